This is an optimization exercise on Yosys and OpenROAD, whose aim is small area, not a production implementation. In this exercise RTL edits were held to simulation tests only and were not proved equivalent to the original. Order is by start time. A run may have started before the one above it ended, and the first run may already hold edits. Not every run is shown, and edits may drop behaviour that the tests do not exercise. No activity file was given, so power comes from the tool's default toggle rates.

<file path="design/flow/design.v">
module tinybasu_core (
    input  wire        clk,
    input  wire        rst,           
    input  wire [15:0] budget,
    input  wire [2:0]  strategy,
    output wire        mem_en,
    output wire        mem_we,
    output wire [8:0]  mem_addr,
    output wire [15:0] mem_wdata,
    input  wire [15:0] mem_rdata,
    output wire        done,
    output reg  [1:0]  run_state,
    output reg  [2:0]  fault_cause,
    output wire [15:0] fault_pc,
    output wire [15:0] fault_info,
    output wire [15:0] pc_out,
    output reg  [16:0] cycles,
    output reg  [16:0] executed,
    output reg  [16:0] stalls,
    output wire [16:0] flushes,
    input  wire [2:0]  dbg_sel,
    output wire [15:0] dbg_reg
);
    localparam S_CLR    = 5'd0;
    localparam S_F      = 5'd1;
    localparam S_D      = 5'd2;
    localparam S_EALU   = 5'd3;
    localparam S_ESLT   = 5'd4;
    localparam S_EIMM   = 5'd5;
    localparam S_MUL    = 5'd6;
    localparam S_DV0    = 5'd7;
    localparam S_DV1    = 5'd8;
    localparam S_DIVA   = 5'd9;
    localparam S_DIVB   = 5'd10;
    localparam S_DVF1   = 5'd11;
    localparam S_DVF2   = 5'd12;
    localparam S_SH0    = 5'd13;
    localparam S_SHIFT  = 5'd14;
    localparam S_BP     = 5'd15;
    localparam S_COMMIT = 5'd16;
    localparam S_WR     = 5'd17;
    localparam S_LWA    = 5'd18;
    localparam S_LWD    = 5'd19;
    localparam S_LWW    = 5'd20;
    localparam S_FW     = 5'd21;
    localparam S_DONE   = 5'd22;
    reg [4:0]   state;
    reg [12:0]  pc;           
    reg [15:0]  A;
    reg [15:0]  B;
    reg [4:0]   cnt;
    reg         tk;
    reg [4:0]   pos;          
    reg [15:0]  budget_q;
    reg [2:0]   strat_q;
    reg [127:0] rf;           
    reg [383:0] pr;           
    wire [15:0] pcx = {{3{pc[12]}}, pc};
    assign done       = (state == S_DONE);
    assign pc_out     = pcx;
    assign fault_pc   = pcx;
    assign fault_info = A;
    assign flushes    = stalls;
    wire [15:0] w      = mem_rdata;
    wire [3:0]  opcode = w[15:12];
    wire [2:0]  rd     = w[11:9];
    wire [2:0]  rs     = w[8:6];
    wire [2:0]  rt     = w[5:3];
    wire [2:0]  func   = w[2:0];
    wire op_r    = (opcode == 4'd0);
    wire op_addi = (opcode == 4'd1);
    wire op_lui  = (opcode == 4'd3);
    wire op_lw   = (opcode == 4'd4);
    wire op_sw   = (opcode == 4'd5);
    wire op_br   = (opcode[3:1] == 3'b011);
    wire op_jmp  = (opcode == 4'd11);
    wire op_jal  = (opcode == 4'd12);
    wire op_mem  = op_lw | op_sw;
    wire sh_left = op_r ? (func == 3'd5) : (opcode == 4'd8);
    wire sh_arith = (opcode == 4'd10);
    reg [2:0] rsel;
    always @(*) begin
        case (state)
            S_D, S_DV1, S_DVF1:                        rsel = rs;
            S_EALU, S_MUL, S_DV0, S_DIVA, S_DIVB,
            S_DVF2, S_SH0:                             rsel = rt;
            S_DONE:                                    rsel = dbg_sel;
            default:                                   rsel = rd;    
        endcase
    end
    wire [2:0]  rphys = rsel + pos[2:0];
    wire [15:0] R = rf[{rphys, 4'd0} +: 16];
    assign dbg_reg = R;
    wire first = cnt[4];
    wire div_st = (state == S_DIVA) | (state == S_DIVB);
    wire [15:0] x_shl = {A[14:0] & {15{~first}}, div_st & B[15]};
    wire [15:0] imm6  = {{10{w[5]}}, w[5:0]};
    wire [15:0] imm12 = {{4{w[11]}}, w[11:0]};
    wire [15:0] immv  = op_lui ? {w[5:0], 10'd0} :
                        (op_jmp | op_jal) ? imm12 : imm6;
    reg [1:0] xsel;    
    reg [2:0] ysel;    
    reg       inv;
    reg       cin;
    reg       rgate;
    reg       igate;
    always @(*) begin
        xsel  = 2'd0;
        ysel  = 3'd0;
        inv   = 1'b0;
        cin   = 1'b0;
        rgate = 1'b1;
        igate = 1'b1;
        case (state)
            S_F:     xsel = 2'd3;
            S_D:     ysel = 3'd1;
            S_EALU:  begin xsel = 2'd1; ysel = 3'd1; inv = (func != 3'd0); cin = (func != 3'd0); end
            S_ESLT:  cin = tk;
            S_EIMM:  begin xsel = (op_addi | op_mem) ? 2'd1 : 2'd0; ysel = 3'd2; end
            S_MUL:   begin xsel = 2'd2; ysel = 3'd1; rgate = B[15]; end
            S_DV0:   ysel = 3'd1;
            S_DV1:   begin ysel = 3'd1; inv = R[15]; cin = R[15]; end
            S_DIVA:  begin xsel = 2'd2; ysel = 3'd1; inv = ~R[15]; cin = ~R[15]; end
            S_DIVB:  begin xsel = 2'd2; ysel = 3'd1; rgate = tk; inv = ~R[15] & tk; cin = ~R[15] & tk; end
            S_DVF2:  begin ysel = 3'd4; inv = tk ^ R[15]; cin = tk ^ R[15]; end
            S_SH0:   ysel = op_r ? 3'd1 : 3'd2;
            S_SHIFT: xsel = 2'd2;
            S_BP:    begin xsel = 2'd1; ysel = 3'd1; inv = 1'b1; cin = 1'b1; end
            S_COMMIT: begin xsel = 2'd3; ysel = 3'd2; cin = 1'b1;
                            igate = op_jmp | op_jal | (op_br & tk); end
            S_LWD, S_FW: ysel = 3'd3;
            default: ;
        endcase
    end
    reg [15:0] xv;
    always @(*) begin
        case (xsel)
            2'd0: xv = 16'd0;
            2'd1: xv = A;
            2'd2: xv = x_shl;
            default: xv = pcx;
        endcase
    end
    reg [15:0] yv;
    always @(*) begin
        case (ysel)
            3'd1:    yv = R & {16{rgate}};
            3'd2:    yv = immv & {16{igate}};
            3'd3:    yv = mem_rdata;
            3'd4:    yv = B;
            default: yv = 16'd0;
        endcase
    end
    wire [16:0] sum17 = {1'b0, xv} + {1'b0, yv ^ {16{inv}}} + {16'd0, cin};
    wire [15:0] sum  = sum17[15:0];
    wire        cout = sum17[16];
    wire        zero = (sum == 16'd0);
    wire [11:0] pgrp  = pr[383:372];
    wire [4:0]  gkey  = {opcode[0], rd, rs[2]};
    wire        match = (gkey == ~pos);
    wire [1:0]  ent   = rs[1:0];
    wire [2:0]  pe    = pgrp[({1'b0, ent, 1'b0} + {2'b0, ent}) +: 3];
    wire st_1b = (strat_q == 3'd2);
    wire st_2b = (strat_q == 3'd3);
    wire st_8s = strat_q[2];
    wire [2:0] pinit = {st_8s, st_2b, st_1b};
    wire taken = zero ^ opcode[0];
    reg pred;
    always @(*) begin
        case (strat_q)
            3'd0: pred = 1'b1;
            3'd1: pred = 1'b0;
            3'd2: pred = pe[0];
            3'd3: pred = pe[1];
            default: pred = pe[2];
        endcase
    end
    wire [2:0] pmax = st_2b ? 3'd3 : 3'd7;
    reg  [2:0] pnext;
    always @(*) begin
        if (st_1b)
            pnext = {2'b00, taken};
        else if (taken)
            pnext = (pe == pmax) ? pe : pe + 3'd1;
        else
            pnext = (pe == 3'd0) ? pe : pe - 3'd1;
    end
    wire bp_fire = (state == S_BP) & match;
    reg [11:0] phead;
    always @(*) begin
        phead = pgrp;
        if (state == S_CLR)
            phead = {4{pinit}};
        else if (bp_fire)
            phead[({1'b0, ent, 1'b0} + {2'b0, ent}) +: 3] = pnext;
    end
    wire [2:0] wtarget = op_jal ? 3'd7 : rd;
    wire at_head  = ((wtarget + pos[2:0]) == 3'd7);
    wire lw_ready = ((rd + pos[2:0]) == 3'd5);
    wire rf_we = (state == S_CLR) | (state == S_LWW) | ((state == S_WR) & at_head);
    wire timeout = (cycles > {1'b0, budget_q});
    wire pc_bad  = pc[12] | (pc[11:9] != 3'd0);
    assign mem_en = ((state == S_F) & ~timeout & ~pc_bad) |
                    ((state == S_COMMIT) & op_sw) |
                    ((state == S_LWA) & lw_ready);
    assign mem_we = (state == S_COMMIT);
    assign mem_addr  = (state == S_F) ? pc[8:0] : A[8:0];
    assign mem_wdata = R;
    wire lt = (A[15] ^ R[15]) ? A[15] : sum[15];
    wire ea_bad = (A[15] ^ w[5] ^ cout) | (sum[15:9] != 7'd0);
    wire illegal = (opcode[3:2] == 2'b11 && opcode[1:0] != 2'b00) ||
                   (op_r && func == 3'd7);
    always @(posedge clk) begin
        pos <= pos + 5'd1;
        rf  <= {rf[111:0], rf_we ? A : rf[127:112]};
        pr  <= {pr[371:0], phead};
        if (rst) begin
            state       <= S_CLR;
            pos         <= 5'd0;
            pc          <= 13'd0;
            run_state   <= 2'd0;
            fault_cause <= 3'd0;
            cycles      <= 17'd0;
            executed    <= 17'd0;
            stalls      <= 17'd0;
            budget_q    <= budget;
            strat_q     <= strategy;
        end else begin
            case (state)
                S_CLR: begin
                    A <= sum;
                    if (pos == 5'd31) state <= S_F;
                end
                S_F: begin
                    if (timeout) begin
                        run_state <= 2'd2;
                        state     <= S_DONE;
                    end else if (pc_bad) begin
                        A           <= sum;
                        run_state   <= 2'd3;
                        fault_cause <= 3'd2;
                        state       <= S_DONE;
                    end else begin
                        state <= S_D;
                    end
                end
                S_D: begin
                    A   <= sum;
                    B   <= sum;
                    cnt <= 5'd16;
                    if (w == 16'd0) begin
                        run_state <= 2'd1;
                        state     <= S_DONE;
                    end else if (illegal) begin
                        fault_cause <= 3'd3;
                        state       <= S_FW;
                    end else begin
                        case (opcode)
                            4'd0: case (func)
                                      3'd3:    state <= S_MUL;
                                      3'd4:    state <= S_DV0;
                                      3'd5, 3'd6: state <= S_SH0;
                                      default: state <= S_EALU;
                                  endcase
                            4'd6, 4'd7:        state <= S_BP;
                            4'd8, 4'd9, 4'd10: state <= S_SH0;
                            4'd11, 4'd12:      state <= S_COMMIT;
                            default:           state <= S_EIMM;
                        endcase
                    end
                end
                S_EALU: begin
                    tk <= lt;
                    if (func == 3'd2) state <= S_ESLT;
                    else begin
                        A     <= sum;
                        state <= S_COMMIT;
                    end
                end
                S_ESLT: begin
                    A     <= sum;
                    state <= S_COMMIT;
                end
                S_EIMM: begin
                    A <= sum;
                    if (op_mem && ea_bad) begin
                        run_state   <= 2'd3;
                        fault_cause <= 3'd1;
                        state       <= S_DONE;
                    end else begin
                        state <= S_COMMIT;
                    end
                end
                S_MUL: begin
                    A   <= sum;
                    B   <= {B[14:0], 1'b0};
                    cnt <= cnt - 5'd1;
                    if (cnt == 5'd1) state <= S_COMMIT;
                end
                S_DV0: begin
                    if (zero) begin
                        fault_cause <= 3'd4;
                        state       <= S_FW;
                    end else begin
                        state <= S_DV1;
                    end
                end
                S_DV1: begin
                    B     <= sum;
                    state <= S_DIVA;
                end
                S_DIVA: begin
                    tk    <= cout;
                    state <= S_DIVB;
                end
                S_DIVB: begin
                    A   <= sum;
                    B   <= {B[14:0], tk};
                    cnt <= cnt - 5'd1;
                    state <= (cnt == 5'd1) ? S_DVF1 : S_DIVA;
                end
                S_DVF1: begin
                    tk    <= R[15];
                    state <= S_DVF2;
                end
                S_DVF2: begin
                    A     <= sum;
                    state <= S_COMMIT;
                end
                S_SH0: begin
                    if (sum[15]) begin
                        fault_cause <= 3'd5;
                        state       <= S_FW;
                    end else begin
                        cnt   <= (sum[14:4] != 11'd0) ? 5'd16 : {1'b0, sum[3:0]};
                        state <= S_SHIFT;
                    end
                end
                S_SHIFT: begin
                    if (cnt == 5'd0) state <= S_COMMIT;
                    else begin
                        A   <= sh_left ? sum : {sh_arith & A[15], A[15:1]};
                        cnt <= cnt - 5'd1;
                    end
                end
                S_BP: begin
                    if (match) begin
                        tk <= taken;
                        if (pred != taken) stalls <= stalls + 17'd1;
                        state <= S_COMMIT;
                    end
                end
                S_COMMIT: begin
                    pc       <= sum[12:0];
                    executed <= executed + 17'd1;
                    cycles   <= cycles + {15'd0, op_br & tk, 1'b1};
                    if (op_jal) A <= sum;
                    if (op_lw)                         state <= S_LWA;
                    else if (op_sw | op_br | op_jmp)   state <= S_F;
                    else                               state <= S_WR;
                end
                S_WR: begin
                    if (at_head) state <= S_F;
                end
                S_LWA: begin
                    if (lw_ready) state <= S_LWD;
                end
                S_LWD: begin
                    A     <= sum;
                    state <= S_LWW;
                end
                S_LWW: begin
                    state <= S_F;
                end
                S_FW: begin
                    A         <= sum;
                    run_state <= 2'd3;
                    state     <= S_DONE;
                end
                default: begin
                    state <= S_DONE;
                end
            endcase
        end
    end
endmodule
</file>
<file path="design/flow/config.mk">
export PLATFORM = sky130hd
export DESIGN_NAME = tinybasu_core
export DESIGN_NICKNAME = tinybasu_core
export VERILOG_FILES = /design/flow/design.v
export SDC_FILE = /design/flow/constraint.sdc
export NUM_CORES = 4
export LEC_CHECK = 0
export CAP_MARGIN = 20
export CORE_MARGIN = 2
export CORE_UTILIZATION = 40
export SLEW_MARGIN = 20
</file>
<file path="design/flow/run.sh">
#!/bin/bash
# synth_recipe.tcl (not shown) runs the flow's synth.tcl, then flattens the netlist and writes it again
# the make line also repeats each setting of config.mk as NAME=value (left out here)
make -C /OpenROAD-flow-scripts/flow DESIGN_CONFIG=/design/flow/config.mk WORK_HOME=/design/flow/orfs CLKGATE_MAP_FILE= SYNTH_SCRIPT=/design/flow/synth_recipe.tcl finish
</file>
<file path="design/flow/constraint.sdc">
create_clock -name core_clock -period 55.0 [get_ports {clk}]
set_input_delay 11.0000 -clock core_clock [delete_from_list [all_inputs] [get_ports {clk}]]
set_output_delay 11.0000 -clock core_clock [all_outputs]
set_load 0.01 [all_outputs]
</file>
==> results of run 1 <==
sequential cells by signal, summed over array words and instances (netlist names), 13 cells and up:
| name | flops |
|---|---|
| cycles | 17 |
| rf | 128 |
| B | 16 |
| budget_q | 16 |
| A | 16 |
| executed | 17 |
| pc | 13 |
| stalls | 17 |
| pr | 384 |
final timing paths:
check | startpoint | to | slack (ns) | depth (start not counted)
worst min-delay path | pr[218]$_DFF_P_ | pr[230]$_DFF_P_ | 0.31 | 0
worst max register to register | state[3]$_SDFFE_PP0P_ | stalls[13]$_SDFFE_PP0P_ | 45.44 | 34
worst max-delay path | mem_rdata[6] | mem_wdata[12] | 29.56 | 10
worst min register to register | pr[218]$_DFF_P_ | pr[230]$_DFF_P_ | 0.31 | 0
power groups by stage:
stage | logic (uW) | clock network (uW) | registers (uW)
after detailed placement | 604 | 0 | 768
after global placement | 599 | 0 | 763
final | 610 | 447 | 760
after CTS | 607 | 461 | 763
after global routing | 660 | 480 | 781
after floorplan | 404 | 0 | 737
cells by family after synthesis:
logic type / synth area share
AOI/OAI and AO/OA: 0.101
xor gates and xnor gates: 0.0363
adders and majority gates: 0.0348
buffers and inverters: 0.0453
muxes: 0.0709
DFF: 0.603
and+or+nand+nor: 0.108
per-stage QoR:
step	std cells	power (uW)
final	2909	1820
after global routing	2909	1920
after CTS	2909	1830
after detailed placement	2789	1370
after global placement	2789	1360
after floorplan	1957	1140
area by class of cell:
cell class,instances,area [um2]
Clock buffer,101,2100
Clock inverter,19,150
Fill cell,5034,28200
Inverter,61,229
Multi-Input combinational cell,1104,7940
Sequential cell,648,13500
Tap cell,748,936
Timing Repair Buffer,228,2220
worst max-delay path, stage by stage:
cell	delay, ns
clkdlybuf4s50_1	0.41
buf_4	0.25
a22o_1	0.23
a221o_1	0.29
ha_4	0.17
fa_1	0.47
buf_4	0.38
mux4_2	0.37
mux2_2	0.31
clkdlybuf4s50_1	0.51
routing by layer:
metal / track usage / share of wire / vias up
li1: - / - / 7124
met1: 0.260 / 0.45 / 7288
met2: 0.287 / 0.43 / 583
met3: 0.0486 / 0.083 / 103
met4: 0.0737 / 0.034 / 0
met5: 0 / 0 / -
cells in the final DEF, fill, tap and decap left out, types with 9 or more instances in the layout:
cell and n:
xnor2_1 41, inv_1 59, a22oi_1 13, clkbuf_16 73, mux4_2 37, a211oi_1 10
edfxtp_1 57, nand2_1 152, o21a_1 9, clkbuf_1 11, nor2_1 130, a22o_1 11
a222oi_1 10, a21oi_1 111, xor2_1 47, nor2b_1 30, clkbuf_8 17, mux2i_1 10
nand4_1 15, and3_1 21, dfxtp_1 591, nand3_1 46, nor3_1 34, a21o_1 10
ha_1 51, or3_1 25, buf_4 25, o22ai_1 11, mux2_2 57, clkdlybuf4s50_1 203
a31oi_1 15, o21ai_0 68
==> impl_summary.txt, run 1 <==
----------------------------------------------------
[Outcome]
  Result of the run ... timing/DRC/antenna clean

[Clock network]
  Maximum clock path buffer count ... 3
  Buffer type at the clock tree root ... clkbuf_16
  Postcts setup bufs ... 0
  Clock latency on the worst-skew pair ... 0.59 ns
  CTS HTree Levels ... 3
  Clock tree from TritonCTS ... done
  CTS resizes ... 0
  Number of CTS-inserted buffers ... 67
  CTS sink cnt ... 648
  Clock slew at reported path FFs ... 0.06 ns
  Count of hold buffers inserted by post-cts repair ... 0

[STA]
  Final hold slack ... 0.309 ns
  Final period utilization ... 0.463
  Post-route setup TNS ... 0 ns
  Pin slew with the least headroom to its limit ... 1.02 ns
  Worst clock skew on the final layout ... 0.0350 ns
  Unrepaired setup endpoints after global routing ... no
  Clock period minus worst slack ... 25.44 ns
  Count of pins over their slew limit ... 0
  Min setup slack post-route ... 29.56 ns
  Hold Fails Final Rpt ... 0
  Highest Clock Rate ... 39.3 MHz
  Tightest slew margin relative to the limit ... 0.320
  Final setup viols ... 0

[Route]
  Routed WL ... 53900 um
  DR vias ... 15100
  Router iterations before antenna repair ... 6
  Number of remaining DRC errors ... 0
  Post-route ant nets ... 0
  Post-DR vias/cell ... 5.19
  Average wire length per cell after detail routing ... 18.5 um
  Drt first-iter violations ... 1151

[Yosys]
  Area of the mapped netlist ... 22400 um2
  Top-count cell post-synth ... dfxtp_1
  Ys flop type ... dfxtp_1
  Cells after Synth ... 1957
  Syn_nets ... 2055
  Most common library cells after synthesis ... dfxtp_1 (591), nand2_1 (152), nor2_1 (130)
  Yosys warnings ... 1
  Dominant cell type by area after synthesis ... dfxtp_1
  Distinct cell type count of the synthesized netlist ... 87
  Dominant cells by area after synthesis ... dfxtp_1 (53%), edfxtp_1 (7.6%), mux4_2 (3.7%), ha_1 (2.9%), mux2_2 (2.9%)
  Synthesized flop and latch total ... 648
  Async set-or-reset flop fraction in the synthesized netlist ... 0
  Part of the Yosys area used for sequential elements ... 0.603
  Count of flip-flops with a built-in enable after synthesis ... 57
  Yosys top cell area share ... 0.527
  Mean instance size in the synthesized netlist ... 11.5 um2

[Setup path]
  Critical path startpoint category ... primary input
  Signal arrival time at the worst endpoint ... 14.44 ns
  CP Data Required Time ... 44.00 ns
  Critical path start-end classification ... in2out
  Max Fanout on Critical Path ... 32
  Type of destination of the critical path ... output pin

[Layout]
  Final Core Density ... 0.490
  Final-stage net count ... 2208
  Ant diodes ... 0
  Layout overhead on the synthesized area ... 20.8%
  Non-Filler Cell Area, Final ... 27100 um2
  Share of post-route cells with drive strength above 1 ... 0.115

[Floorplanning]
  Floorplan row count ... 86
  Initial cell density of the core ... 0.406
  Floorplan core area ... 55300 um2
  Die height ... 241 um
  Area of the die ... 58000 um2
  Die width ... 241 um
  I/O pin count ... 205

[Global route]
  Global-route wire length before repair ... 85200 um
  Antenna violations before repair ... 0
  Via count of the first global-routing pass ... 15100
  Overall track demand over capacity in global routing ... 0.190
  Residual overflow from global routing ... 0
  Pin count of the biggest net entering global routing ... 53

[Power and ir drop]
  Worst-case vdd ir drop ... 0.0000305 V
  Combinational group share of total power ... 0.336
  Proportion of power drawn by the clock network ... 0.246
  Part of the total power dissipated in sequential elements ... 0.418
  Internal power consumption ... 1230 uW
  Switching part of the total power ... 0.322
  Leakage ... 0.0105 uW
  Total power per unit cell area ... 67.0 nW/um2
  Net switching power ... 585 uW

[Place]
  IO Port Bufs ... 204
  Pre-CTS WS ... 29.24 ns
  Hpwl dp ... 37400 um
  Placed inst area ... 24900 um2
  Gpl congestion ... 0.908

[Hold path]
  Type of the tightest min-delay check ... reg2reg

[Job]
  Number of maximum-capacitance constraint violations ... 0

----------------------------------------------------
==> run 2, diff against run 1 <==
--- a/design/flow/design.v
+++ b/design/flow/design.v
@@ -56,4 +56,58 @@
     reg [127:0] rf;           
     reg [383:0] pr;           
+    function [4:0] inc5;
+        input [4:0] v;
+        reg c;
+        integer i;
+        begin
+            c = 1'b1;
+            for (i = 0; i < 5; i = i + 1) begin
+                inc5[i] = v[i] ^ c;
+                c = c & v[i];
+            end
+        end
+    endfunction
+    function [4:0] dec5;
+        input [4:0] v;
+        reg b;
+        integer i;
+        begin
+            b = 1'b1;
+            for (i = 0; i < 5; i = i + 1) begin
+                dec5[i] = v[i] ^ b;
+                b = b & ~v[i];
+            end
+        end
+    endfunction
+    function [2:0] add3;
+        input [2:0] a;
+        input [2:0] b;
+        reg c;
+        integer i;
+        begin
+            c = 1'b0;
+            for (i = 0; i < 3; i = i + 1) begin
+                add3[i] = a[i] ^ b[i] ^ c;
+                c = (a[i] & b[i]) | (c & (a[i] ^ b[i]));
+            end
+        end
+    endfunction
+    function [16:0] cstep;
+        input [16:0] q;
+        input        a0;
+        input        a1;
+        reg c;
+        integer i;
+        begin
+            cstep[0] = q[0] ^ a0;
+            c = q[0] & a0;
+            cstep[1] = q[1] ^ a1 ^ c;
+            c = (q[1] & a1) | (c & (q[1] ^ a1));
+            for (i = 2; i < 17; i = i + 1) begin
+                cstep[i] = q[i] ^ c;
+                c = c & q[i];
+            end
+        end
+    endfunction
     wire [15:0] pcx = {{3{pc[12]}}, pc};
     assign done       = (state == S_DONE);
@@ -89,5 +143,5 @@
         endcase
     end
-    wire [2:0]  rphys = rsel + pos[2:0];
+    wire [2:0]  rphys = add3(rsel, pos[2:0]);
     wire [15:0] R = rf[{rphys, 4'd0} +: 16];
     assign dbg_reg = R;
@@ -152,7 +206,16 @@
         endcase
     end
-    wire [16:0] sum17 = {1'b0, xv} + {1'b0, yv ^ {16{inv}}} + {16'd0, cin};
-    wire [15:0] sum  = sum17[15:0];
-    wire        cout = sum17[16];
+    wire [15:0] yi = yv ^ {16{inv}};
+    wire [16:0] ac;
+    wire [15:0] sum;
+    assign ac[0] = cin;
+    genvar gi;
+    generate
+        for (gi = 0; gi < 16; gi = gi + 1) begin : g_add
+            assign sum[gi]    = xv[gi] ^ yi[gi] ^ ac[gi];
+            assign ac[gi + 1] = (xv[gi] & yi[gi]) | (ac[gi] & (xv[gi] ^ yi[gi]));
+        end
+    endgenerate
+    wire        cout = ac[16];
     wire        zero = (sum == 16'd0);
     wire [11:0] pgrp  = pr[383:372];
@@ -182,9 +245,10 @@
             pnext = {2'b00, taken};
         else if (taken)
-            pnext = (pe == pmax) ? pe : pe + 3'd1;
+            pnext = (pe == pmax) ? pe : add3(pe, 3'd1);
         else
-            pnext = (pe == 3'd0) ? pe : pe - 3'd1;
+            pnext = (pe == 3'd0) ? pe : add3(pe, 3'd7);
     end
     wire bp_fire = (state == S_BP) & match;
+    wire commit  = (state == S_COMMIT);
     reg [11:0] phead;
     always @(*) begin
@@ -196,8 +260,16 @@
     end
     wire [2:0] wtarget = op_jal ? 3'd7 : rd;
-    wire at_head  = ((wtarget + pos[2:0]) == 3'd7);
-    wire lw_ready = ((rd + pos[2:0]) == 3'd5);
+    wire at_head  = (wtarget == ~pos[2:0]);
+    wire lw_ready = (add3(rd, 3'd2) == ~pos[2:0]);
     wire rf_we = (state == S_CLR) | (state == S_LWW) | ((state == S_WR) & at_head);
-    wire timeout = (cycles > {1'b0, budget_q});
+    wire [16:0] bq = {1'b0, budget_q};
+    wire [17:0] tc;
+    assign tc[0] = 1'b0;
+    generate
+        for (gi = 0; gi < 17; gi = gi + 1) begin : g_tmo
+            assign tc[gi + 1] = (cycles[gi] & ~bq[gi]) | (tc[gi] & (cycles[gi] | ~bq[gi]));
+        end
+    endgenerate
+    wire timeout = tc[17];
     wire pc_bad  = pc[12] | (pc[11:9] != 3'd0);
     assign mem_en = ((state == S_F) & ~timeout & ~pc_bad) |
@@ -212,8 +284,17 @@
                    (op_r && func == 3'd7);
     always @(posedge clk) begin
-        pos <= pos + 5'd1;
+        pos <= inc5(pos);
         rf  <= {rf[111:0], rf_we ? A : rf[127:112]};
         pr  <= {pr[371:0], phead};
         if (rst) begin
+            cycles   <= 17'd0;
+            executed <= 17'd0;
+            stalls   <= 17'd0;
+        end else begin
+            cycles   <= cstep(cycles, commit, commit & op_br & tk);
+            executed <= cstep(executed, commit, 1'b0);
+            stalls   <= cstep(stalls, bp_fire & (pred != taken), 1'b0);
+        end
+        if (rst) begin
             state       <= S_CLR;
             pos         <= 5'd0;
@@ -221,7 +302,4 @@
             run_state   <= 2'd0;
             fault_cause <= 3'd0;
-            cycles      <= 17'd0;
-            executed    <= 17'd0;
-            stalls      <= 17'd0;
             budget_q    <= budget;
             strat_q     <= strategy;
@@ -295,5 +373,5 @@
                     A   <= sum;
                     B   <= {B[14:0], 1'b0};
-                    cnt <= cnt - 5'd1;
+                    cnt <= dec5(cnt);
                     if (cnt == 5'd1) state <= S_COMMIT;
                 end
@@ -317,5 +395,5 @@
                     A   <= sum;
                     B   <= {B[14:0], tk};
-                    cnt <= cnt - 5'd1;
+                    cnt <= dec5(cnt);
                     state <= (cnt == 5'd1) ? S_DVF1 : S_DIVA;
                 end
@@ -341,5 +419,5 @@
                     else begin
                         A   <= sh_left ? sum : {sh_arith & A[15], A[15:1]};
-                        cnt <= cnt - 5'd1;
+                        cnt <= dec5(cnt);
                     end
                 end
@@ -347,5 +425,4 @@
                     if (match) begin
                         tk <= taken;
-                        if (pred != taken) stalls <= stalls + 17'd1;
                         state <= S_COMMIT;
                     end
@@ -353,6 +430,4 @@
                 S_COMMIT: begin
                     pc       <= sum[12:0];
-                    executed <= executed + 17'd1;
-                    cycles   <= cycles + {15'd0, op_br & tk, 1'b1};
                     if (op_jal) A <= sum;
                     if (op_lw)                         state <= S_LWA;
--- a/design/flow/config.mk
+++ b/design/flow/config.mk
@@ -9,3 +9,5 @@
 export CORE_MARGIN = 2
 export CORE_UTILIZATION = 40
+export CTS_BUF_LIST = sky130_fd_sc_hd__clkbuf_4 sky130_fd_sc_hd__clkbuf_8
+export CTS_CLUSTER_SIZE = 25
 export SLEW_MARGIN = 20
==> impl_summary.txt, run 2 <==
----------------------------------------------------
[Floorplanning]
  Floorplan core area ... 52600 um2 (-5.0%)
  Die width ... 235 um (-2.6%)
  Initial cell density of the core ... 0.405 (-0.000873)
  Floorplan row count ... 84 (-2.3%)
  I/O pin count ... 205 (unchanged)
  Die height ... 235 um (-2.6%)
  Area of the die ... 55100 um2 (-5.1%)

[Route]
  Met1 routed wirelength after detailed routing ... 23300 um (-4.6%)
  Post-route ant nets ... 0 (unchanged)
  DR vias ... 13600 (-10%)
  Router iterations before antenna repair ... 5 (-1)
  Number of remaining DRC errors ... 0 (unchanged)
  Average wire length per cell after detail routing ... 19.0 um (+2.5%)
  Detailed route wirelength on metal3 ... 3950 um (-11%)
  Drt first-iter violations ... 1124 (-2.3%)
  Uppermost routed layer ... met5
  Routed length on met2 ... 22300 um (-4.0%)
  Post-DR vias/cell ... 5.05 (-2.7%)
  Routed WL ... 51000 um (-5.3%)

[Power and ir drop]
  Overall power consumption ... 1750 uW (-3.5%)
  Internal power consumption ... 1190 uW (-3.5%)
  Total power per unit cell area ... 67.7 nW/um2 (+1.0%)
  Combinational group share of total power ... 0.320 (-0.016)
  Switching part of the total power ... 0.322 (about the same)
  Leakage ... 0.0104 uW (-1.1%)
  Proportion of power drawn by the clock network ... 0.241 (-0.005)
  Net switching power ... 565 uW (-3.5%)
  Part of the total power dissipated in sequential elements ... 0.439 (+0.021)
  Worst-case vdd ir drop ... 0.0000282 V (-7.4%)

[Yosys]
  Ys flop type ... dfxtp_1
  Syn_nets ... 1836 (-11%)
  Dominant cells by area after synthesis ... dfxtp_1 (56%), edfxtp_1 (8.0%), mux4_2 (3.9%), ha_1 (3.9%), mux2_2 (3.1%)
  Top-count cell post-synth ... dfxtp_1
  Most common library cells after synthesis ... dfxtp_1 (591), nand2_1 (112), nor2_1 (94)
  Mean instance size in the synthesized netlist ... 12.4 um2 (+8.4%)
  Distinct cell type count of the synthesized netlist ... 74 (-15%)
  Count of flip-flops with a built-in enable after synthesis ... 57 (unchanged)
  Async set-or-reset flop fraction in the synthesized netlist ... 0 (unchanged)
  Part of the Yosys area used for sequential elements ... 0.636 (+0.0330)
  Synthesized flop and latch total ... 648 (unchanged)
  Cells after Synth ... 1712 (-13%)
  Area of the mapped netlist ... 21300 um2 (-5.2%)
  Yosys warnings ... 1 (unchanged)
  Yosys top cell area share ... 0.556 (+0.0289)
  Dominant cell type by area after synthesis ... dfxtp_1

[Place]
  IO Port Bufs ... 204 (unchanged)
  Placed cell count ... 2504 (-10%)
  Pre-CTS WS ... 29.16 ns (-0.0793 ns)
  Gpl congestion ... 0.901 (-0.78%)
  Hpwl dp ... 35500 um (-5.1%)
  Placed inst area ... 23700 um2 (-4.7%)

[Setup path]
  CP Data Required Time ... 44.00 ns (about the same)
  Critical path start-end classification ... in2out
  Signal arrival time at the worst endpoint ... 14.69 ns (+0.25 ns)
  Type of destination of the critical path ... output pin
  Max Fanout on Critical Path ... 22 (-31%)
  Critical path startpoint category ... primary input

[Layout]
  Commonest non-fill, non-tap cell in the layout ... dfxtp_1
  Finished Layout Cells ... 2688 (-7.6%)
  Largest registers ranked by flip-flop count ... pr x384, rf x128
  Register name with the most flops ... pr
  Layout overhead on the synthesized area ... 21.8%
  Commonest cells after routing, fill and taps aside ... dfxtp_1 (591), clkdlybuf4s50_1 (203), clkbuf_8 (127)
  Non-Filler Cell Area, Final ... 25900 um2 (-4.4%)
  Final-stage net count ... 2039 (-7.7%)
  # fillers ... 4707 (-6.5%)
  Ant diodes ... 0 (unchanged)
  Share of post-route cells with drive strength above 1 ... 0.162 (+0.0472)
  Number of flip-flops in the largest register ... 384 (unchanged)

[Global route]
  Residual overflow from global routing ... 0 (unchanged)
  Global-route wire length before repair ... 79100 um (-7.2%)
  Antenna violations before repair ... 1 (+1)
  Via count of the first global-routing pass ... 13700 (-9.2%)
  Overall track demand over capacity in global routing ... 0.183 (-0.00674)
  Pin count of the biggest net entering global routing ... 58 (+9.4%)

[STA]
  Clock period minus worst slack ... 25.69 ns (+0.247 ns)
  Highest Clock Rate ... 38.9 MHz (-0.96%)
  Min setup slack post-route ... 29.31 ns (-0.247 ns)
  Unrepaired setup endpoints after global routing ... no
  Post-route setup TNS ... 0 ns (unchanged)
  Final setup viols ... 0 (unchanged)
  Tightest slew margin relative to the limit ... 0.287 (-0.0329)
  Worst clock skew on the final layout ... 0.0487 ns (+0.0137 ns)
  Pin slew with the least headroom to its limit ... 1.07 ns (+0.0458 ns)
  Final period utilization ... 0.467 (+0.00450)
  Count of pins over their slew limit ... 0 (unchanged)
  Hold Fails Final Rpt ... 0 (unchanged)

[Clock network]
  Maximum clock path buffer count ... 3 (unchanged)
  Number of CTS-inserted buffers ... 97 (+45%)
  Buffer type at the clock tree root ... clkbuf_8
  Clock latency on the worst-skew pair ... 0.70 ns (+0.11 ns)
  CTS HTree Levels ... 3 (unchanged)
  Clock tree from TritonCTS ... done
  CTS sink cnt ... 648 (unchanged)
  Clock slew at reported path FFs ... 0.06 ns (about the same)
  CTS resizes ... 0 (unchanged)
  Count of hold buffers inserted by post-cts repair ... 0 (unchanged)
  Postcts setup bufs ... 0 (unchanged)

[Outcome]
  Result of the run ... timing/DRC/antenna clean

[Hold path]
  Type of the tightest min-delay check ... reg2reg

[Job]
  Number of maximum-capacitance constraint violations ... 0 (unchanged)

----------------------------------------------------
==> run 2: changes by cell type in the layout (fill, tap and decap cells not counted), moves of 21 or more <==
| cell | before | now |
|---|---|---|
| a21oi_1 | 111 | 78 |
| clkbuf_16 | 73 | 0 |
| clkbuf_4 | 0 | 28 |
| clkbuf_8 | 17 | 127 |
| nand2_1 | 152 | 112 |
| nand3_1 | 46 | 18 |
| nor2_1 | 130 | 94 |
| nor2b_1 | 30 | 76 |
| or3_1 | 25 | 4 |
| xnor2_1 | 41 | 14 |
| xor2_1 | 47 | 21 |
==> run 2: cell families after synthesis <==
logic type                 count (synthesis)  synth area share
DFF                                      648             0.636
buffers and inverters                    166            0.0396
xor gates and xnor gates                  36            0.0157
AOI/OAI and AO/OA                        261            0.0800
muxes                                    106            0.0757
adders and majority gates                 90            0.0586
and+or+nand+nor                          405            0.0940
==> run 2: area by class of cell <==
cell class | count | area [um2] | share of cell area
flip-flops and latches | 648 | 13500 | 0.523
well taps | 688 | 861 | 0.0332
repair buffers | 225 | 2200 | 0.0848
inverters | 45 | 169 | 0.00652
clock inverters | 29 | 254 | 0.00980
multi-input cells | 898 | 6940 | 0.268
clock buffers | 155 | 1960 | 0.0756
==> run 2: worst paths after layout <==
check | startpoint | end | slack (ns) | cells past startpoint
worst min-delay path | rf[100]$_DFF_P_ | rf[116]$_DFF_P_ | 0.31 | 0
worst max register to register | state[1]$_SDFFE_PP0P_ | stalls[16]$_SDFF_PP0_ | 39.23 | 58
worst min register to register | rf[100]$_DFF_P_ | rf[116]$_DFF_P_ | 0.31 | 0
worst max-delay path | mem_rdata[6] | dbg_reg[15] | 29.31 | 12
==> run 2: critical path, stage by stage <==
cell,delay [ns]
clkdlybuf4s50_1,0.44
buf_4,0.24
a22o_1,0.23
a21oi_1,0.11
o21ai_0,0.10
ha_2,0.19
fa_1,0.37
xor2_1,0.20
xnor2_4,0.65
mux2i_4,0.47
inv_1,0.16
clkdlybuf4s50_1,0.51
==> run 2: per-stage QoR <==
step | util | hold slack, ns
after CTS | 0.493 | 0.315
final | 0.493 | 0.307
after detailed placement | 0.451 | 0.312
after floorplan | - | 0.310
after global placement | 0.451 | 0.310
after global routing | 0.493 | 0.319
==> run 2: layer usage <==
layer / global-route usage / vias up
met5: 0 / -
met4: 0.0746 / 2
met3: 0.0465 / 100
met2: 0.271 / 548
met1: 0.255 / 6572
li1: - / 6346
==> run 2: power groups by stage <==
stage | logic, uW | clock network [uW] | registers [uW]
3_3_place_gp | 555 | 0 | 774
2_1_floorplan | 352 | 0 | 743
6_report | 562 | 423 | 770
4_1_cts | 561 | 437 | 773
5_1_grt | 597 | 457 | 790
3_5_place_dp | 558 | 0 | 777
==> run 3, diff against run 2 <==
--- a/design/flow/config.mk
+++ b/design/flow/config.mk
@@ -9,5 +9,4 @@
 export CORE_MARGIN = 2
 export CORE_UTILIZATION = 40
-export CTS_BUF_LIST = sky130_fd_sc_hd__clkbuf_4 sky130_fd_sc_hd__clkbuf_8
-export CTS_CLUSTER_SIZE = 25
+export CTS_BUF_LIST = sky130_fd_sc_hd__clkbuf_2 sky130_fd_sc_hd__clkbuf_4
 export SLEW_MARGIN = 20
==> impl_summary.txt, run 3 <==
----------------------------------------------------
[Route]
  Post-DR vias/cell ... 5.04 (about the same)
  Average wire length per cell after detail routing ... 18.7 um (-1.7%)
  Post-route ant nets ... 0 (unchanged)
  Number of remaining DRC errors ... 0 (unchanged)
  Routed WL ... 51700 um (+1.2%)
  Router iterations before antenna repair ... 6 (+1)
  DR vias ... 14000 (+2.8%)
  Drt first-iter violations ... 1041 (-7.4%)

[Hold path]
  Hold path depth ... 0 (unchanged)
  Endpoint, Worst Hold ... pr[373]$_DFF_P_
  Type of the tightest min-delay check ... reg2reg
  Startpoint of the lowest-slack hold path ... pr[361]$_DFF_P_

[Power and ir drop]
  Overall power consumption ... 1710 uW (-2.4%)
  Leakage ... 0.0104 uW (-0.40%)
  Total power per unit cell area ... 66.8 nW/um2 (-1.3%)
  Worst-case vdd ir drop ... 0.0000266 V (-5.8%)

[Global route]
  Antenna violations before repair ... 3 (+2)
  Pin count of the biggest net entering global routing ... 58 (unchanged)
  Overall track demand over capacity in global routing ... 0.188 (+0.00478)
  Via count of the first global-routing pass ... 14200 (+3.5%)
  Residual overflow from global routing ... 0 (unchanged)
  Global-route wire length before repair ... 80300 um (+1.5%)

[STA]
  Post-route setup TNS ... 0 ns (unchanged)
  Unrepaired setup endpoints after global routing ... no
  Pin slew with the least headroom to its limit ... 1.07 ns (+0.00782 ns)
  Worst clock skew on the final layout ... 0.0641 ns (+0.0154 ns)
  Final period utilization ... 0.467 (about the same)
  Count of pins over their slew limit ... 0 (unchanged)
  Min setup slack post-route ... 29.32 ns (+0.0109 ns)
  Hold Fails Final Rpt ... 0 (unchanged)
  Highest Clock Rate ... 38.9 MHz (about the same)
  Clock period minus worst slack ... 25.68 ns (-0.0109 ns)
  Tightest slew margin relative to the limit ... 0.281 (-0.00523)
  Final hold slack ... 0.302 ns (-0.00523 ns)
  Final setup viols ... 0 (unchanged)

[Yosys]
  Dominant cell type by area after synthesis ... dfxtp_1
  Async set-or-reset flop fraction in the synthesized netlist ... 0 (unchanged)
  Syn_nets ... 1836 (unchanged)
  Ys flop type ... dfxtp_1
  Count of flip-flops with a built-in enable after synthesis ... 57 (unchanged)
  Yosys top cell area share ... 0.556 (unchanged)
  Yosys warnings ... 1 (unchanged)
  Top-count cell post-synth ... dfxtp_1
  Part of the Yosys area used for sequential elements ... 0.636 (unchanged)
  Area of the mapped netlist ... 21300 um2 (unchanged)
  Mean instance size in the synthesized netlist ... 12.4 um2 (unchanged)
  Synthesized flop and latch total ... 648 (unchanged)
  Most common library cells after synthesis ... dfxtp_1 (591), nand2_1 (112), nor2_1 (94)
  Dominant cells by area after synthesis ... dfxtp_1 (56%), edfxtp_1 (8.0%), mux4_2 (3.9%), ha_1 (3.9%), mux2_2 (3.1%)
  Distinct cell type count of the synthesized netlist ... 74 (unchanged)
  Cells after Synth ... 1712 (unchanged)

[Layout]
  Largest registers ranked by flip-flop count ... pr x384, rf x128
  Number of flip-flops in the largest register ... 384 (unchanged)
  Commonest cells after routing, fill and taps aside ... dfxtp_1 (591), clkbuf_4 (222), clkdlybuf4s50_1 (203)
  Register name with the most flops ... pr
  # fillers ... 4797 (+1.9%)
  Share of post-route cells with drive strength above 1 ... 0.183 (+0.0210)
  Layout overhead on the synthesized area ... 20.5%
  Commonest non-fill, non-tap cell in the layout ... dfxtp_1
  Finished Layout Cells ... 2767 (+2.9%)
  Final-stage net count ... 2099 (+2.9%)

[Setup path]
  Signal arrival time at the worst endpoint ... 14.68 ns (about the same)
  CP Data Required Time ... 44.00 ns (about the same)
  Worst setup slack for register-to-register paths ... 39.30 ns (+0.07 ns)
  End of the worst register-to-register path ... stalls[16]$_SDFF_PP0_
  Critical path startpoint category ... primary input
  R2r startpoint ... state[1]$_SDFFE_PP0P_
  Critical path start-end classification ... in2out
  Type of destination of the critical path ... output pin
  FF-to-FF path depth ... 58 (unchanged)
  Max Fanout on Critical Path ... 22 (unchanged)

[Floorplanning]
  Floorplan core area ... 52600 um2 (unchanged)
  Area of the die ... 55100 um2 (unchanged)
  I/O pin count ... 205 (unchanged)
  Initial cell density of the core ... 0.405 (unchanged)
  Die height ... 235 um (unchanged)
  Floorplan row count ... 84 (unchanged)
  Die width ... 235 um (unchanged)

[Place]
  Hpwl dp ... 35500 um (unchanged)
  IO Port Bufs ... 204 (unchanged)
  Placed cell count ... 2504 (unchanged)
  Pre-CTS WS ... 29.16 ns (unchanged)
  Gpl congestion ... 0.901 (unchanged)

[Clock network]
  Number of CTS-inserted buffers ... 157 (+62%)
  Clock slew at reported path FFs ... 0.08 ns (+0.02 ns)
  Count of hold buffers inserted by post-cts repair ... 0 (unchanged)
  Clock latency on the worst-skew pair ... 0.97 ns (+0.27 ns)
  CTS sink cnt ... 648 (unchanged)
  Maximum clock path buffer count ... 3 (unchanged)
  Clock tree from TritonCTS ... done
  Postcts setup bufs ... 0 (unchanged)
  Buffer type at the clock tree root ... clkbuf_4
  CTS resizes ... 0 (unchanged)
  CTS HTree Levels ... 4 (+1)

[Job]
  Number of maximum-capacitance constraint violations ... 0 (unchanged)

[Outcome]
  Result of the run ... timing/DRC/antenna clean

----------------------------------------------------
-- run 3: cell type report --
class	count	area (um2)	area share
flip-flops and latches	648	13500	0.528
multi-input cells	898	6940	0.270
repair buffers	225	2200	0.0857
clock buffers	222	1670	0.0650
well taps	688	861	0.0336
clock inverters	38	260	0.0102
inverters	45	169	0.00659
diodes	3	7.51	0.000293
-- run 3: how the worst max path moves through the flow --
stage                       from                     to  slack [ns]  depth (start not counted)
finish              mem_rdata[6]            dbg_reg[15]       29.32                         12
global route        mem_rdata[6]            dbg_reg[15]       29.13                         12
CTS                 mem_rdata[6]            dbg_reg[15]       29.25                         12
detailed placement  mem_rdata[6]  stalls[16]$_SDFF_PP0_       29.16                         56
global placement    mem_rdata[6]          mem_wdata[15]       29.30                         12
floorplan           mem_rdata[6]          mem_wdata[10]       30.18                         11
-- run 3: logic make-up after synthesis --
group | count (synthesis) | share of synthesized area
simple gates | 405 | 0.0940
mux | 106 | 0.0757
buf+inv | 166 | 0.0396
xor+xnor | 36 | 0.0157
flops | 648 | 0.636
fa+ha+maj | 90 | 0.0586
compound gates | 261 | 0.0800
-- run 3: where the power goes --
part           switching (uW)  total (uW)  internal (uW)
sequential               83.8         769            685
combinational             297         562            265
clock                     183         382            200
-- run 3: worst max-delay path: stages --
cell and delay, ns:
clkdlybuf4s50_1 0.44, buf_4 0.24, a22o_1 0.23, a21oi_1 0.11, o21ai_0 0.10, ha_2 0.19, fa_1 0.37, xor2_1 0.20
xnor2_4 0.65, mux2i_4 0.46, inv_1 0.16, clkdlybuf4s50_1 0.51
-- run 3: routing by layer --
layer	part of all wire	wire length (um)	global-route usage	up-vias
li1	-	-	-	6520
met1	0.46	24000	0.256	6793
met2	0.44	22600	0.272	544
met3	0.074	3830	0.0631	95
met4	0.023	1170	0.0792	2
met5	0.00025	13	0	-
-- run 3: metrics by stage --
stage | utilization | area (um2)
final | 0.488 | 25600
after CTS | 0.488 | 25600
after global placement | 0.451 | 23700
after global routing | 0.488 | 25600
after floorplan | - | 21300
after detailed placement | 0.451 | 23700
==> run 4, diff against run 3 <==
==> design/flow/flow/run.sh (new file) <==
#!/bin/bash
# Layout flow: the standard flow (standard.sh) with small port buffers
# and a clock tree of small buffers without dummy loads. Each tool's output
# goes to the logs standard.sh writes; this script's own output to run_sh.log.
exec > run_sh.log 2>&1
set -x
export BUFFER_PORTS_ARGS="-buffer_cell sky130_fd_sc_hd__buf_1"
export CTS_ARGS="-sink_clustering_enable -repair_clock_nets -dont_use_dummy_load -buf_list {sky130_fd_sc_hd__clkbuf_4} -sink_clustering_size 10 -sink_clustering_max_diameter 50"
bash standard.sh
==> design/flow/standard.sh (new file) <==
#!/bin/bash
# synth_recipe.tcl (not shown) runs the flow's synth.tcl, then flattens the netlist and writes it again
# the make line also repeats each setting of config.mk as NAME=value (left out here)
make -C /OpenROAD-flow-scripts/flow DESIGN_CONFIG=/design/flow/config.mk WORK_HOME=/design/flow/orfs CLKGATE_MAP_FILE= SYNTH_SCRIPT=/design/flow/synth_recipe.tcl "${@:-finish}"
--- a/design/flow/config.mk
+++ b/design/flow/config.mk
@@ -9,4 +9,3 @@
 export CORE_MARGIN = 2
 export CORE_UTILIZATION = 40
-export CTS_BUF_LIST = sky130_fd_sc_hd__clkbuf_2 sky130_fd_sc_hd__clkbuf_4
 export SLEW_MARGIN = 20
removed: design/flow/run.sh
==> impl_summary.txt, run 4 <==
----------------------------------------------------
[Route]
  Post-DR vias/cell ... 5.17 (+2.5%)
  Drt first-iter violations ... 1023 (-1.7%)
  Average wire length per cell after detail routing ... 19.0 um (+1.6%)
  Post-route ant nets ... 0 (unchanged)
  DR vias ... 13400 (-4.2%)
  Routed WL ... 49100 um (-5.0%)
  Router iterations before antenna repair ... 6 (unchanged)
  Number of remaining DRC errors ... 0 (unchanged)

[Setup path]
  CP Cell Sequence ... buf_1, buf_4, a22o_1, a21oi_1, o21ai_0, ha_4, fa_1, xor2_1, xnor2_4, mux2i_4, inv_1, buf_1
  R2r startpoint ... state[1]$_SDFFE_PP0P_
  Critical path start-end classification ... in2out
  Signal arrival time at the worst endpoint ... 13.98 ns (-0.70 ns)
  Crit path top cell by count ... buf_1
  Max stage delay on crit path ... 0.64 ns (about the same)
  Worst path slowest cell ... xnor2_4
  Worst setup slack for register-to-register paths ... 38.98 ns (-0.32 ns)
  Max Fanout on Critical Path ... 22 (unchanged)
  Critical path startpoint category ... primary input
  CP Data Required Time ... 44.00 ns (about the same)
  FF-to-FF path depth ... 58 (unchanged)
  Type of destination of the critical path ... output pin
  End of the worst register-to-register path ... stalls[16]$_SDFF_PP0_

[Global route]
  Global-route wire length before repair ... 75600 um (-5.8%)
  Via count of the first global-routing pass ... 13000 (-8.5%)
  Overall track demand over capacity in global routing ... 0.176 (-0.0118)
  Pin count of the biggest net entering global routing ... 66 (+14%)
  Antenna violations before repair ... 3 (unchanged)
  Residual overflow from global routing ... 0 (unchanged)

[Yosys]
  Count of flip-flops with a built-in enable after synthesis ... 57 (unchanged)
  Ys flop type ... dfxtp_1
  Multiplexer share of the synthesized area ... 0.0757 (unchanged)
  Synthesized flop and latch total ... 648 (unchanged)
  Yosys top cell area share ... 0.556 (unchanged)
  Cells after Synth ... 1712 (unchanged)
  Dominant cells by area after synthesis ... dfxtp_1 (56%), edfxtp_1 (8.0%), mux4_2 (3.9%), ha_1 (3.9%), mux2_2 (3.1%)
  Synthesized-area fraction occupied by xor and xnor cells ... 0.0157 (unchanged)
  Area of the mapped netlist ... 21300 um2 (unchanged)
  Simple-Gate Fraction of Synth Area ... 0.0940 (unchanged)
  Main combinational cell family by area after synthesis ... simple AND/OR/NAND/NOR gates
  Async set-or-reset flop fraction in the synthesized netlist ... 0 (unchanged)
  Most common library cells after synthesis ... dfxtp_1 (591), nand2_1 (112), nor2_1 (94)
  Yosys warnings ... 1 (unchanged)
  Part of the Yosys area used for sequential elements ... 0.636 (unchanged)
  Mean instance size in the synthesized netlist ... 12.4 um2 (unchanged)
  Dominant cell type by area after synthesis ... dfxtp_1
  Distinct cell type count of the synthesized netlist ... 74 (unchanged)
  Top-count cell post-synth ... dfxtp_1
  Post-synthesis share of cell area spent on full adders, half adders and majority gates ... 0.0586 (unchanged)
  Compound-cell area share of the yosys netlist ... 0.0800 (unchanged)
  Syn_nets ... 1836 (unchanged)

[Floorplanning]
  Floorplan row count ... 84 (unchanged)
  Floorplan core area ... 52600 um2 (unchanged)
  Die height ... 235 um (unchanged)
  Die width ... 235 um (unchanged)
  I/O pin count ... 205 (unchanged)
  Area of the die ... 55100 um2 (unchanged)
  Initial cell density of the core ... 0.405 (unchanged)

[Layout]
  Share of post-route cells with drive strength above 1 ... 0.115 (-0.0680)
  Register name with the most flops ... pr
  Layout overhead on the synthesized area ... 8.28%
  Number of flip-flops in the largest register ... 384 (unchanged)
  Largest registers ranked by flip-flop count ... pr x384, rf x128
  Commonest non-fill, non-tap cell in the layout ... dfxtp_1
  Commonest cells after routing, fill and taps aside ... dfxtp_1 (591), buf_1 (203), nand2_1 (112)
  Final-stage net count ... 2021 (-3.7%)
  # fillers ... 4923 (+2.6%)

[Clock network]
  Buffer type at the clock tree root ... clkbuf_4
  Clock tree from TritonCTS ... done
  Maximum clock path buffer count ... 3 (unchanged)
  CTS resizes ... 0 (unchanged)
  Clock slew at reported path FFs ... 0.11 ns (+0.03 ns)
  Count of hold buffers inserted by post-cts repair ... 0 (unchanged)
  CTS HTree Levels ... 3 (-1)
  Number of CTS-inserted buffers ... 79 (-50%)
  Postcts setup bufs ... 0 (unchanged)
  CTS sink cnt ... 648 (unchanged)
  Clock latency on the worst-skew pair ... 0.84 ns (-0.13 ns)

[Power and ir drop]
  Switching part of the total power ... 0.353 (+0.0245)
  Combinational group share of total power ... 0.336 (+0.008)
  Net switching power ... 517 uW (-8.2%)
  Internal power consumption ... 947 uW (-18%)
  Part of the total power dissipated in sequential elements ... 0.523 (+0.074)
  Total power per unit cell area ... 63.5 nW/um2 (-4.9%)
  Worst-case vdd ir drop ... 0.0000276 V (+3.7%)
  Proportion of power drawn by the clock network ... 0.141 (-0.082)
  Leakage ... 0.00911 uW (-12%)

[STA]
  Final setup viols ... 0 (unchanged)
  Final hold slack ... 0.287 ns (-0.0141 ns)
  Worst clock skew on the final layout ... 0.0794 ns (+0.0153 ns)
  Highest Clock Rate ... 40.0 MHz (+2.8%)
  Post-route setup TNS ... 0 ns (unchanged)
  Count of pins over their slew limit ... 0 (unchanged)
  Tightest slew margin relative to the limit ... 0.287 (+0.00550)
  Clock period minus worst slack ... 24.98 ns (-0.700 ns)
  Hold Fails Final Rpt ... 0 (unchanged)
  Pin slew with the least headroom to its limit ... 1.07 ns (-0.00823 ns)
  Min setup slack post-route ... 30.02 ns (+0.700 ns)
  Unrepaired setup endpoints after global routing ... no
  Final period utilization ... 0.454 (-0.0127)

[Hold path]
  Endpoint, Worst Hold ... pr[254]$_DFF_P_
  Hold path depth ... 0 (unchanged)
  Startpoint of the lowest-slack hold path ... pr[242]$_DFF_P_
  Type of the tightest min-delay check ... reg2reg

[Outcome]
  Result of the run ... timing/DRC/antenna clean

[Place]
  Pre-CTS WS ... 29.35 ns (+0.188 ns)
  Hpwl dp ... 34500 um (-2.7%)
  Gpl congestion ... 0.930 (+3.3%)
  IO Port Bufs ... 204 (unchanged)

[Job]
  Number of maximum-capacitance constraint violations ... 0 (unchanged)

----------------------------------------------------
-- run 4: cell counts after synthesis --
No cell type changed its count.
-- run 4: per-stage QoR --
| step | utilization | total power, uW | cells | area, um2 |
|---|---|---|---|---|
| 6_report | 0.438 | 1460 | 2587 | 23000 |
| 5_1_grt | 0.438 | 1550 | 2586 | 23000 |
| 3_5_place_dp | 0.427 | 1260 | 2504 | 22400 |
| 4_1_cts | 0.438 | 1480 | 2583 | 23000 |
| 2_1_floorplan | - | 1090 | 1712 | 21300 |
| 3_3_place_gp | 0.427 | 1260 | 2504 | 22400 |
-- run 4: power groups by stage --
stage	Combinational, uW	Clock [uW]	Sequential [uW]
floorplan	352	0	743
global placement	486	0	771
detailed placement	488	0	775
CTS	490	218	768
global route	528	236	786
finish	492	206	766
-- run 4: routing by layer --
layer | global-route usage | vias up | share of wire
met5 | 0 | - | 0.00033
met4 | 0.0618 | 2 | 0.028
met3 | 0.0518 | 104 | 0.085
met2 | 0.261 | 549 | 0.44
met1 | 0.244 | 6450 | 0.45
li1 | - | 6265 | -
-- run 4: final cells by class --
type / instances / area, um2 / area share
sequential: 648 / 13500 / 0.588
multi-input combinational: 898 / 6940 / 0.301
timing repair buffer: 225 / 927 / 0.0402
tap: 688 / 861 / 0.0374
clock buffer: 79 / 593 / 0.0257
inverter: 45 / 169 / 0.00733
antenna: 4 / 10.0 / 0.000434
-- run 4: worst max-delay path by stage --
stage                            start               endpoint  slack [ns]  cells after the start
final                     mem_rdata[6]          mem_wdata[15]       30.02                     12
after detailed placement  mem_rdata[6]  stalls[15]$_SDFF_PP0_       29.35                     53
after global routing      mem_rdata[6]  stalls[16]$_SDFF_PP0_       29.51                     56
after CTS                 mem_rdata[6]          mem_wdata[15]       29.84                     10
after global placement    mem_rdata[6]  stalls[16]$_SDFF_PP0_       29.64                     54
after floorplan           mem_rdata[6]          mem_wdata[10]       30.18                     11
-- run 4: kinds of logic (layout without fill, tap and decap cells) --
family	count (synthesis)	count (layout)
AOI/OAI and AO/OA	261	261
xor gates and xnor gates	36	36
adders and majority gates	90	90
buffers and inverters	166	349
DFF	648	648
muxes	106	106
other	0	4
and+or+nand+nor	405	405
-- run 4: worst max-delay path: cells and delay by family --
family	cells	cell delay [ns]
buffers and inverters	4	0.65
adders and majority gates	2	0.56
muxes	1	0.42
xor gates and xnor gates	2	0.84
AOI/OAI and AO/OA	3	0.50
==> run 5, diff against run 4 <==
--- a/design/flow/flow/run.sh
+++ b/design/flow/flow/run.sh
@@ -6,4 +6,4 @@
 set -x
 export BUFFER_PORTS_ARGS="-buffer_cell sky130_fd_sc_hd__buf_1"
-export CTS_ARGS="-sink_clustering_enable -repair_clock_nets -dont_use_dummy_load -buf_list {sky130_fd_sc_hd__clkbuf_4} -sink_clustering_size 10 -sink_clustering_max_diameter 50"
+export CTS_ARGS="-sink_clustering_enable -repair_clock_nets -dont_use_dummy_load -buf_list {sky130_fd_sc_hd__clkbuf_8} -sink_clustering_size 16 -sink_clustering_max_diameter 60"
 bash standard.sh
==> impl_summary.txt, run 5 <==
----------------------------------------------------
[Outcome]
  Result of the run ... timing/DRC/antenna clean

[Yosys]
  Yosys warnings ... 1 (unchanged)
  Cells after Synth ... 1712 (unchanged)
  Count of flip-flops with a built-in enable after synthesis ... 57 (unchanged)
  Part of the Yosys area used for sequential elements ... 0.636 (unchanged)
  Most common library cells after synthesis ... dfxtp_1 (591), nand2_1 (112), nor2_1 (94)
  Async set-or-reset flop fraction in the synthesized netlist ... 0 (unchanged)
  Synthesized flop and latch total ... 648 (unchanged)
  Dominant cell type by area after synthesis ... dfxtp_1
  Area of the mapped netlist ... 21300 um2 (unchanged)
  Mean instance size in the synthesized netlist ... 12.4 um2 (unchanged)
  Distinct cell type count of the synthesized netlist ... 74 (unchanged)
  Top-count cell post-synth ... dfxtp_1
  Syn_nets ... 1836 (unchanged)
  Yosys top cell area share ... 0.556 (unchanged)
  Ys flop type ... dfxtp_1
  Dominant cells by area after synthesis ... dfxtp_1 (56%), edfxtp_1 (8.0%), mux4_2 (3.9%), ha_1 (3.9%), mux2_2 (3.1%)

[Global route]
  Global-route wire length before repair ... 74900 um (-1.0%)
  Antenna violations before repair ... 2 (-1)
  Met2 layer usage reported by global route ... 0.259 (-0.00178)
  GRT met1 Usage ... 0.244 (about the same)
  Via count of the first global-routing pass ... 12700 (-2.0%)
  Overall track demand over capacity in global routing ... 0.173 (-0.00292)
  Pin count of the biggest net entering global routing ... 66 (unchanged)
  Global route hottest layer ... met2
  Residual overflow from global routing ... 0 (unchanged)
  Met3 track demand over resource ... 0.0409 (-0.0109)

[Setup path]
  FF-to-FF path depth ... 57 (-1.7%)
  Critical path start-end classification ... in2out
  Kind of cell adding the most delay to the critical path ... XOR/XNOR gates
  Signal arrival time at the worst endpoint ... 13.99 ns (about the same)
  Bufs and invs on worst path ... 4 (unchanged)
  Critical path startpoint category ... primary input
  CP Cell Sequence ... buf_1, buf_4, a22o_1, a21oi_1, o21ai_0, ha_4, fa_1, xor2_1, xnor2_4, mux2i_4, inv_1, buf_1
  Crit path top cell by count ... buf_1
  Max Fanout on Critical Path ... 22 (unchanged)
  Max stage delay on crit path ... 0.64 ns (about the same)
  Type of destination of the critical path ... output pin
  Worst path slowest cell ... xnor2_4
  Stages on worst setup path ... 12 (unchanged)
  CP Data Required Time ... 44.00 ns (about the same)

[Route]
  Number of remaining DRC errors ... 0 (unchanged)
  Post-route ant nets ... 0 (unchanged)
  Post-DR vias/cell ... 5.16 (-0.20%)
  Routed WL ... 48800 um (-0.57%)
  DR vias ... 13200 (-1.4%)
  Router iterations before antenna repair ... 8 (+2)
  Average wire length per cell after detail routing ... 19.1 um (+0.60%)
  Drt first-iter violations ... 1059 (+3.5%)

[Clock network]
  Postcts setup bufs ... 0 (unchanged)
  Clock tree from TritonCTS ... done
  Buffer type at the clock tree root ... clkbuf_8
  CTS resizes ... 0 (unchanged)
  Number of CTS-inserted buffers ... 51 (-35%)
  Count of hold buffers inserted by post-cts repair ... 0 (unchanged)
  CTS sink cnt ... 648 (unchanged)
  Maximum clock path buffer count ... 3 (unchanged)
  Clock slew at reported path FFs ... 0.09 ns (-0.02 ns)
  CTS HTree Levels ... 2 (-1)
  Clock latency on the worst-skew pair ... 0.66 ns (-0.18 ns)

[Floorplanning]
  Floorplan core area ... 52600 um2 (unchanged)
  Floorplan row count ... 84 (unchanged)
  I/O pin count ... 205 (unchanged)
  Die width ... 235 um (unchanged)
  Die height ... 235 um (unchanged)
  Initial cell density of the core ... 0.405 (unchanged)
  Area of the die ... 55100 um2 (unchanged)

[Layout]
  Sequential Area ... 13500 um2 (unchanged)
  Area of combinational cells with multiple inputs ... 6940 um2 (unchanged)
  Largest registers ranked by flip-flop count ... pr x384, rf x128
  Layout overhead on the synthesized area ... 8.77%
  # fillers ... 4887 (-0.73%)
  Number of flip-flops in the largest register ... 384 (unchanged)
  Commonest non-fill, non-tap cell in the layout ... dfxtp_1
  Non-Filler Cell Area, Final ... 23100 um2 (+0.45%)
  Commonest cells after routing, fill and taps aside ... dfxtp_1 (591), buf_1 (203), nand2_1 (112)
  Share of post-route cells with drive strength above 1 ... 0.102 (-0.0133)
  Final-stage net count ... 1993 (-1.4%)
  Register name with the most flops ... pr

[Hold path]
  Type of the tightest min-delay check ... reg2reg
  Hold path depth ... 0 (unchanged)

[Power and ir drop]
  Net switching power ... 515 uW (-0.32%)
  Total power per unit cell area ... 63.9 nW/um2 (+0.58%)
  Proportion of power drawn by the clock network ... 0.149 (+0.008)
  Part of the total power dissipated in sequential elements ... 0.518 (-0.005)
  Switching part of the total power ... 0.348 (-0.00473)
  Worst-case vdd ir drop ... 0.0000279 V (+1.2%)
  Overall power consumption ... 1480 uW (+1.0%)
  Combinational group share of total power ... 0.333 (-0.003)
  Internal power consumption ... 963 uW (+1.8%)
  Leakage ... 0.00911 uW (about the same)

[STA]
  Worst clock skew on the final layout ... 0.0823 ns (+0.00289 ns)
  Final period utilization ... 0.454 (about the same)
  Highest Clock Rate ... 40.0 MHz (about the same)
  Hold Fails Final Rpt ... 0 (unchanged)
  Final setup viols ... 0 (unchanged)
  Post-route setup TNS ... 0 ns (unchanged)
  Min setup slack post-route ... 30.01 ns (-0.0117 ns)
  Final hold slack ... 0.286 ns (-0.00138 ns)
  Pin slew with the least headroom to its limit ... 1.08 ns (+0.0149 ns)
  Count of pins over their slew limit ... 0 (unchanged)
  Unrepaired setup endpoints after global routing ... no
  Tightest slew margin relative to the limit ... 0.277 (-0.00994)
  Clock period minus worst slack ... 24.99 ns (+0.0117 ns)

[Place]
  Hpwl dp ... 34500 um (unchanged)
  Pre-CTS WS ... 29.35 ns (unchanged)
  IO Port Bufs ... 204 (unchanged)
  Gpl congestion ... 0.930 (unchanged)
  Placed inst area ... 22400 um2 (unchanged)

[Job]
  Number of maximum-capacitance constraint violations ... 0 (unchanged)

----------------------------------------------------
-- run 5: worst paths after layout --
kind	start	endpoint	slack (ns)
max	mem_rdata[6]	mem_wdata[15]	30.01
min	pr[69]$_DFF_P_	pr[81]$_DFF_P_	0.29
max reg2reg	state[1]$_SDFFE_PP0P_	stalls[15]$_SDFF_PP0_	38.80
min reg2reg	pr[69]$_DFF_P_	pr[81]$_DFF_P_	0.29
-- run 5: kinds of logic after synthesis --
kind of cell,count (synthesis),synth area share
adder cells (fa/ha/maj),90,0.0586
multiplexers,106,0.0757
XOR/XNOR,36,0.0157
AND/OR/NAND/NOR,405,0.0940
AO/OA/AOI/OAI,261,0.0800
flip-flops,648,0.636
buffers and inverters,166,0.0396
-- run 5: layout make-up --
type / count / area share
clock buffer: 51 / 0.0303
tap: 688 / 0.0372
inverter: 45 / 0.00730
antenna: 2 / 0.000216
multi-input combinational: 898 / 0.300
timing repair buffer: 225 / 0.0401
sequential: 648 / 0.585
-- run 5: metrics by stage --
step	utilization	instances
after floorplan	-	1712
after global placement	0.427	2504
after detailed placement	0.427	2504
after CTS	0.440	2555
after global routing	0.440	2557
final	0.440	2557
-- run 5: routing by layer --
| metal | routed length [um] | share of wire | vias to the layer above |
|---|---|---|---|
| met1 | 22200 | 0.46 | 6414 |
| li1 | - | - | 6178 |
| met5 | 18 | 0.00037 | - |
| met2 | 21400 | 0.44 | 503 |
| met3 | 3730 | 0.076 | 91 |
| met4 | 1440 | 0.029 | 2 |
-- run 5: power groups by stage --
stage | combinational, uW | sequential (uW) | clock [uW]
after floorplan | 352 | 743 | 0
after global placement | 486 | 771 | 0
after detailed placement | 488 | 775 | 0
after CTS | 490 | 769 | 232
after global routing | 527 | 787 | 249
final | 492 | 766 | 221
==> run 6, diff against run 5 <==
==> design/flow/flow/run.sh (replaced) <==
#!/bin/bash
# Layout flow:
#  1. the standard synthesis (standard.sh synth), unchanged;
#  2. the logic between the flip-flops re-mapped by ABC for area
#     (flow/resynth.tcl; every flip-flop keeps its name and cell type);
#  3. the rest of the standard flow (standard.sh), with buf_1 port
#     buffers and a clock tree of small buffers without dummy loads.
# Each tool writes its full output to a log of its own in this folder
# (std_synth.log, resynth.log, std_finish.log); ORFS keeps its own logs too.
set -euo pipefail
exec > run_sh.log 2>&1
set -x
W=$PWD
R=$W/orfs/results/$FLOW_PLATFORM/tinybasu_core/base
bash standard.sh synth > std_synth.log 2>&1
cp $R/1_2_yosys.v $W/std_1_2_yosys.v
RS_LIB=$FLOW_HOME/platforms/sky130hd/lib/sky130_fd_sc_hd__tt_025C_1v80.lib \
RS_IN=$W/std_1_2_yosys.v RS_OUT=$W/resynth.v RS_SCRIPT=$W/flow/area.abc \
  yosys -c $W/flow/resynth.tcl > resynth.log 2>&1
cp $W/resynth.v $R/1_2_yosys.v
rm -f $R/1_synth.odb $R/1_synth.sdc
export BUFFER_PORTS_ARGS="-buffer_cell sky130_fd_sc_hd__buf_1"
export CTS_ARGS="-sink_clustering_enable -repair_clock_nets -dont_use_dummy_load -buf_list {sky130_fd_sc_hd__clkbuf_8} -sink_clustering_size 16 -sink_clustering_max_diameter 60"
bash standard.sh > std_finish.log 2>&1
==> design/flow/flow/area.abc (new file) <==
&get -n
&deepsyn -T 200
&put
dch -f
amap
==> design/flow/flow/resynth.tcl (new file) <==
# Re-map the combinational logic of the standard synthesis netlist for area.
# Every flip-flop instance of the standard synthesis is kept as it is (same
# instance name, same cell type); only the logic between the flip-flops is
# re-optimised by ABC.
# Usage: yosys -c resynth.tcl   (env: RS_IN, RS_OUT, RS_LIB, RS_SCRIPT)
yosys -import
set lib $::env(RS_LIB)
set seq {}
foreach t {dfxtp_1 dfxtp_2 dfxtp_4 edfxtp_1 dfrtp_1 dfrtp_2 dfstp_1 dfxbp_1 dfrbp_1 edfxbp_1} {
  lappend seq sky130_fd_sc_hd__$t
}
# 1. flatten the combinational cells into generic logic
read_liberty -ignore_miss_func $lib
read_verilog $::env(RS_IN)
hierarchy -top tinybasu_core
foreach m $seq { catch { setattr -mod -set keep_hierarchy 1 $m } }
catch { setattr -mod -set keep_hierarchy 1 sky130_fd_sc_hd__conb_1 }
flatten
yosys rename -hide w:*.*
opt_clean -purge
opt -purge
techmap
opt -purge
foreach m $seq { catch { delete $m } }
catch { delete sky130_fd_sc_hd__conb_1 }
write_rtlil $::env(RS_OUT).flat.il
# 2. map it again, with the cells as black boxes
design -reset
read_liberty -lib $lib
read_rtlil $::env(RS_OUT).flat.il
hierarchy -top tinybasu_core
set du {}
foreach c {probe_p_8 probec_p_8 lpflow_bleeder_1 lpflow_clkbufkapwr_1 lpflow_clkbufkapwr_16 lpflow_clkbufkapwr_2 lpflow_clkbufkapwr_4 lpflow_clkbufkapwr_8 lpflow_clkinvkapwr_1 lpflow_clkinvkapwr_16 lpflow_clkinvkapwr_2 lpflow_clkinvkapwr_4 lpflow_clkinvkapwr_8 lpflow_decapkapwr_12 lpflow_decapkapwr_3 lpflow_decapkapwr_4 lpflow_decapkapwr_6 lpflow_decapkapwr_8 lpflow_inputiso0n_1 lpflow_inputiso0p_1 lpflow_inputiso1n_1 lpflow_inputiso1p_1 lpflow_inputisolatch_1 lpflow_isobufsrc_1 lpflow_isobufsrc_16 lpflow_isobufsrc_2 lpflow_isobufsrc_4 lpflow_isobufsrc_8 lpflow_isobufsrckapwr_16 lpflow_lsbuf_lh_hl_isowell_tap_1 lpflow_lsbuf_lh_hl_isowell_tap_2 lpflow_lsbuf_lh_hl_isowell_tap_4 lpflow_lsbuf_lh_isowell_4 lpflow_lsbuf_lh_isowell_tap_1 lpflow_lsbuf_lh_isowell_tap_2 lpflow_lsbuf_lh_isowell_tap_4} {
  lappend du -dont_use sky130_fd_sc_hd__$c
}
abc -liberty $lib -script $::env(RS_SCRIPT) {*}$du
opt_clean -purge
hilomap -singleton -hicell sky130_fd_sc_hd__conb_1 HI -locell sky130_fd_sc_hd__conb_1 LO
insbuf -buf sky130_fd_sc_hd__buf_4 A X
opt_clean
check -assert -mapped
tee -o $::env(RS_OUT).stat stat -liberty $lib
write_verilog -noattr -nohex -nodec $::env(RS_OUT)
==> impl_summary.txt, run 6 <==
----------------------------------------------------
[Outcome]
  Result of the run ... timing/DRC/antenna clean

[Power and ir drop]
  Total power per unit cell area ... 62.7 nW/um2 (-1.9%)
  Worst-case vdd ir drop ... 0.0000336 V (+21%)
  Leakage ... 0.00782 uW (-14%)

[Layout]
  Layout overhead on the synthesized area ... 10.4%
  Non-Filler Cell Area, Final ... 21200 um2 (-8.3%)
  Commonest cells after routing, fill and taps aside ... dfxtp_1 (591), nor2_1 (208), buf_1 (203)
  Final-stage net count ... 1978 (-0.75%)
  Commonest non-fill, non-tap cell in the layout ... dfxtp_1
  Number of flip-flops in the largest register ... 384 (unchanged)
  Largest registers ranked by flip-flop count ... pr x384, rf x128
  Ant diodes ... 0 (-2)
  Share of post-route cells with drive strength above 1 ... 0.0393 (-0.0625)
  Final Core Density ... 0.446 (+0.00599)
  Register name with the most flops ... pr

[Hold path]
  Type of the tightest min-delay check ... reg2reg

[Clock network]
  Number of CTS-inserted buffers ... 50 (-2.0%)
  Count of hold buffers inserted by post-cts repair ... 0 (unchanged)
  Clock slew at reported path FFs ... 0.09 ns (about the same)
  CTS resizes ... 0 (unchanged)
  Clock tree from TritonCTS ... done
  Maximum clock path buffer count ... 3 (unchanged)
  CTS HTree Levels ... 2 (unchanged)
  Clock latency on the worst-skew pair ... 0.64 ns (-0.02 ns)
  CTS sink cnt ... 648 (unchanged)
  Buffer type at the clock tree root ... clkbuf_8
  Postcts setup bufs ... 0 (unchanged)

[STA]
  Final setup viols ... 0 (unchanged)
  Final hold slack ... 0.268 ns (-0.0180 ns)
  Post-route setup TNS ... 0 ns (unchanged)
  Unrepaired setup endpoints after global routing ... no
  Count of pins over their slew limit ... 0 (unchanged)
  Hold Fails Final Rpt ... 0 (unchanged)
  Tightest slew margin relative to the limit ... 0.268 (-0.00851)
  Worst clock skew on the final layout ... 0.0857 ns (+0.00339 ns)
  Final period utilization ... 0.480 (+0.0260)
  Pin slew with the least headroom to its limit ... 1.09 ns (+0.0122 ns)
  Highest Clock Rate ... 37.9 MHz (-5.4%)
  Clock period minus worst slack ... 26.42 ns (+1.43 ns)

[Route]
  DR vias ... 13400 (+1.8%)
  Average wire length per cell after detail routing ... 19.0 um (-0.21%)
  Routed WL ... 48600 um (-0.44%)
  Drt first-iter violations ... 1117 (+5.5%)
  Number of remaining DRC errors ... 0 (unchanged)
  Post-route ant nets ... 0 (unchanged)
  Router iterations before antenna repair ... 5 (-3)
  Post-DR vias/cell ... 5.26 (+2.0%)

[Job]
  Number of maximum-capacitance constraint violations ... 0 (unchanged)

[Global route]
  Residual overflow from global routing ... 0 (unchanged)
  Pin count of the biggest net entering global routing ... 53 (-20%)
  Overall track demand over capacity in global routing ... 0.192 (+0.0192)
  Via count of the first global-routing pass ... 12600 (-0.83%)
  Global-route wire length before repair ... 74300 um (-0.69%)
  Antenna violations before repair ... 0 (-2)

[Setup path]
  Type of destination of the critical path ... output pin
  Worst setup slack for register-to-register paths ... 40.31 ns (+1.51 ns)
  Critical path start-end classification ... in2out
  Signal arrival time at the worst endpoint ... 15.42 ns (+1.43 ns)
  Critical path startpoint category ... primary input
  CP Data Required Time ... 44.00 ns (about the same)
  Max Fanout on Critical Path ... 12 (-45%)

[Place]
  Placed inst area ... 20500 um2 (-8.5%)
  Hpwl dp ... 34800 um (+0.85%)
  Gpl congestion ... 0.973 (+4.6%)
  IO Port Bufs ... 204 (unchanged)

[Floorplanning]
  Initial cell density of the core ... 0.404 (-0.000721)
  I/O pin count ... 205 (unchanged)
  Area of the die ... 49800 um2 (-9.5%)
  Floorplan core area ... 47500 um2 (-9.5%)
  Die height ... 223 um (-4.9%)
  Die width ... 223 um (-4.9%)
  Floorplan row count ... 80 (-4.8%)

[Yosys]
  Mean instance size in the synthesized netlist ... 11.2 um2 (-9.9%)
  Area of the mapped netlist ... 19200 um2 (-9.7%)
  Cells after Synth ... 1717 (+0.29%)
  Syn_nets ... 1757 (-4.3%)
  Yosys warnings ... 1 (unchanged)

----------------------------------------------------
-- run 6: stage by stage --
stage	setup WS (ns)	std cells	total power (uW)
floorplan	30.08	1717	960
CTS	28.59	2549	1340
finish	28.58	2551	1330
detailed placement	28.58	2499	1120
global route	28.21	2551	1410
global placement	28.81	2499	1110
-- run 6: worst max-delay path, stage by stage --
cell      delay, ns
buf_1          0.39
clkinv_1       0.25
o21ai_0        0.30
nor2_1         0.09
a21oi_1        0.28
clkinv_1       0.21
nor2_1         0.18
nor2_1         0.07
o21ai_0        0.32
or2_0          0.34
nor2_2         0.22
a22o_1         0.25
nor4_1         0.80
clkinv_1       0.47
buf_1          0.24
-- run 6: path summary, 6_finish.rpt --
check / start / to / cells past startpoint
worst min-delay path: pr[166]$_DFF_P_ / pr[178]$_DFF_P_ / 0
worst max register to register: state[2]$_SDFFE_PP0P_ / stalls[16]$_SDFF_PP0_ / 63
worst min register to register: pr[166]$_DFF_P_ / pr[178]$_DFF_P_ / 0
worst max-delay path: mem_rdata[7] / dbg_reg[15] / 15
-- run 6: final cells by class --
cell class / instances / area (um2)
clock buffer: 50 / 688
fill: 4478 / 26300
inverter: 149 / 559
multi-input combinational: 868 / 4770
sequential: 648 / 13500
tap: 615 / 769
timing repair buffer: 221 / 895
-- run 6: report_power, final --
part / internal [uW] / total [uW] / switching, uW
sequential: 652 / 719 / 67.3
clock: 81.2 / 217 / 136
combinational: 115 / 393 / 279
-- run 6: layer usage --
metal  up-vias  GRT usage  share of wire
met5         -          0              0
met4         0     0.0834          0.044
met3       115     0.0403          0.071
met2       543      0.302           0.45
met1      6350      0.257           0.44
li1       6411          -              -
==> run 7, diff against run 6 <==
--- a/design/flow/flow/run.sh
+++ b/design/flow/flow/run.sh
@@ -21,4 +21,4 @@
 rm -f $R/1_synth.odb $R/1_synth.sdc
 export BUFFER_PORTS_ARGS="-buffer_cell sky130_fd_sc_hd__buf_1"
-export CTS_ARGS="-sink_clustering_enable -repair_clock_nets -dont_use_dummy_load -buf_list {sky130_fd_sc_hd__clkbuf_8} -sink_clustering_size 16 -sink_clustering_max_diameter 60"
+export CTS_ARGS="-sink_clustering_enable -repair_clock_nets -dont_use_dummy_load -buf_list {sky130_fd_sc_hd__clkbuf_4} -sink_clustering_size 10 -sink_clustering_max_diameter 50"
 bash standard.sh > std_finish.log 2>&1
--- a/design/flow/flow/resynth.tcl
+++ b/design/flow/flow/resynth.tcl
@@ -37,5 +37,5 @@
 opt_clean -purge
 hilomap -singleton -hicell sky130_fd_sc_hd__conb_1 HI -locell sky130_fd_sc_hd__conb_1 LO
-insbuf -buf sky130_fd_sc_hd__buf_4 A X
+insbuf -buf sky130_fd_sc_hd__buf_1 A X
 opt_clean
 check -assert -mapped
==> impl_summary.txt, run 7 <==
----------------------------------------------------
[Clock network]
  Clock latency on the worst-skew pair ... 0.81 ns (+0.17 ns)
  Clock tree from TritonCTS ... done
  Buffer type at the clock tree root ... clkbuf_4
  Number of CTS-inserted buffers ... 78 (+56%)
  Clock slew at reported path FFs ... 0.10 ns (about the same)
  Postcts setup bufs ... 0 (unchanged)
  Count of hold buffers inserted by post-cts repair ... 0 (unchanged)
  CTS sink cnt ... 648 (unchanged)
  CTS HTree Levels ... 3 (+1)
  CTS resizes ... 0 (unchanged)
  Maximum clock path buffer count ... 3 (unchanged)

[STA]
  Pin slew with the least headroom to its limit ... 1.12 ns (+0.0241 ns)
  Tightest slew margin relative to the limit ... 0.252 (-0.0162)
  Unrepaired setup endpoints after global routing ... no
  Clock period minus worst slack ... 26.13 ns (-0.291 ns)
  Post-route setup TNS ... 0 ns (unchanged)
  Final hold slack ... 0.292 ns (+0.0235 ns)
  Min setup slack post-route ... 28.87 ns (+0.291 ns)
  Final period utilization ... 0.475 (-0.00530)
  Final setup viols ... 0 (unchanged)
  Highest Clock Rate ... 38.3 MHz (+1.1%)
  Worst clock skew on the final layout ... 0.0788 ns (-0.00694 ns)
  Count of pins over their slew limit ... 0 (unchanged)
  Hold Fails Final Rpt ... 0 (unchanged)

[Setup path]
  Max Fanout on Critical Path ... 12 (unchanged)
  Type of destination of the critical path ... output pin
  Critical path start-end classification ... in2out
  Signal arrival time at the worst endpoint ... 15.13 ns (-0.29 ns)
  CP Data Required Time ... 44.00 ns (about the same)
  Critical path startpoint category ... primary input

[Layout]
  Share of post-route cells with drive strength above 1 ... 0.0531 (+0.0139)
  Number of flip-flops in the largest register ... 384 (unchanged)
  Final-stage net count ... 2037 (+3.0%)
  Largest registers ranked by flip-flop count ... pr x384, rf x128
  Layout overhead on the synthesized area ... 11.2%
  Commonest cells after routing, fill and taps aside ... dfxtp_1 (591), nor2_1 (244), buf_1 (203)
  Commonest non-fill, non-tap cell in the layout ... dfxtp_1
  Area of combinational cells with multiple inputs ... 4820 um2 (+1.1%)
  Sequential Area ... 13500 um2 (unchanged)
  Register name with the most flops ... pr
  # fillers ... 4493 (+0.33%)

[Yosys]
  Area of the mapped netlist ... 19100 um2 (-0.64%)
  Yosys warnings ... 1 (unchanged)
  Cells after Synth ... 1744 (+1.6%)
  Syn_nets ... 1784 (+1.5%)
  Mean instance size in the synthesized netlist ... 10.9 um2 (-2.2%)

[Route]
  Average wire length per cell after detail routing ... 18.5 um (-2.7%)
  Drt first-iter violations ... 1176 (+5.3%)
  Post-DR vias/cell ... 5.25 (-0.24%)
  DR vias ... 13700 (+2.3%)
  Router iterations before antenna repair ... 9 (+4)
  Number of remaining DRC errors ... 0 (unchanged)
  Post-route ant nets ... 0 (unchanged)
  Routed WL ... 48500 um (-0.24%)

[Power and ir drop]
  Internal power consumption ... 861 uW (+1.5%)
  Total power per unit cell area ... 62.8 nW/um2 (+0.26%)
  Proportion of power drawn by the clock network ... 0.155 (-0.008)
  Net switching power ... 473 uW (-2.0%)
  Worst-case vdd ir drop ... 0.0000257 V (-24%)
  Leakage ... 0.00789 uW (+0.87%)
  Part of the total power dissipated in sequential elements ... 0.567 (+0.026)
  Combinational group share of total power ... 0.279 (-0.017)
  Switching part of the total power ... 0.354 (-0.00805)

[Global route]
  Met2 layer usage reported by global route ... 0.310 (+0.00786)
  Residual overflow from global routing ... 0 (unchanged)
  Global route hottest layer ... met2
  Pin count of the biggest net entering global routing ... 73 (+38%)
  Via count of the first global-routing pass ... 13100 (+3.9%)
  Met3 track demand over resource ... 0.0413 (+0.000959)
  Global-route wire length before repair ... 74300 um (about the same)
  GRT met1 Usage ... 0.245 (-0.0121)
  Antenna violations before repair ... 4 (+4)
  Overall track demand over capacity in global routing ... 0.193 (+0.000537)

[Floorplanning]
  Floorplan row count ... 80 (unchanged)
  Floorplan core area ... 47400 um2 (-0.21%)
  Initial cell density of the core ... 0.402 (-0.00173)
  Die height ... 222 um (-0.31%)
  Area of the die ... 49500 um2 (-0.63%)
  Die width ... 222 um (-0.31%)
  I/O pin count ... 205 (unchanged)

[Place]
  Pre-CTS WS ... 28.92 ns (+0.346 ns)
  Hpwl dp ... 34400 um (-1.1%)
  IO Port Bufs ... 204 (unchanged)
  Gpl congestion ... 0.961 (-1.2%)

[Outcome]
  Result of the run ... timing/DRC/antenna clean

[Job]
  Number of maximum-capacitance constraint violations ... 0 (unchanged)

[Hold path]
  Type of the tightest min-delay check ... reg2reg

----------------------------------------------------
==> run 7: cell types whose count changed in the layout (fill, tap and decap cells not counted), sizes merged, moves of 12 or more <==
cell / change
nor2: +34
clkbuf: +28
a21oi: +15
a211oi: +14
and3: -12
o21ai: -12
==> run 7: per-stage QoR <==
step	total power [uW]	area, um2	util	cells
2_1_floorplan	972	19100	-	1744
3_3_place_gp	1130	20600	0.435	2532
3_5_place_dp	1130	20600	0.435	2532
4_1_cts	1350	21200	0.447	2610
5_1_grt	1420	21200	0.447	2613
6_report	1330	21200	0.447	2615
==> run 7: metal layers <==
layer  wire (um)  part of all wire
met4        2090             0.043
met3        3360             0.069
met1       20700              0.43
met2       22300              0.46
met5           0                 0
==> run 7: cell type report <==
class                      instances  share of cell area
sequential                       648               0.638
inverter                         151              0.0267
clock buffer                      78              0.0276
multi-input combinational        893               0.227
tap                              615              0.0363
timing repair buffer             225              0.0436
antenna                            5            0.000589
==> run 7: final timing paths <==
kind	end	slack, ns	depth (start not counted)	from
max	dbg_reg[15]	28.87	16	mem_rdata[10]
min	pr[371]$_DFF_P_	0.29	0	pr[359]$_DFF_P_
max reg2reg	stalls[16]$_SDFF_PP0_	39.58	66	state[3]$_SDFFE_PP0P_
min reg2reg	pr[371]$_DFF_P_	0.29	0	pr[359]$_DFF_P_
==> run 7: power groups by stage <==
| stage | combinational [uW] | clock (uW) | sequential [uW] |
|---|---|---|---|
| 6_report | 372 | 206 | 756 |
| 5_1_grt | 404 | 235 | 777 |
| 4_1_cts | 369 | 217 | 759 |
| 3_5_place_dp | 367 | 0 | 766 |
| 3_3_place_gp | 365 | 0 | 767 |
| 2_1_floorplan | 231 | 0 | 741 |
==> run 7: worst max-delay path: stages <==
cell	delay (ns)
buf_1	0.14
a222oi_1	0.34
o21a_1	0.19
nor2_1	0.05
a21oi_1	0.25
clkinv_1	0.20
nor2_1	0.18
nor2_1	0.07
a21oi_1	0.28
clkinv_1	0.14
nand2_1	0.18
nor2_1	0.27
a22o_1	0.31
nor4_1	0.80
clkinv_1	0.49
buf_1	0.23
==> run 8, diff against run 7 <==
--- a/design/flow/flow/run.sh
+++ b/design/flow/flow/run.sh
@@ -21,4 +21,4 @@
 rm -f $R/1_synth.odb $R/1_synth.sdc
 export BUFFER_PORTS_ARGS="-buffer_cell sky130_fd_sc_hd__buf_1"
-export CTS_ARGS="-sink_clustering_enable -repair_clock_nets -dont_use_dummy_load -buf_list {sky130_fd_sc_hd__clkbuf_4} -sink_clustering_size 10 -sink_clustering_max_diameter 50"
+export CTS_ARGS="-sink_clustering_enable -repair_clock_nets -dont_use_dummy_load -buf_list {sky130_fd_sc_hd__clkbuf_8} -sink_clustering_size 16 -sink_clustering_max_diameter 60"
 bash standard.sh > std_finish.log 2>&1
--- a/design/flow/config.mk
+++ b/design/flow/config.mk
@@ -8,4 +8,5 @@
 export CAP_MARGIN = 20
 export CORE_MARGIN = 2
-export CORE_UTILIZATION = 40
+export CORE_UTILIZATION = 65
+export PLACE_DENSITY = 0.75
 export SLEW_MARGIN = 20
==> impl_summary.txt, run 8 <==
----------------------------------------------------
[Global route]
  Antenna violations before repair ... 3 (-1)
  GRT met1 Usage ... 0.409 (+0.164)
  Pin count of the biggest net entering global routing ... 74 (+1.4%)
  Via count of the first global-routing pass ... 13100 (-0.29%)
  Overall track demand over capacity in global routing ... 0.306 (+0.113)
  Met3 track demand over resource ... 0.0578 (+0.0165)
  Global route hottest layer ... met2
  Residual overflow from global routing ... 0 (unchanged)
  Met2 layer usage reported by global route ... 0.491 (+0.181)
  Global-route wire length before repair ... 73300 um (-1.3%)

[Setup path]
  Worst setup slack for register-to-register paths ... 39.62 ns (+0.04 ns)
  Crit path top cell by count ... nor2_1
  Critical path start-end classification ... in2out
  Kind of cell adding the most delay to the critical path ... simple AND/OR/NAND/NOR gates
  CP Cell Sequence ... buf_1, a222oi_1, o21a_1, nor2_1, a21oi_1, clkinv_1, nor2_1, nor2_1, a21oi_1, clkinv_1, nand2_1, nor2_1, a22o_1, nor4_1, clkinv_1, buf_1
  Worst path slowest cell ... nor4_1
  Bufs and invs on worst path ... 5 (unchanged)
  Max Fanout on Critical Path ... 13 (+1)
  Signal arrival time at the worst endpoint ... 14.97 ns (-0.16 ns)
  Max stage delay on crit path ... 0.68 ns (-0.12 ns)
  End of the worst register-to-register path ... stalls[16]$_SDFF_PP0_
  FF-to-FF path depth ... 67 (+1.5%)
  Type of destination of the critical path ... output pin
  Critical path startpoint category ... primary input
  R2r startpoint ... state[3]$_SDFFE_PP0P_
  CP Data Required Time ... 44.00 ns (about the same)

[Route]
  DR vias ... 13800 (+0.52%)
  Routed WL ... 47700 um (-1.6%)
  Post-DR vias/cell ... 5.86 (+12%)
  Average wire length per cell after detail routing ... 20.3 um (+9.4%)
  Router iterations before antenna repair ... 7 (-2)
  Drt first-iter violations ... 1480 (+26%)
  Number of remaining DRC errors ... 0 (unchanged)
  Post-route ant nets ... 0 (unchanged)

[Yosys]
  Cells after Synth ... 1744 (unchanged)
  Mean instance size in the synthesized netlist ... 10.9 um2 (unchanged)
  Syn_nets ... 1784 (unchanged)
  Yosys warnings ... 1 (unchanged)
  Area of the mapped netlist ... 19100 um2 (unchanged)

[Power and ir drop]
  Proportion of power drawn by the clock network ... 0.159 (+0.004)
  Switching part of the total power ... 0.353 (-0.00179)
  Leakage ... 0.00788 uW (about the same)
  Worst-case vdd ir drop ... 0.0000416 V (+62%)
  Net switching power ... 478 uW (+1.2%)
  Combinational group share of total power ... 0.274 (-0.005)
  Part of the total power dissipated in sequential elements ... 0.567 (about the same)
  Total power per unit cell area ... 64.5 nW/um2 (+2.6%)
  Internal power consumption ... 878 uW (+2.0%)

[Layout]
  Share of post-route cells with drive strength above 1 ... 0.0397 (-0.0134)
  Commonest cells after routing, fill and taps aside ... dfxtp_1 (591), nor2_1 (244), buf_1 (203)
  Finished Layout Cells ... 2352 (-10%)
  Number of flip-flops in the largest register ... 384 (unchanged)
  Register name with the most flops ... pr
  Non-Filler Cell Area, Final ... 21000 um2 (-0.91%)
  Final-stage net count ... 2007 (-1.5%)
  Largest registers ranked by flip-flop count ... pr x384, rf x128
  Commonest non-fill, non-tap cell in the layout ... dfxtp_1
  Layout overhead on the synthesized area ... 10.2%
  # fillers ... 1956 (-56%)

[Clock network]
  Number of CTS-inserted buffers ... 50 (-36%)
  CTS HTree Levels ... 2 (-1)
  Clock latency on the worst-skew pair ... 0.62 ns (-0.19 ns)
  Buffer type at the clock tree root ... clkbuf_8
  Clock tree from TritonCTS ... done
  Maximum clock path buffer count ... 3 (unchanged)
  CTS resizes ... 0 (unchanged)
  Clock slew at reported path FFs ... 0.09 ns (about the same)
  CTS sink cnt ... 648 (unchanged)
  Postcts setup bufs ... 0 (unchanged)
  Count of hold buffers inserted by post-cts repair ... 0 (unchanged)

[STA]
  Final setup viols ... 0 (unchanged)
  Highest Clock Rate ... 38.5 MHz (+0.60%)
  Pin slew with the least headroom to its limit ... 1.12 ns (+0.000577 ns)
  Min setup slack post-route ... 29.03 ns (+0.155 ns)
  Worst clock skew on the final layout ... 0.112 ns (+0.0334 ns)
  Final period utilization ... 0.472 (-0.00281)
  Unrepaired setup endpoints after global routing ... no
  Clock period minus worst slack ... 25.97 ns (-0.155 ns)
  Count of pins over their slew limit ... 0 (unchanged)
  Post-route setup TNS ... 0 ns (unchanged)
  Hold Fails Final Rpt ... 0 (unchanged)
  Final hold slack ... 0.299 ns (+0.00699 ns)
  Tightest slew margin relative to the limit ... 0.252 (-0.000386)

[Hold path]
  Startpoint of the lowest-slack hold path ... pr[201]$_DFF_P_
  Hold path depth ... 0 (unchanged)
  Endpoint, Worst Hold ... pr[213]$_DFF_P_
  Type of the tightest min-delay check ... reg2reg

[Place]
  Placed cell count ... 2299 (-9.2%)
  IO Port Bufs ... 204 (unchanged)
  Hpwl dp ... 34200 um (-0.50%)
  Gpl congestion ... 0.966 (+0.49%)
  Placed inst area ... 20300 um2 (-1.4%)
  Pre-CTS WS ... 29.06 ns (+0.133 ns)

[Floorplanning]
  Die height ... 175 um (-21%)
  Floorplan row count ... 62 (-23%)
  I/O pin count ... 205 (unchanged)
  Area of the die ... 30800 um2 (-38%)
  Floorplan core area ... 28800 um2 (-39%)
  Initial cell density of the core ... 0.663 (+0.261)
  Die width ... 175 um (-21%)

[Job]
  Number of maximum-capacitance constraint violations ... 0 (unchanged)

[Outcome]
  Result of the run ... timing/DRC/antenna clean

----------------------------------------------------
==> run 8: how the worst max path moves through the flow <==
stage / cells after the start / startpoint / endpoint / slack (ns)
2_1_floorplan: 16 / mem_rdata[10] / mem_wdata[11] / 30.15
3_3_place_gp: 16 / mem_rdata[10] / dbg_reg[15] / 29.20
3_5_place_dp: 16 / mem_rdata[10] / mem_wdata[15] / 29.06
4_1_cts: 16 / mem_rdata[10] / mem_wdata[15] / 29.06
5_1_grt: 16 / mem_rdata[10] / dbg_reg[15] / 28.77
6_report: 16 / mem_rdata[10] / mem_wdata[15] / 29.03
==> run 8: routing by layer <==
layer | share of wire | vias up
li1 | - | 6482
met1 | 0.42 | 6452
met2 | 0.46 | 706
met3 | 0.083 | 152
met4 | 0.045 | 2
met5 | 0.00019 | -
==> run 8: metrics by stage <==
step	utilization	total power (uW)
final	0.731	1360
after global routing	0.731	1420
after CTS	0.731	1350
after detailed placement	0.707	1130
after global placement	0.706	1120
after floorplan	-	972
==> run 8: area by class of cell <==
type                       count  area (um2)  area share
antenna                        3        7.51    0.000357
clock buffer                  50         688      0.0327
inverter                     151         567      0.0269
multi-input combinational    893        4840       0.230
sequential                   648       13500       0.644
tap                          384         480      0.0228
timing repair buffer         223         910      0.0432
==> run 8: worst register-to-register path, delay by kind of cell, from the launching register on <==
| family | cells | cell delay [ns] |
|---|---|---|
| AO/OA/AOI/OAI | 21 | 4.42 |
| AND/OR/NAND/NOR | 37 | 8.02 |
| buffers and inverters | 9 | 2.26 |
| flip-flops | 1 | 0.62 |
==> run 8: power by group through the flow <==
stage	registers, uW	logic (uW)	clock network, uW
after floorplan	741	231	0
after global placement	766	351	0
after detailed placement	776	359	0
after CTS	770	363	218
after global routing	785	399	234
final	769	372	215

[port drivers added, routing unchanged]
No port has a modelled driver above. Below, the same layouts with a new extraction and two added sets of constraints.
Step 1 (the two cells are an assumption about what drives the block):
set clk [get_ports {clk}]
set_driving_cell -lib_cell sky130_fd_sc_hd__clkbuf_16 $clk
set_driving_cell -lib_cell sky130_fd_sc_hd__buf_2 [delete_from_list [all_inputs] $clk]
Step 2, shift: input delay + t, output delay - t, t = (earliest + latest rising clock arrival at the registers) / 2. This alone moves slack from input paths to output paths.
a / b / c = no drivers / after step 1 / after step 2; a / b = the first two.
run | t, ns | setup slack, ns | worst setup path after step 2 | latest minus earliest clock arrival (ns)
run 1 | 0.625 | 29.559 / 29.532 / 29.532 | input to output | 0.036 / 0.035
run 2 | 0.732 | 29.312 / 29.289 / 29.069 | input to register | 0.049 / 0.049
run 3 | 0.989 | 29.323 / 29.300 / 29.114 | input to register | 0.070 / 0.070
run 4 | 0.859 | 30.022 / 30.003 / 29.491 | input to register | 0.081 / 0.081
run 5 | 0.677 | 30.010 / 29.991 / 29.457 | input to register | 0.083 / 0.083
run 6 | 0.651 | 28.581 / 28.542 / 28.542 | input to output | 0.086 / 0.086
run 7 | 0.815 | 28.872 / 28.821 / 28.821 | input to output | 0.078 / 0.078
run 8 | 0.607 | 29.027 / 28.967 / 28.967 | input to output | 0.113 / 0.112
After both steps setup and hold are still met in every run listed. The setup slack of run 5, which loses most, moves by -0.019 ns with the drivers and by -0.553 ns with both steps.
